Context: an optimization exercise on an open-source flow, tuned for small area. The choices shown serve that exercise and are no tape-out recipe. In this exercise RTL edits were held to simulation tests only and were not proved equivalent to the original. Runs are listed by start time; runs that overlapped did not see each other's results, and the first one shown may already differ from the original design. Not every run is shown, and edits may drop behaviour that the tests do not exercise. Power and IR drop assume default switching activity.

File: run.sh
#!/bin/bash
# synth_recipe.tcl (not shown) runs the flow's synth.tcl, then flattens the netlist and writes it again
# the make line also repeats each setting of config.mk as NAME=value (left out here)
make -C /OpenROAD-flow-scripts/flow DESIGN_CONFIG=/design/flow/config.mk WORK_HOME=/design/flow/orfs CLKGATE_MAP_FILE= SYNTH_SCRIPT=/design/flow/synth_recipe.tcl finish
File: config.mk
export PLATFORM = sky130hd
export DESIGN_NAME = v68k_periph
export DESIGN_NICKNAME = v68k_periph
export VERILOG_FILES = /design/flow/design.v
export SDC_FILE = /design/flow/constraint.sdc
export NUM_CORES = 4
export LEC_CHECK = 0
export CAP_MARGIN = 20
export CORE_MARGIN = 2
export CORE_UTILIZATION = 40
export SLEW_MARGIN = 20
File: constraint.sdc
create_clock -name core_clock -period 10.0 [get_ports {clk}]
set_input_delay 2.0000 -clock core_clock [delete_from_list [all_inputs] [get_ports {clk}]]
set_output_delay 2.0000 -clock core_clock [all_outputs]
set_load 0.01 [all_outputs]
File: design.v
module v68k_fifo (
    input  wire       clk,
    input  wire       rst,
    input  wire       enq,
    input  wire [7:0] enq_byte,
    input  wire       deq_hi,
    input  wire       deq_lo,
    output wire [7:0] hbyte,
    output wire [7:0] lbyte,
    output wire       rdf
);
    reg [7:0] storage [0:255];
    reg [7:0] wr;
    reg [7:0] wg;
    reg [7:0] wg_s1, wg_s2;
    reg [7:0] rd;
    wire [7:0] wr_next = wr + 8'd1;
    always @(posedge clk) begin
        if (enq)
            storage[wr] <= enq_byte;
    end
    always @(posedge clk) begin
        if (rst) begin
            wr    <= 8'd0;
            wg    <= 8'd0;
            wg_s1 <= 8'd0;
            wg_s2 <= 8'd0;
            rd    <= 8'd0;
        end else begin
            if (enq) begin
                wr <= wr_next;
                wg <= wr_next ^ (wr_next >> 1);
            end
            wg_s1 <= wg;
            wg_s2 <= wg_s1;
            rd <= rd + {7'd0, deq_hi} + {7'd0, deq_lo};
        end
    end
    reg [7:0] ws;
    integer i;
    always @(*) begin
        ws[7] = wg_s2[7];
        for (i = 6; i >= 0; i = i - 1)
            ws[i] = ws[i+1] ^ wg_s2[i];
    end
    assign rdf = (ws != rd);
    wire [7:0] lo_idx = deq_hi ? rd + 8'd1 : rd;
    assign hbyte = storage[rd];
    assign lbyte = storage[lo_idx];
endmodule
module v68k_periph (
    input  wire        clk,
    input  wire        rst,
    input  wire        variant,       
    input  wire        e_req,
    output wire        e_gnt,
    input  wire        bus_req,
    input  wire        bus_we,
    input  wire [23:0] bus_addr,
    input  wire        bus_hi,
    input  wire        bus_lo,
    input  wire [15:0] bus_wdata,
    input  wire [23:0] bus_pc,
    output wire        bus_rvalid,
    output wire [15:0] bus_rdata,
    output wire        mem_req,
    output wire        mem_we,
    output wire        mem_ram,
    output wire [17:0] mem_addr,
    output wire [1:0]  mem_be,
    output wire [15:0] mem_wdata,
    input  wire [15:0] mem_rdata,
    input  wire        tick,
    output wire        irq_strobe,
    output wire [2:0]  irq_level,
    input  wire        in_valid,
    input  wire [7:0]  in_byte,
    output wire [1:0]  out_valid,
    output wire [15:0] out_data,
    output wire        diag_valid,
    output wire [1:0]  diag_kind,
    output wire [23:0] diag_pc,
    output wire [23:0] diag_addr,
    output wire        halt
);
    localparam [7:0] ESC_BYTE = 8'h1B;
    localparam [1:0] KIND_ROM_WRITE     = 2'd1;
    localparam [1:0] KIND_INVALID_READ  = 2'd2;
    localparam [1:0] KIND_INVALID_WRITE = 2'd3;
    localparam [1:0] OWN_FREE = 2'd0;
    localparam [1:0] OWN_E    = 2'd1;
    localparam [1:0] OWN_T    = 2'd2;
    reg variant_q;
    reg halted;
    reg esc_prev;
    reg running;           
    always @(posedge clk) begin
        if (rst)
            variant_q <= variant;
    end
    wire live = !halted;
    wire txn  = bus_req && live;
    wire [19:0] a = bus_addr[19:0];
    wire is_ram = a[19];
    wire is_io  = !a[19] && (a[18:15] == 4'b1111);
    wire is_rom = !is_ram && !is_io;
    wire io_sin  = is_io && (a[14:13] == 2'b00);
    wire io_sout = is_io && (a[14:13] == 2'b01);
    wire io_stat = is_io && (a[14:13] == 2'b10);
    wire io_led  = is_io && (a[14:13] == 2'b11);
    wire rd_txn = txn && !bus_we;
    wire wr_txn = txn &&  bus_we;
    wire in_fire  = in_valid && live;
    wire in_esc   = (in_byte == ESC_BYTE);
    wire term     = in_fire && in_esc && esc_prev;
    wire enq      = in_fire && !term;
    wire deq_hi = rd_txn && io_sin && bus_hi;
    wire deq_lo = rd_txn && io_sin && bus_lo;
    wire [7:0] fifo_hbyte, fifo_lbyte;
    wire       rdf;
    v68k_fifo u_fifo (
        .clk      (clk),
        .rst      (rst),
        .enq      (enq),
        .enq_byte (in_byte),
        .deq_hi   (deq_hi),
        .deq_lo   (deq_lo),
        .hbyte    (fifo_hbyte),
        .lbyte    (fifo_lbyte),
        .rdf      (rdf)
    );
    always @(posedge clk) begin
        if (rst) begin
            halted   <= 1'b0;
            esc_prev <= 1'b0;
        end else if (term) begin
            halted   <= 1'b1;
            esc_prev <= 1'b0;
        end else if (enq) begin
            esc_prev <= in_esc;
        end
    end
    reg [7:0] stat_byte;
    always @(*) begin
        if (!variant_q)
            stat_byte = {6'd0, 1'b1, rdf};
        else if (!a[12])
            stat_byte = {7'd0, rdf};
        else
            stat_byte = 8'h01;
    end
    reg [15:0] io_rdata;
    always @(*) begin
        io_rdata = 16'h0000;
        if (io_sin)
            io_rdata = {bus_hi ? fifo_hbyte : 8'h00, bus_lo ? fifo_lbyte : 8'h00};
        else if (io_stat)
            io_rdata = {bus_hi ? stat_byte : 8'h00, bus_lo ? stat_byte : 8'h00};
    end
    assign mem_req   = txn && (is_ram || (is_rom && !bus_we)) && (bus_hi || bus_lo);
    assign mem_we    = bus_we;
    assign mem_ram   = is_ram;
    assign mem_addr  = a[18:1];
    assign mem_be    = {bus_hi, bus_lo};
    assign mem_wdata = bus_wdata;
    reg        rvalid_q;
    reg        rmem_q;
    reg        rhi_q, rlo_q;
    reg [15:0] io_rdata_q;
    reg [1:0]  out_valid_q;
    reg [15:0] out_data_q;
    reg        diag_valid_q;
    reg [1:0]  diag_kind_q;
    reg [23:0] diag_pc_q;
    reg [23:0] diag_addr_q;
    reg       bad;
    reg [1:0] bad_kind;
    always @(*) begin
        bad      = 1'b0;
        bad_kind = KIND_INVALID_READ;
        if (bus_we) begin
            if (is_rom) begin
                bad      = 1'b1;
                bad_kind = KIND_ROM_WRITE;
            end else if (io_sin || io_stat) begin
                bad      = 1'b1;
                bad_kind = KIND_INVALID_WRITE;
            end
        end else begin
            if (io_sout || io_led) begin
                bad      = 1'b1;
                bad_kind = KIND_INVALID_READ;
            end
        end
    end
    always @(posedge clk) begin
        if (rst) begin
            rvalid_q     <= 1'b0;
            out_valid_q  <= 2'b00;
            diag_valid_q <= 1'b0;
        end else begin
            rvalid_q     <= rd_txn;
            out_valid_q  <= {wr_txn && io_sout && bus_hi, wr_txn && io_sout && bus_lo};
            diag_valid_q <= txn && bad;
        end
        rmem_q      <= is_ram || is_rom;
        rhi_q       <= bus_hi;
        rlo_q       <= bus_lo;
        io_rdata_q  <= io_rdata;
        out_data_q  <= bus_wdata;
        diag_kind_q <= bad_kind;
        diag_pc_q   <= bus_pc;
        diag_addr_q <= bus_addr;
    end
    assign bus_rvalid = rvalid_q;
    assign bus_rdata  = rmem_q ? {rhi_q ? mem_rdata[15:8] : 8'h00,
                                  rlo_q ? mem_rdata[7:0]  : 8'h00}
                               : io_rdata_q;
    assign out_valid  = out_valid_q;
    assign out_data   = out_data_q;
    assign diag_valid = diag_valid_q;
    assign diag_kind  = diag_kind_q;
    assign diag_pc    = diag_pc_q;
    assign diag_addr  = diag_addr_q;
    reg [1:0] owner;
    reg       tick_pend;
    reg       irq_q;
    reg [2:0] irq_level_q;
    reg       t_more;          
    wire grant_t = (owner == OWN_FREE) && tick_pend;
    always @(posedge clk) begin
        if (rst) begin
            running     <= 1'b0;
            owner       <= OWN_FREE;
            tick_pend   <= 1'b0;
            irq_q       <= 1'b0;
            irq_level_q <= 3'd0;
            t_more      <= 1'b0;
        end else if (halted || term) begin
            owner     <= OWN_FREE;
            tick_pend <= 1'b0;
            irq_q     <= 1'b0;
            t_more    <= 1'b0;
        end else begin
            irq_q     <= 1'b0;
            tick_pend <= (tick_pend && !grant_t) || (tick && running);
            case (owner)
                OWN_FREE: begin
                    if (tick_pend) begin
                        owner       <= OWN_T;
                        irq_q       <= 1'b1;
                        irq_level_q <= rdf ? 3'd2 : 3'd5;
                        t_more      <= rdf;
                    end else if (e_req) begin
                        owner <= OWN_E;
                    end
                end
                OWN_E: begin
                    if (!e_req) begin
                        owner   <= OWN_FREE;
                        running <= 1'b1;
                    end
                end
                default: begin
                    if (t_more) begin
                        irq_q       <= 1'b1;
                        irq_level_q <= 3'd5;
                        t_more      <= 1'b0;
                    end else begin
                        owner <= OWN_FREE;
                    end
                end
            endcase
        end
    end
    assign e_gnt      = (owner == OWN_E);
    assign irq_strobe = irq_q;
    assign irq_level  = irq_level_q;
    assign halt       = halted;
endmodule
==> impl_metrics.env, run 1 <==
export IMPL_synth_edf_count=2049
export IMPL_status="no timing/DRC/antenna violations"
export IMPL_syn_avg_cell_area_um2=13.90
export IMPL_r2r_start="u_fifo.rd[0]$_SDFF_PP0_"
export IMPL_drtAntennaViolNets=0
export IMPL_drv_slew=0
export IMPL_crit_path_start_kind="input pin"
export IMPL_relSlewSlack=0.1271
export IMPL_cts_setup_buffers=0
export IMPL_drc_errors=0
export IMPL_netlist_instances=7450
export IMPL_clock_latency_ns=0.93
export IMPL_cp_startpoint="bus_addr[14]"
export IMPL_finalCritPeriodShare=0.7562
export IMPL_die_area_um2=263100
export IMPL_cp_end_kind="flop"
export IMPL_max_freq_mhz=132.2
export IMPL_cts_clk_slew_worst_paths_ns=0.06
export IMPL_finalClockSkew_ns=0.05882
export IMPL_crit_type="input pin to flop"
export IMPL_timing_setup_tns_ns=0
export IMPL_dr_pass1_iters=9
export IMPL_critPathArrivalTime_ns=8.35
export IMPL_dp_cells=10690
export IMPL_finalNetCount=7642
export IMPL_hold_viol=0
export IMPL_r2r_end="io_rdata_q[3]$_SDFF_PN0_"
export IMPL_place_gp_congestion=0.9553
export IMPL_rrSetupSlack_ns=3.27
export IMPL_fp_row_count=186
export IMPL_rsz0062_at_grt="false"
export IMPL_worst_hold_slack_ns=0.4346
export IMPL_grt_max_degree=168
export IMPL_postCtsHoldBufs=0
export IMPL_gr_total_overflow=0
export IMPL_synth_seq_cells=2187
export IMPL_cts_made_buffers=228
export IMPL_vias_per_cell=6.641
export IMPL_grt_pass1_vias=70220
export IMPL_cts_resized=0
export IMPL_min_path_type="flop to flop"
export IMPL_setup_worst_path_end="io_rdata_q[3]$_SDFF_PN0_"
export IMPL_maxCapViolCount=0
export IMPL_drive_gt1_frac=0.1755
export IMPL_seq_area_frac_synth=0.6206
export IMPL_dp_hpwl_um=255500
export IMPL_ir_worst_vdd_v=0.0001644
export IMPL_io_pin_count=229
export IMPL_synth_area_um2=103600
export IMPL_worstMarginPinSlew_ns=1.307
export IMPL_instances_no_fill=11130
export IMPL_p_leak_nw=35.68
export IMPL_drt_wl_total_um=396300
export IMPL_die_y_um=512.9
export IMPL_syn2layout_area_growth_pct=13.48
export IMPL_setup_viol=0
export IMPL_min_period_ns=7.562
export IMPL_power_density_nw_per_um2=162.7
export IMPL_cts_sinks=2187
export IMPL_power_mw=19.12
export IMPL_grt_pass1_wl_um=548100
export IMPL_vias=73930
export IMPL_crit_path_max_fanout=45
export IMPL_max_clock_path_buffers=3
export IMPL_drt_iter0_drc=12820
export IMPL_h_tree_depth=4
export IMPL_ys_async_sr_fraction=0
export IMPL_required_ns=10.78
export IMPL_syn_nets=7555
export IMPL_wire_per_inst_um=35.60
export IMPL_yosys_warnings=2
export IMPL_core_area_um2=257200
export IMPL_die_w_um=512.9
export IMPL_cts_tree="built"
export IMPL_track_usage=0.2937
export IMPL_synth_cell_types=83
export IMPL_root_buffer="clkbuf_16"
export IMPL_synthFlopType="edfxtp_1"
export IMPL_worstRegToRegCells=14
export IMPL_io_buffers=228
export IMPL_grt_antenna_before_repair=24
export IMPL_start_util=0.4028
==> flip-flops by register name, summed over array words and instances, names as in the netlist, 8 cells and up <==
signal          cells
u_fifo.storage   2048
u_fifo.wg_s2        8
io_rdata_q         16
out_data_q         16
diag_addr_q        24
u_fifo.wg_s1        8
diag_pc_q          24
u_fifo.wg           8
u_fifo.rd           8
==> metrics by stage <==
step	area, µm²	setup slack, ns	util
after floorplan	103600	4.619	-
after global placement	109800	0.9496	0.4269
after detailed placement	109900	1.843	0.4272
after CTS	117500	2.791	0.4568
after global routing	117500	2.541	0.4570
final	117600	2.438	0.4571
==> Yosys cell counts, drive strengths merged (27+ instances only) <==
| cell | instances | share of area |
|---|---|---|
| a32oi | 72 | 0.0061 |
| o22ai | 97 | 0.0059 |
| mux2 | 34 | 0.0037 |
| mux2i | 472 | 0.046 |
| nand3 | 412 | 0.020 |
| mux4 | 596 | 0.13 |
| a22oi | 29 | 0.0021 |
| edfxtp | 2049 | 0.59 |
| nor2 | 370 | 0.013 |
| nor4 | 29 | 0.0019 |
| clkbuf | 243 | 0.0088 |
| a311oi | 41 | 0.0035 |
| a211oi | 106 | 0.0077 |
| dfxtp | 138 | 0.027 |
| nand2 | 1325 | 0.048 |
| and3 | 58 | 0.0035 |
| nand4 | 55 | 0.0033 |
| a31oi | 116 | 0.0070 |
| nor2b | 36 | 0.0022 |
| o221ai | 48 | 0.0041 |
| nor3 | 56 | 0.0027 |
| a21oi | 254 | 0.012 |
| o21ai | 159 | 0.0077 |
| buf | 378 | 0.019 |
| inv | 27 | 0.00098 |
==> layout by cell type, fill, tap and decap left out, drive strengths merged, types with 116 or more instances in the layout <==
master	n
edfxtp	2049
clkdlybuf4s50	219
clkbuf	275
nand2	1325
mux2i	472
o21ai	159
a21oi	254
a31oi	116
buf	251
nand3	412
mux4	596
dfxtp	138
nor2	370
==> critical path: stages <==
cell             delay [ns]
clkdlybuf4s50_1        0.72
or4b_4                 0.69
or4_1                  0.49
buf_4                  0.29
and2_4                 0.44
buf_4                  0.35
nor2_4                 0.39
buf_4                  0.54
nand3_1                0.15
nand3_1                0.14
o21ai_0                0.34
a311oi_2               0.85
a31oi_1                0.32
or4b_1                 0.56
==> routing by layer <==
metal,share of wire,global-route usage,vias up
met5,0.00010,0,-
met4,0.068,0.1726,8
met3,0.14,0.09088,1131
met2,0.43,0.4332,6026
met1,0.36,0.3816,37420
li1,-,-,29340
==> worst min-delay path by stage <==
stage / start / endpoint / slack, ns / cells after the start
finish: u_fifo.wg_s1[0]$_SDFF_PP0_ / u_fifo.wg_s2[0]$_SDFF_PP0_ / 0.43 / 1
global route: u_fifo.wg_s1[0]$_SDFF_PP0_ / u_fifo.wg_s2[0]$_SDFF_PP0_ / 0.46 / 1
CTS: u_fifo.wg_s1[0]$_SDFF_PP0_ / u_fifo.wg_s2[0]$_SDFF_PP0_ / 0.44 / 1
detailed placement: u_fifo.wg_s1[0]$_SDFF_PP0_ / u_fifo.wg_s2[0]$_SDFF_PP0_ / 0.42 / 1
global placement: u_fifo.wg_s1[0]$_SDFF_PP0_ / u_fifo.wg_s2[0]$_SDFF_PP0_ / 0.42 / 1
floorplan: u_fifo.wg_s1[0]$_SDFF_PP0_ / u_fifo.wg_s2[0]$_SDFF_PP0_ / 0.41 / 1
==> area by class of cell <==
cell class                      instances  area (µm²)
Fill cell                           22390      139600
Sequential cell                      2187       64310
Multi-Input combinational cell       4614       36740
Clock buffer                          267        6005
Timing Repair Buffer                  478        4518
Tap cell                             3384        4234
Clock inverter                        163        1603
Inverter                               28       105.1
Antenna cell                           12       30.03
==> cell families (layout without fill, tap and decap cells) <==
family | after synthesis | count (layout) | share of synthesized area
fa+ha+maj | 7 | 7 | 0.0008455
simple gates | 2427 | 2427 | 0.1011
mux | 1102 | 1102 | 0.1789
compound gates | 1043 | 1043 | 0.06650
buf+inv | 649 | 936 | 0.02901
xor+xnor | 35 | 35 | 0.002959
other cells | 0 | 12 | 0
flops | 2187 | 2187 | 0.6206
==> power breakdown <==
part	switching, mW	total, mW	leakage, nW	internal (mW)
logic	0.273	0.396	12.5	0.122
clock network	3.83	8.69	3.66	4.86
registers	0.0117	10.0	19.6	10.0
total	4.12	19.1	35.7	15.0
==> run 2: changes to the inputs <==
--- a/design.v
+++ b/design.v
@@ -1,52 +1,71 @@
-module v68k_fifo (
-    input  wire       clk,
-    input  wire       rst,
-    input  wire       enq,
-    input  wire [7:0] enq_byte,
-    input  wire       deq_hi,
-    input  wire       deq_lo,
-    output wire [7:0] hbyte,
-    output wire [7:0] lbyte,
-    output wire       rdf
+module v68k_rbank (
+    input  wire [1023:0] d,      
+    input  wire [127:0]  s,      
+    output wire [7:0]    y
 );
-    reg [7:0] storage [0:255];
-    reg [7:0] wr;
-    reg [7:0] wg;
-    reg [7:0] wg_s1, wg_s2;
-    reg [7:0] rd;
-    wire [7:0] wr_next = wr + 8'd1;
-    always @(posedge clk) begin
-        if (enq)
-            storage[wr] <= enq_byte;
-    end
-    always @(posedge clk) begin
-        if (rst) begin
-            wr    <= 8'd0;
-            wg    <= 8'd0;
-            wg_s1 <= 8'd0;
-            wg_s2 <= 8'd0;
-            rd    <= 8'd0;
-        end else begin
-            if (enq) begin
-                wr <= wr_next;
-                wg <= wr_next ^ (wr_next >> 1);
+    genvar b, g;
+    generate
+        for (b = 0; b < 8; b = b + 1) begin : g_bit
+            wire [42:0] l1;
+            wire [10:0] l2;
+            wire [2:0]  l3;
+            for (g = 0; g < 42; g = g + 1) begin : g_l1
+                v68k_aoi222 u (
+                    .a1(s[3*g]),   .a2(d[(3*g)*8+b]),
+                    .b1(s[3*g+1]), .b2(d[(3*g+1)*8+b]),
+                    .c1(s[3*g+2]), .c2(d[(3*g+2)*8+b]),
+                    .y(l1[g]));
             end
-            wg_s1 <= wg;
-            wg_s2 <= wg_s1;
-            rd <= rd + {7'd0, deq_hi} + {7'd0, deq_lo};
+            v68k_aoi22 u_l1x (
+                .a1(s[126]), .a2(d[126*8+b]),
+                .b1(s[127]), .b2(d[127*8+b]),
+                .y(l1[42]));
+            for (g = 0; g < 10; g = g + 1) begin : g_l2
+                v68k_nand4 u (.a(l1[4*g]), .b(l1[4*g+1]), .c(l1[4*g+2]), .d(l1[4*g+3]), .y(l2[g]));
+            end
+            v68k_nand3 u_l2x (.a(l1[40]), .b(l1[41]), .c(l1[42]), .y(l2[10]));
+            v68k_nor4 u_l3a (.a(l2[0]), .b(l2[1]), .c(l2[2]), .d(l2[3]), .y(l3[0]));
+            v68k_nor4 u_l3b (.a(l2[4]), .b(l2[5]), .c(l2[6]), .d(l2[7]), .y(l3[1]));
+            v68k_nor3 u_l3c (.a(l2[8]), .b(l2[9]), .c(l2[10]), .y(l3[2]));
+            v68k_nand3 u_l4 (.a(l3[0]), .b(l3[1]), .c(l3[2]), .y(y[b]));
         end
-    end
-    reg [7:0] ws;
-    integer i;
-    always @(*) begin
-        ws[7] = wg_s2[7];
-        for (i = 6; i >= 0; i = i - 1)
-            ws[i] = ws[i+1] ^ wg_s2[i];
-    end
-    assign rdf = (ws != rd);
-    wire [7:0] lo_idx = deq_hi ? rd + 8'd1 : rd;
-    assign hbyte = storage[rd];
-    assign lbyte = storage[lo_idx];
+    endgenerate
+endmodule
+module v68k_aoi222 (
+    input  wire a1, a2, b1, b2, c1, c2,
+    output wire y
+);
+    assign y = ~((a1 & a2) | (b1 & b2) | (c1 & c2));
+endmodule
+module v68k_aoi22 (
+    input  wire a1, a2, b1, b2,
+    output wire y
+);
+    assign y = ~((a1 & a2) | (b1 & b2));
+endmodule
+module v68k_nand4 (
+    input  wire a, b, c, d,
+    output wire y
+);
+    assign y = ~(a & b & c & d);
+endmodule
+module v68k_nand3 (
+    input  wire a, b, c,
+    output wire y
+);
+    assign y = ~(a & b & c);
+endmodule
+module v68k_nor4 (
+    input  wire a, b, c, d,
+    output wire y
+);
+    assign y = ~(a | b | c | d);
+endmodule
+module v68k_nor3 (
+    input  wire a, b, c,
+    output wire y
+);
+    assign y = ~(a | b | c);
 endmodule
 module v68k_periph (
     input  wire        clk,
@@ -116,19 +135,52 @@
     wire enq      = in_fire && !term;
     wire deq_hi = rd_txn && io_sin && bus_hi;
     wire deq_lo = rd_txn && io_sin && bus_lo;
-    wire [7:0] fifo_hbyte, fifo_lbyte;
-    wire       rdf;
-    v68k_fifo u_fifo (
-        .clk      (clk),
-        .rst      (rst),
-        .enq      (enq),
-        .enq_byte (in_byte),
-        .deq_hi   (deq_hi),
-        .deq_lo   (deq_lo),
-        .hbyte    (fifo_hbyte),
-        .lbyte    (fifo_lbyte),
-        .rdf      (rdf)
-    );
+    reg [7:0] wr;
+    reg [7:0] rd;
+    reg       e1, e2;      
+    always @(posedge clk) begin
+        if (rst) begin
+            wr <= 8'd0;
+            rd <= 8'd0;
+            e1 <= 1'b0;
+            e2 <= 1'b0;
+        end else begin
+            if (enq)
+                wr <= wr + 8'd1;
+            e1 <= enq;
+            e2 <= e1;
+            rd <= rd + {7'd0, deq_hi} + {7'd0, deq_lo};
+        end
+    end
+    wire [7:0] ws = wr - {7'd0, e1} - {7'd0, e2};
+    wire       rdf = (ws != rd);
+    wire [15:0] wlo = enq ? (16'd1 << wr[3:0]) : 16'd0;
+    wire [15:0] whi = 16'd1 << wr[7:4];
+    wire [6:0]   ro = rd[7:1];
+    wire [6:0]   re = rd[7:1] + {6'd0, rd[0]};
+    wire [127:0] so = 128'd1 << ro;
+    wire [127:0] se = 128'd1 << re;
+    wire [1023:0] ed, od;
+    genvar i;
+    generate
+        for (i = 0; i < 256; i = i + 1) begin : g_slot
+            reg [7:0] q;
+            always @(posedge clk) begin
+                if (whi[i >> 4] && wlo[i & 15])
+                    q <= in_byte;
+            end
+            if (i & 1) begin : g_odd
+                assign od[(i >> 1)*8 +: 8] = q;
+            end else begin : g_even
+                assign ed[(i >> 1)*8 +: 8] = q;
+            end
+        end
+    endgenerate
+    wire [7:0] e_out, o_out;
+    v68k_rbank u_even (.d(ed), .s(se), .y(e_out));
+    v68k_rbank u_odd  (.d(od), .s(so), .y(o_out));
+    wire [7:0] fifo_hbyte = rd[0] ? o_out : e_out;
+    wire [7:0] fifo_lbyte = (rd[0] ^ deq_hi) ? o_out : e_out;
     always @(posedge clk) begin
         if (rst) begin
             halted   <= 1'b0;
--- a/config.mk
+++ b/config.mk
@@ -7,5 +7,7 @@
 export LEC_CHECK = 0
 export CAP_MARGIN = 20
 export CORE_MARGIN = 2
-export CORE_UTILIZATION = 40
+export CORE_UTILIZATION = 55
+export CTS_BUF_LIST = sky130_fd_sc_hd__clkbuf_8
 export SLEW_MARGIN = 20
+export SYNTH_HIERARCHICAL = 1
==> run 2 against run 1 <==
First-iteration DRC count is 43% lower. Non-clock buffer count shrank 182. Routed wire length down 46%. Clock skew is 0.0049 ns lower. Maximum frequency is 30% higher. Cell area shrank 25%. Final cell count is 39% lower. Critical path type is now input pin to output port. Largest power group unchanged. Highest routed layer is now met4.
==> impl_metrics.env, run 2 <==
export IMPL_cts_clk_slew_worst_paths_ns=0.06
export IMPL_min_path_type="flop to flop"
export IMPL_worstMarginPinSlew_ns=1.286
export IMPL_timing_setup_tns_ns=0
export IMPL_synth_compound_area_frac=0.09398
export IMPL_worstRegToRegCells=12
export IMPL_required_ns=8.00
export IMPL_drtAntennaViolNets=0
export IMPL_wire_per_inst_um=31.55
export IMPL_yosys_warnings=7
export IMPL_path_buf_inv=2
export IMPL_crit_path_start_kind="input pin"
export IMPL_track_usage=0.2940
export IMPL_synthMuxAreaShare=0.002471
export IMPL_synth_xor_area_share=0.003279
export IMPL_io_pin_count=229
export IMPL_r2r_end="io_rdata_q[0]$_DFF_P_"
export IMPL_synth_edf_count=2049
export IMPL_hold_viol=0
export IMPL_ir_worst_vdd_v=0.0001312
export IMPL_rrSetupSlack_ns=4.79
export IMPL_largest_reg_flops=2048
export IMPL_vias_per_cell=6.700
export IMPL_cts_resized=0
export IMPL_cp_num_cells=4
export IMPL_core_area_um2=139700
export IMPL_status="no timing/DRC/antenna violations"
export IMPL_worst_hold_slack_ns=0.4565
export IMPL_fp_row_count=137
export IMPL_ys_async_sr_fraction=0
export IMPL_cts_made_buffers=349
export IMPL_regMostFlops="g_slot.q"
export IMPL_power_share_sequential=0.579
export IMPL_synth_comb_area_leader="compound AO/OA/AOI/OAI gates"
export IMPL_crit_type="input pin to output port"
export IMPL_cts_sinks=2166
export IMPL_synth_area_um2=77460
export IMPL_grt_max_degree=170
export IMPL_placed_area_um2=82060
export IMPL_syn_avg_cell_area_um2=18.75
export IMPL_seq_area_frac_synth=0.8246
export IMPL_grt_pass1_wl_um=303000
export IMPL_drt_wl_total_um=213600
export IMPL_p_sw_frac=0.2072
export IMPL_crit_path_max_fanout=6
export IMPL_setup_worst_path_end="mem_req"
export IMPL_net_switching_power_mw=3.561
export IMPL_clock_latency_ns=1.01
export IMPL_drt_iter0_drc=7310
export IMPL_finalClockSkew_ns=0.05388
export IMPL_layout_commonest_cell="edfxtp_1"
export IMPL_rsz0062_at_grt="false"
export IMPL_io_buffers=228
export IMPL_synth_seq_cells=2166
export IMPL_synth_common_cells="edfxtp_1, a222oi_1, nor2_1"
export IMPL_p_leak_nw=27.49
export IMPL_place_gp_congestion=0.8484
export IMPL_power_mw=17.18
export IMPL_h_tree_depth=5
export IMPL_max_freq_mhz=171.9
export IMPL_grt_antenna_before_repair=4
export IMPL_synthFlopType="edfxtp_1"
export IMPL_maxCapViolCount=0
export IMPL_design_area_um2=88200
export IMPL_syn_nets=4243
export IMPL_grt_pass1_vias=43680
export IMPL_die_y_um=379.3
export IMPL_root_buffer="clkbuf_8"
export IMPL_power_frac_comb=0.022
export IMPL_max_clock_path_buffers=4
export IMPL_gr_total_overflow=0
export IMPL_cp_end_kind="output port"
export IMPL_r2r_start="rd[1]$_SDFF_PP0_"
export IMPL_synth_cell_types=60
export IMPL_p_int_mw=13.62
export IMPL_drc_errors=0
export IMPL_start_util=0.5545
export IMPL_slowest_stage="clkdlybuf4s50_1"
export IMPL_postCtsHoldBufs=0
export IMPL_power_density_nw_per_um2=194.8
export IMPL_drive_gt1_frac=0.1141
export IMPL_dr_pass1_iters=13
export IMPL_cpPeakStageDelay_ns=0.61
export IMPL_drv_slew=0
export IMPL_setup_viol=0
export IMPL_synth_top_area_frac=0.7943
export IMPL_synth_area_top_cells="edfxtp_1, a222oi_1, dfxtp_1"
export IMPL_die_area_um2=143900
export IMPL_netlist_instances=4131
export IMPL_cp_startpoint="bus_req"
export IMPL_yosysTopAreaCell="edfxtp_1"
export IMPL_dp_hpwl_um=131500
export IMPL_critPathArrivalTime_ns=3.82
export IMPL_final_cell_mix="edfxtp_1, a222oi_1, nor2_1, clkbuf_8, clkdlybuf4s50_1"
export IMPL_synth_simple_area_share=0.06377
export IMPL_yosysMostFrequentCell="edfxtp_1"
export IMPL_hold_start="irq_level_q[1]$_SDFFE_PP0P_"
export IMPL_cts_setup_buffers=0
export IMPL_synth_adder_area_share=0.002455
export IMPL_crit_top_cell="clkdlybuf4s50_1"
export IMPL_finalCritPeriodShare=0.5817
export IMPL_vias=45340
export IMPL_relSlewSlack=0.1303
export IMPL_die_w_um=379.3
export IMPL_finalNetCount=4767
export IMPL_path_cells="clkdlybuf4s50_1, nand2b_1, nor4_1, clkdlybuf4s50_1"
export IMPL_post_route_util=0.6313
export IMPL_min_period_ns=5.817
export IMPL_crit_family="buffers and inverters"
export IMPL_reg_top3="g_slot.q x2048, diag_addr_q x24, diag_pc_q x24"
export IMPL_cts_tree="built"
export IMPL_hold_depth=2
export IMPL_syn2layout_area_growth_pct=13.86
export IMPL_pwr_share_clk=0.399
-- run 2: final cells by class --
type | count | area [µm²]
timing repair buffer | 296 | 2890
tap | 1876 | 2347
antenna | 1 | 2.502
clock buffer | 367 | 5051
clock inverter | 220 | 1089
sequential | 2166 | 63870
multi-input combinational | 1817 | 12850
fill | 9997 | 51500
inverter | 25 | 93.84
-- run 2: worst min-delay path by stage --
stage | endpoint | slack, ns
final | irq_level_q[1]$_SDFFE_PP0P_ | 0.46
after detailed placement | irq_level_q[1]$_SDFFE_PP0P_ | 0.45
after global placement | irq_level_q[1]$_SDFFE_PP0P_ | 0.44
after floorplan | tick_pend$_SDFF_PP0_ | 0.43
after global routing | irq_level_q[1]$_SDFFE_PP0P_ | 0.48
after CTS | irq_level_q[1]$_SDFFE_PP0P_ | 0.46
-- run 2: layer usage --
metal  vias up  GRT usage  share of wire
li1      19070          -              -
met1     23340     0.4331           0.41
met2      2594     0.4461           0.46
met3       335    0.06369           0.11
met4         0    0.08498          0.024
met5         -          0              0
-- run 2: modules after synthesis (local to each module, per instance), excerpt --
module | cells inside | times used | flip-flops and latches | cell area, µm²
v68k_nand4 | 1 | 160 | 0 | 6.256
v68k_aoi222 | 1 | 672 | 0 | 10.01
v68k_nand3 | 1 | 32 | 0 | 5.005
v68k_periph | 3203 | 1 | 2166 | 68810
v68k_nor3 | 1 | 16 | 0 | 10.01
v68k_nor4 | 1 | 32 | 0 | 12.51
v68k_aoi22 | 1 | 16 | 0 | 12.51
-- run 2: power by group through the flow --
stage	Clock, mW	Combinational (mW)	Sequential [mW]
after floorplan	0	0.0731	10.1
after global placement	0	0.367	10.1
after detailed placement	0	0.374	10.1
after CTS	6.95	0.374	9.95
after global routing	7.32	0.394	9.95
final	6.86	0.372	9.95
-- run 2: worst min-delay path, stage by stage, from the launching register on --
cell	delay, ns
dfxtp_1	0.31
nand2_1	0.05
a21oi_1	0.05
-- run 2: cells by family (layout without fill, tap and decap cells) --
logic type                 after synthesis  after routing
AOI/OAI and AO/OA                      746            746
xor gates and xnor gates                26             26
adders and majority gates               14             14
buffers and inverters                  148            908
DFF                                   2166           2166
muxes                                   19             19
other                                    0              1
and+or+nand+nor                       1012           1012
-- run 2: per-stage QoR --
step / worst slack, ns / cells
after detailed placement: 4.191 / 6180
after global routing: 4.170 / 6768
final: 4.183 / 6768
after CTS: 4.165 / 6767
after global placement: 4.171 / 6179
after floorplan: 5.383 / 4131
==> run 3: changes to the inputs <==
==> design.v (replaced) <==
module v68k_rbank (
    input  wire [1023:0] d,      
    input  wire [127:0]  s,      
    output wire [87:0]   y       
);
    genvar b, g;
    generate
        for (b = 0; b < 8; b = b + 1) begin : g_bit
            wire [41:0] l1;
            wire [10:0] l2;
            for (g = 0; g < 42; g = g + 1) begin : g_l1
                v68k_aoi222 u (
                    .a1(s[3*g]),   .a2(d[(3*g)*8+b]),
                    .b1(s[3*g+1]), .b2(d[(3*g+1)*8+b]),
                    .c1(s[3*g+2]), .c2(d[(3*g+2)*8+b]),
                    .y(l1[g]));
            end
            for (g = 0; g < 10; g = g + 1) begin : g_l2
                v68k_nand4 u (.a(l1[4*g]), .b(l1[4*g+1]), .c(l1[4*g+2]), .d(l1[4*g+3]), .y(l2[g]));
            end
            v68k_l2x u_l2x (.a(l1[40]), .b(l1[41]),
                           .s1(s[126]), .d1(d[126*8+b]),
                           .s2(s[127]), .d2(d[127*8+b]),
                           .y(l2[10]));
            assign y[b*11 +: 11] = l2;
        end
    endgenerate
endmodule
module v68k_aoi222 (
    input  wire a1, a2, b1, b2, c1, c2,
    output wire y
);
    assign y = ~((a1 & a2) | (b1 & b2) | (c1 & c2));
endmodule
module v68k_l2x (
    input  wire a, b, s1, d1, s2, d2,
    output wire y
);
    assign y = ~(a & b & ~((s1 & d1) | (s2 & d2)));
endmodule
module v68k_nand4 (
    input  wire a, b, c, d,
    output wire y
);
    assign y = ~(a & b & c & d);
endmodule
module v68k_rmerge (
    input  wire [10:0] e,        
    input  wire [10:0] o,        
    input  wire        hsel,     
    input  wire        lsel,     
    input  wire        ph,       
    output wire        hb,
    output wire        lb
);
    wire eb = |e;
    wire ob = |o;
    assign hb = (hsel ? ob : eb) ^ ph;
    assign lb = (lsel ? ob : eb) ^ ph;
endmodule
module v68k_slotbit (
    input  wire q, sel, sel_n, x,
    output wire y
);
    assign y = ~((q | sel) & (x | sel_n));
endmodule
module v68k_periph (
    input  wire        clk,
    input  wire        rst,
    input  wire        variant,       
    input  wire        e_req,
    output wire        e_gnt,
    input  wire        bus_req,
    input  wire        bus_we,
    input  wire [23:0] bus_addr,
    input  wire        bus_hi,
    input  wire        bus_lo,
    input  wire [15:0] bus_wdata,
    input  wire [23:0] bus_pc,
    output wire        bus_rvalid,
    output wire [15:0] bus_rdata,
    output wire        mem_req,
    output wire        mem_we,
    output wire        mem_ram,
    output wire [17:0] mem_addr,
    output wire [1:0]  mem_be,
    output wire [15:0] mem_wdata,
    input  wire [15:0] mem_rdata,
    input  wire        tick,
    output wire        irq_strobe,
    output wire [2:0]  irq_level,
    input  wire        in_valid,
    input  wire [7:0]  in_byte,
    output wire [1:0]  out_valid,
    output wire [15:0] out_data,
    output wire        diag_valid,
    output wire [1:0]  diag_kind,
    output wire [23:0] diag_pc,
    output wire [23:0] diag_addr,
    output wire        halt
);
    localparam [7:0] ESC_BYTE = 8'h1B;
    reg variant_q;
    reg halted;
    reg esc_prev;
    reg running;           
    always @(posedge clk) begin
        if (rst)
            variant_q <= variant;
    end
    wire live = !halted;
    wire txn  = bus_req && live;
    wire [19:0] a = bus_addr[19:0];
    wire is_ram = a[19];
    wire is_io  = !a[19] && (a[18:15] == 4'b1111);
    wire is_rom = !is_ram && !is_io;
    wire io_sin  = is_io && (a[14:13] == 2'b00);
    wire io_sout = is_io && (a[14:13] == 2'b01);
    wire io_stat = is_io && (a[14:13] == 2'b10);
    wire io_led  = is_io && (a[14:13] == 2'b11);
    wire in_fire  = in_valid && live;
    wire in_esc   = (in_byte == ESC_BYTE);
    wire term     = in_fire && in_esc && esc_prev;
    wire enq      = in_fire && !term;
    wire deq_hi = txn && !bus_we && io_sin && bus_hi;
    wire deq_lo = txn && !bus_we && io_sin && bus_lo;
    always @(posedge clk) begin
        if (rst) begin
            halted   <= 1'b0;
            esc_prev <= 1'b0;
        end else if (term) begin
            halted   <= 1'b1;
            esc_prev <= 1'b0;
        end else if (enq) begin
            esc_prev <= in_esc;
        end
    end
    reg [7:0] wr;
    reg [7:0] rd;
    reg       e1, e2;      
    always @(posedge clk) begin
        if (rst) begin
            wr <= 8'd0;
            rd <= 8'd0;
            e1 <= 1'b0;
            e2 <= 1'b0;
        end else begin
            if (enq)
                wr <= wr + 8'd1;
            e1 <= enq;
            e2 <= e1;
            rd <= rd + {7'd0, deq_hi} + {7'd0, deq_lo};
        end
    end
    wire [7:0] occ = wr - rd;
    wire       rdf = (occ != {6'd0, e1 && e2, e1 ^ e2});
    wire [6:0]   ro = rd[7:1];
    wire [6:0]   re = rd[7:1] + {6'd0, rd[0]};
    wire [127:0] so = 128'd1 << ro;
    wire [127:0] se = 128'd1 << re;
    reg        ph;
    always @(posedge clk)
        ph <= !ph;
    wire [15:0] wlo = enq ? (16'd1 << wr[3:0]) : 16'd0;
    wire [15:0] whi = 16'd1 << wr[7:4];
    wire [7:0]  wx  = in_byte ^ {8{ph}};
    wire [1023:0] ed, od;
    genvar i, b;
    generate
        for (i = 0; i < 256; i = i + 1) begin : g_slot
            reg  [7:0] q;
            wire [7:0] nq;
            wire       sel      = whi[i >> 4] && wlo[i & 15];
            wire       sel_lo_n = !wlo[i & 15];
            wire [7:0] x        = wx | {8{!whi[i >> 4]}};
            for (b = 0; b < 8; b = b + 1) begin : g_bit
                v68k_slotbit u (.q(q[b]), .sel(sel), .sel_n(sel_lo_n), .x(x[b]), .y(nq[b]));
            end
            always @(posedge clk)
                q <= nq;
            if (i & 1) begin : g_odd
                assign od[(i >> 1)*8 +: 8] = q;
            end else begin : g_even
                assign ed[(i >> 1)*8 +: 8] = q;
            end
        end
    endgenerate
    wire [87:0] e_l2, o_l2;
    v68k_rbank u_even (.d(ed), .s(se), .y(e_l2));
    v68k_rbank u_odd  (.d(od), .s(so), .y(o_l2));
    wire [7:0] fifo_hbyte, fifo_lbyte;
    generate
        for (b = 0; b < 8; b = b + 1) begin : g_rbit
            v68k_rmerge u (.e(e_l2[b*11 +: 11]), .o(o_l2[b*11 +: 11]),
                           .hsel(rd[0]), .lsel(rd[0] ^ deq_hi), .ph(ph),
                           .hb(fifo_hbyte[b]), .lb(fifo_lbyte[b]));
        end
    endgenerate
    assign mem_req   = txn && (is_ram || (is_rom && !bus_we)) && (bus_hi || bus_lo);
    assign mem_we    = bus_we;
    assign mem_ram   = is_ram;
    assign mem_addr  = a[18:1];
    assign mem_be    = {bus_hi, bus_lo};
    assign mem_wdata = bus_wdata;
    wire bad = bus_we ? (is_rom || io_sin || io_stat) : (io_sout || io_led);
    wire [7:0] stat_byte = !variant_q ? {6'd0, 1'b1, rdf} :
                           !a[12]     ? {7'd0, rdf} : 8'h01;
    wire [15:0] io_bytes = a[14] ? {stat_byte, stat_byte} : {fifo_hbyte, fifo_lbyte};
    reg        txn_q, we_q, hi_q, lo_q;
    reg [15:0] low_q;
    reg [7:0]  pc_hi_q;
    reg [23:0] addr_q;
    always @(posedge clk) begin
        if (rst)
            txn_q <= 1'b0;
        else
            txn_q <= txn;
        we_q    <= bus_we;
        hi_q    <= bus_hi;
        lo_q    <= bus_lo;
        low_q   <= bad ? bus_pc[15:0] : bus_we ? bus_wdata : io_bytes;
        pc_hi_q <= bus_pc[23:16];
        addr_q  <= bus_addr;
    end
    wire q_io   = !addr_q[19] && (addr_q[18:15] == 4'b1111);
    wire q_rom  = !addr_q[19] && !q_io;
    wire q_sout = q_io && (addr_q[14:13] == 2'b01);
    wire q_bad  = q_rom ? we_q : (q_io && (addr_q[13] ^ we_q));
    assign bus_rvalid = txn_q && !we_q;
    assign bus_rdata  = {hi_q ? (q_io ? (addr_q[13] ? 8'h00 : low_q[15:8]) : mem_rdata[15:8]) : 8'h00,
                         lo_q ? (q_io ? (addr_q[13] ? 8'h00 : low_q[7:0])  : mem_rdata[7:0])  : 8'h00};
    assign out_valid  = (txn_q && we_q && q_sout) ? {hi_q, lo_q} : 2'b00;
    assign out_data   = low_q;
    assign diag_valid = txn_q && q_bad;
    assign diag_kind  = {!(we_q && q_rom), we_q};
    assign diag_pc    = {pc_hi_q, low_q};
    assign diag_addr  = addr_q;
    localparam [1:0] ST_FREE   = 2'b00;
    localparam [1:0] ST_E      = 2'b01;
    localparam [1:0] ST_T_LAST = 2'b10;
    localparam [1:0] ST_T_MORE = 2'b11;
    reg [1:0] st;
    reg       tick_pend;
    wire grant_t = (st == ST_FREE) && tick_pend;
    always @(posedge clk) begin
        if (rst) begin
            running   <= 1'b0;
            st        <= ST_FREE;
            tick_pend <= 1'b0;
        end else if (halted || term) begin
            st        <= ST_FREE;
            tick_pend <= 1'b0;
        end else begin
            tick_pend <= (tick_pend && !grant_t) || (tick && running);
            case (st)
                ST_FREE: begin
                    if (tick_pend)
                        st <= rdf ? ST_T_MORE : ST_T_LAST;
                    else if (e_req)
                        st <= ST_E;
                end
                ST_E: begin
                    if (!e_req) begin
                        st      <= ST_FREE;
                        running <= 1'b1;
                    end
                end
                ST_T_MORE: st <= ST_T_LAST;
                default:   st <= ST_FREE;
            endcase
        end
    end
    assign e_gnt      = (st == ST_E);
    assign irq_strobe = st[1];
    assign irq_level  = st[0] ? 3'd2 : 3'd5;
    assign halt       = halted;
endmodule
==> flow/run.sh (new file) <==
#!/bin/bash
# Own layout flow: the standard flow (standard.sh, with its synthesis
# unchanged), with two settings changed:
#  - the input and output ports get sky130_fd_sc_hd__buf_1 buffers instead of
#    the clkdlybuf4s50_1 cells buffer_ports picks by default;
#  - clock tree synthesis builds the tree from clkbuf_8 cells with sink
#    clusters of up to 25 flip-flops, and inserts no dummy loads.
# make's full output goes to standard_flow.log in the work folder; each ORFS
# step also keeps its own log under orfs/logs.
set -euo pipefail
bash standard.sh \
  "BUFFER_PORTS_ARGS=-buffer_cell sky130_fd_sc_hd__buf_1" \
  "CTS_ARGS=-sink_clustering_enable -repair_clock_nets -dont_use_dummy_load -buf_list sky130_fd_sc_hd__clkbuf_8 -sink_clustering_size 15 -sink_clustering_max_diameter 50" \
  finish > standard_flow.log 2>&1
==> standard.sh (new file) <==
#!/bin/bash
# synth_recipe.tcl (not shown) runs the flow's synth.tcl, then flattens the netlist and writes it again
# the make line also repeats each setting of config.mk as NAME=value (left out here)
make -C /OpenROAD-flow-scripts/flow DESIGN_CONFIG=/design/flow/config.mk WORK_HOME=/design/flow/orfs CLKGATE_MAP_FILE= SYNTH_SCRIPT=/design/flow/synth_recipe.tcl "${@:-finish}"
removed: run.sh
==> run 3 against run 2 <==
Die area is 9.8% lower. Still clean on timing, DRC and antenna. Via count is 42% higher. Combinational power is about 60% higher. Highest routed layer is now met5. Largest power group unchanged. Critical path type is now flop to flop.
==> impl_metrics.env, run 3 <==
export IMPL_status="no timing/DRC/antenna violations"
export IMPL_cts_made_buffers=180
export IMPL_cts_resized=0
export IMPL_p_leak_nw=25.62
export IMPL_core_area_um2=125700
export IMPL_yosysTopAreaCell="dfxtp_1"
export IMPL_critPathArrivalTime_ns=7.12
export IMPL_seq_area_frac_synth=0.6102
export IMPL_netlist_instances=6360
export IMPL_synth_edf_count=1
export IMPL_crit_path_start_kind="flop"
export IMPL_place_ws_ns=4.116
export IMPL_place_gp_congestion=0.9724
export IMPL_worstMarginPinSlew_ns=1.199
export IMPL_synth_top_area_frac=0.6098
export IMPL_r2r_start="rd[3]$_SDFF_PP0_"
export IMPL_path_buf_inv=1
export IMPL_power_frac_comb=0.044
export IMPL_reg_top3="g_slot.q x2048, addr_q x24, low_q x16"
export IMPL_r2r_end="low_q[0]$_DFF_P_"
export IMPL_relSlewSlack=0.1934
export IMPL_grt_pass1_vias=58450
export IMPL_root_buffer="clkbuf_8"
export IMPL_syn_avg_cell_area_um2=10.97
export IMPL_min_period_ns=6.295
export IMPL_gr_total_overflow=0
export IMPL_p_sw_frac=0.2348
export IMPL_rrSetupSlack_ns=3.70
export IMPL_drt_wl_total_um=274000
export IMPL_vias=64340
export IMPL_synth_common_cells="dfxtp_1, o22ai_1, a222oi_1"
export IMPL_synth_simple_area_share=0.07411
export IMPL_grt_max_degree=118
export IMPL_drc_errors=0
export IMPL_start_util=0.5549
export IMPL_worstRegToRegCells=14
export IMPL_regMostFlops="g_slot.q"
export IMPL_synthFlopType="dfxtp_1"
export IMPL_synth_adder_area_share=0.004161
export IMPL_grt_pass1_wl_um=394700
export IMPL_die_w_um=360.2
export IMPL_synth_area_um2=69760
export IMPL_grt_antenna_before_repair=15
export IMPL_synth_xor_area_share=0.006116
export IMPL_track_usage=0.4031
export IMPL_rsz0062_at_grt="false"
export IMPL_die_area_um2=129700
export IMPL_power_share_sequential=0.638
export IMPL_h_tree_depth=4
export IMPL_synth_compound_area_frac=0.2905
export IMPL_pwr_share_clk=0.318
export IMPL_setup_viol=0
export IMPL_synthMuxAreaShare=0.002601
export IMPL_max_clock_path_buffers=3
export IMPL_power_mw=13.54
export IMPL_cp_end_kind="flop"
export IMPL_yosysMostFrequentCell="dfxtp_1"
export IMPL_finalCritPeriodShare=0.6295
export IMPL_fill_cells=10750
export IMPL_required_ns=10.82
export IMPL_drtAntennaViolNets=0
export IMPL_path_cells="inv_2, nor3_4, nand3_2, xnor2_2, nand2_2, nor2_1, a222oi_1, nand4_1, nor4_1, nand3_1, mux2i_1, xnor2_1, a221o_1, o32a_1"
export IMPL_syn2layout_area_growth_pct=8.178
export IMPL_synth_seq_cells=2126
export IMPL_crit_family="simple AND/OR/NAND/NOR gates"
export IMPL_ys_async_sr_fraction=0
export IMPL_cts_sinks=2126
export IMPL_clock_latency_ns=0.98
export IMPL_p_int_mw=10.36
export IMPL_crit_path_max_fanout=16
export IMPL_syn_nets=6480
export IMPL_setup_ws_ns=3.705
export IMPL_cpPeakStageDelay_ns=1.03
export IMPL_timing_setup_tns_ns=0
export IMPL_cts_tree="built"
export IMPL_post_route_util=0.6002
export IMPL_net_switching_power_mw=3.180
export IMPL_finalNetCount=6831
export IMPL_hold_depth=1
export IMPL_drv_slew=0
export IMPL_fp_row_count=130
export IMPL_drt_iter0_drc=12280
export IMPL_cts_clk_slew_worst_paths_ns=0.08
export IMPL_postCtsHoldBufs=0
export IMPL_maxCapViolCount=0
export IMPL_finalClockSkew_ns=0.08501
export IMPL_synth_cell_types=59
export IMPL_cts_setup_buffers=0
export IMPL_largest_reg_flops=2048
export IMPL_dp_hpwl_um=181400
export IMPL_whs_endpoint="g_slot[45].q[4]$_DFF_P_"
export IMPL_dr_pass1_iters=10
export IMPL_min_path_type="flop to flop"
export IMPL_vias_per_cell=7.685
export IMPL_io_buffers=228
export IMPL_io_pin_count=229
export IMPL_yosys_warnings=7
export IMPL_ir_worst_vdd_v=0.0001658
export IMPL_synth_comb_area_leader="compound AO/OA/AOI/OAI gates"
export IMPL_hold_start="g_slot[45].q[4]$_DFF_P_"
export IMPL_wire_per_inst_um=32.74
export IMPL_power_density_nw_per_um2=179.5
export IMPL_drive_gt1_frac=0.04770
export IMPL_layout_commonest_cell="dfxtp_1"
export IMPL_slowest_stage="nor4_1"
export IMPL_die_y_um=360.2
export IMPL_synth_area_top_cells="dfxtp_1, o22ai_1, a222oi_1"
export IMPL_crit_type="flop to flop"
export IMPL_max_freq_mhz=158.8
export IMPL_final_cell_mix="dfxtp_1, o22ai_1, a222oi_1, nor2_1, buf_1"
export IMPL_hold_viol=0
## run 3: per-layer routing
layer	GRT usage	share of wire
met3	0.1091	0.13
met1	0.5497	0.39
met2	0.5829	0.42
met5	0	0.00043
met4	0.2125	0.060
## run 3: worst max path at each step
stage	end	startpoint	depth (start not counted)
after floorplan	g_slot[103].q[0]$_DFF_P_	in_byte[6]	7
after global placement	low_q[9]$_DFF_P_	rd[1]$_SDFF_PP0_	17
after detailed placement	g_slot[103].q[2]$_DFF_P_	in_byte[4]	9
after CTS	low_q[9]$_DFF_P_	rd[1]$_SDFF_PP0_	17
after global routing	low_q[8]$_DFF_P_	rd[1]$_SDFF_PP0_	15
final	low_q[0]$_DFF_P_	rd[3]$_SDFF_PP0_	14
## run 3: final cells by class
type	count	area (µm²)	share of cell area
antenna	12	30.03	0.0003979
clock buffer	180	2477	0.03283
inverter	18	67.56	0.0008953
multi-input combinational	4071	26630	0.3529
sequential	2126	42570	0.5641
tap	1650	2064	0.02736
timing repair buffer	314	1625	0.02154
## run 3: per-stage QoR
stage / hold WS [ns] / area [µm²] / instances
CTS: 0.4450 / 75390 / 8357
floorplan: 0.4206 / 69760 / 6360
global route: 0.4534 / 75440 / 8361
detailed placement: 0.4358 / 72910 / 8177
global placement: 0.4279 / 72860 / 8174
finish: 0.4414 / 75470 / 8371
## run 3: kinds of logic (layout without fill, tap and decap cells)
logic type                 Yosys count  count (layout)
and+or+nand+nor                   1161            1161
adders and majority gates           22              22
muxes                               18              18
DFF                               2126            2126
AOI/OAI and AO/OA                 2823            2823
other                                0              12
xor gates and xnor gates            47              47
buffers and inverters              163             512
## run 3: power by group through the flow
stage	registers [mW]	logic [mW]	clock network (mW)
global route	8.66	0.607	4.64
floorplan	8.83	0.294	0
CTS	8.64	0.567	4.34
detailed placement	8.84	0.566	0
global placement	8.84	0.560	0
finish	8.64	0.597	4.30
## run 3: per-module statistics from Yosys (local to each module, per instance), a selection
module | times used | cells inside | flip-flops and latches | area [µm²]
v68k_aoi222 | 672 | 1 | 0 | 10.01
v68k_rmerge | 8 | 12 | 0 | 82.58
v68k_periph | 1 | 3352 | 2126 | 48360
v68k_nand4 | 160 | 1 | 0 | 6.256
v68k_slotbit | 2048 | 1 | 0 | 6.256
v68k_l2x | 16 | 2 | 0 | 12.51
==> run 4: changes to the inputs <==
==> run.sh (new file) <==
#!/bin/bash
# synth_recipe.tcl (not shown) runs the flow's synth.tcl, then flattens the netlist and writes it again
# the make line also repeats each setting of config.mk as NAME=value (left out here)
make -C /OpenROAD-flow-scripts/flow DESIGN_CONFIG=/design/flow/config.mk WORK_HOME=/design/flow/orfs CLKGATE_MAP_FILE= SYNTH_SCRIPT=/design/flow/synth_recipe.tcl finish
removed: flow/run.sh
removed: standard.sh
==> run 4 against run 3 <==
Still clean on timing, DRC and antenna. Register-to-register slack worse by 0.36 ns. Via count up 2.9%. Critical path depth up 1. Sequential share of layout area down 3.8 points. Combinational power up 13%. Highest routed layer unchanged.
==> impl_metrics.env, run 4 <==
export IMPL_status="no timing/DRC/antenna violations"
export IMPL_place_gp_congestion=0.9990
export IMPL_power_frac_comb=0.041
export IMPL_vias_per_cell=7.581
export IMPL_setup_viol=0
export IMPL_path_cells="ha_1, ha_1, nand3_1, xnor2_1, nor2_1, nand2_1, nor2_1, a222oi_1, nand4_1, nor3_1, nand3_1, mux2i_1, xnor2_1, a221o_1, o32a_1"
export IMPL_min_path_type="flop to flop"
export IMPL_synth_area_um2=69760
export IMPL_cp_end_kind="flop"
export IMPL_place_ws_ns=3.826
export IMPL_dp_cells=8168
export IMPL_io_pin_count=229
export IMPL_core_area_um2=125700
export IMPL_start_util=0.5549
export IMPL_post_route_util=0.6431
export IMPL_cts_resized=0
export IMPL_instances_no_fill=8729
export IMPL_finalClockSkew_ns=0.05056
export IMPL_vias=66180
export IMPL_drt_iter0_drc=11630
export IMPL_yosys_warnings=7
export IMPL_drc_errors=0
export IMPL_hold_viol=0
export IMPL_power_density_nw_per_um2=204.5
export IMPL_drive_gt1_frac=0.08530
export IMPL_drtAntennaViolNets=0
export IMPL_critPathArrivalTime_ns=7.53
export IMPL_netlist_instances=6360
export IMPL_die_y_um=360.2
export IMPL_min_period_ns=6.654
export IMPL_seqCellArea_um2=42570
export IMPL_power_mw=16.54
export IMPL_reg_top3="g_slot.q x2048, addr_q x24, low_q x16"
export IMPL_relSlewSlack=0.09204
export IMPL_final_cell_mix="dfxtp_1, o22ai_1, a222oi_1, nor2_1, clkbuf_8"
export IMPL_h_tree_depth=5
export IMPL_p_leak_nw=28.57
export IMPL_grt_use_met1=0.5462
export IMPL_maxCapViolCount=0
export IMPL_worstMarginPinSlew_ns=1.352
export IMPL_layout_commonest_cell="dfxtp_1"
export IMPL_yosysTopAreaCell="dfxtp_1"
export IMPL_io_buffers=228
export IMPL_track_usage=0.4092
export IMPL_ir_worst_vdd_v=0.0001618
export IMPL_crit_family="simple AND/OR/NAND/NOR gates"
export IMPL_grt_antenna_before_repair=18
export IMPL_synth_area_top_cells="dfxtp_1, o22ai_1, a222oi_1"
export IMPL_largest_reg_flops=2048
export IMPL_max_freq_mhz=150.3
export IMPL_die_w_um=360.2
export IMPL_p_int_mw=12.71
export IMPL_seq_area_frac_synth=0.6102
export IMPL_cpPeakStageDelay_ns=1.12
export IMPL_crit_path_start_kind="flop"
export IMPL_grt_max_degree=127
export IMPL_clock_latency_ns=1.04
export IMPL_synth_cell_types=59
export IMPL_finalNetCount=6986
export IMPL_cts_sinks=2126
export IMPL_finalCritPeriodShare=0.6654
export IMPL_grt_use_met3=0.1284
export IMPL_die_area_um2=129700
export IMPL_gr_total_overflow=0
export IMPL_worst_hold_slack_ns=0.4414
export IMPL_root_buffer="clkbuf_8"
export IMPL_postCtsHoldBufs=0
export IMPL_synth_edf_count=1
export IMPL_dp_hpwl_um=182300
export IMPL_synthFlopType="dfxtp_1"
export IMPL_max_clock_path_buffers=4
export IMPL_cts_setup_buffers=0
export IMPL_grt_pass1_wl_um=402300
export IMPL_grt_busiest_layer="met2"
export IMPL_net_switching_power_mw=3.829
export IMPL_drv_slew=0
export IMPL_drt_wl_total_um=278500
export IMPL_synth_common_cells="dfxtp_1, o22ai_1, a222oi_1"
export IMPL_syn2layout_area_growth_pct=15.90
export IMPL_synth_seq_cells=2126
export IMPL_multi_input_area_um2=26660
export IMPL_cts_clk_slew_worst_paths_ns=0.06
export IMPL_required_ns=10.88
export IMPL_dr_pass1_iters=14
export IMPL_power_share_sequential=0.524
export IMPL_fill_cells=10330
export IMPL_ys_async_sr_fraction=0
export IMPL_cts_made_buffers=344
export IMPL_regMostFlops="g_slot.q"
export IMPL_p_sw_frac=0.2315
export IMPL_placed_area_um2=74330
export IMPL_syn_avg_cell_area_um2=10.97
export IMPL_rsz0062_at_grt="false"
export IMPL_wire_per_inst_um=31.91
export IMPL_timing_setup_tns_ns=0
export IMPL_crit_type="flop to flop"
export IMPL_slowest_stage="nor3_1"
export IMPL_syn_nets=6480
export IMPL_pwr_share_clk=0.436
export IMPL_crit_path_max_fanout=12
export IMPL_design_area_um2=80860
export IMPL_yosysMostFrequentCell="dfxtp_1"
export IMPL_path_buf_inv=0
export IMPL_grt_pass1_vias=60680
export IMPL_fp_row_count=130
export IMPL_setup_ws_ns=3.346
export IMPL_cts_tree="built"
export IMPL_grt_use_met2=0.5797
export IMPL_synth_top_area_frac=0.6098
-- run 4: cell counts after synthesis --
No cell type changed its count.
-- run 4: layout make-up --
cell class / count / share of cell area
Antenna cell: 10 / 0.0003095
Sequential cell: 2126 / 0.5265
Multi-Input combinational cell: 4071 / 0.3297
Clock inverter: 121 / 0.007103
Clock buffer: 428 / 0.07285
Inverter: 18 / 0.0008356
Timing Repair Buffer: 305 / 0.03718
Tap cell: 1650 / 0.02553
-- run 4: worst reg2reg max path, cell delays in order, from the launching register on --
cell and delay (ns):
dfxtp_1 0.88, ha_1 0.34, ha_1 0.33, nand3_1 0.24
xnor2_1 0.26, nor2_1 0.10, nand2_1 0.63, nor2_1 0.37
a222oi_1 0.58, nand4_1 0.35, nor3_1 1.12, nand3_1 0.38
mux2i_1 0.28, xnor2_1 0.13, a221o_1 0.37, o32a_1 0.16
-- run 4: worst paths after layout --
kind,from,to,slack [ns],cells past startpoint
setup reg to reg,rd[0]$_SDFF_PP0_,low_q[8]$_DFF_P_,3.35,15
hold / removal,g_slot[225].q[0]$_DFF_P_,g_slot[225].q[0]$_DFF_P_,0.44,1
hold reg to reg,g_slot[225].q[0]$_DFF_P_,g_slot[225].q[0]$_DFF_P_,0.44,1
setup / recovery,rd[0]$_SDFF_PP0_,low_q[8]$_DFF_P_,3.35,15
-- run 4: cells by family (layout without fill, tap and decap cells) --
| kind of cell | Yosys count | count (layout) | synth area share |
|---|---|---|---|
| adder cells (fa/ha/maj) | 22 | 22 | 0.004161 |
| XOR/XNOR | 47 | 47 | 0.006116 |
| other | 0 | 10 | 0 |
| AO/OA/AOI/OAI | 2823 | 2823 | 0.2905 |
| buffers and inverters | 163 | 872 | 0.01227 |
| AND/OR/NAND/NOR | 1161 | 1161 | 0.07411 |
| flip-flops | 2126 | 2126 | 0.6102 |
| multiplexers | 18 | 18 | 0.002601 |
-- run 4: power groups by stage --
stage          clock [mW]  sequential [mW]  combinational [mW]
2_1_floorplan           0             8.83               0.294
3_3_place_gp            0             8.84               0.635
4_1_cts              7.25             8.66               0.643
5_1_grt              7.63             8.67               0.684
6_report             7.20             8.66               0.673
3_5_place_dp            0             8.84               0.641
-- run 4: modules after synthesis, one instance, submodules excluded, a selection --
module        flops+latches  cells inside  area (µm²)  times used
v68k_aoi222               0             1       10.01         672
v68k_slotbit              0             1       6.256        2048
v68k_nand4                0             1       6.256         160
v68k_periph            2126          3352       48360           1
v68k_rmerge               0            12       82.58           8
v68k_l2x                  0             2       12.51          16
-- run 4: metal layers --
layer | part of all wire | vias up | wire (µm)
met5 | 0.00041 | - | 115
met2 | 0.42 | 4856 | 116100
met3 | 0.13 | 945 | 37250
met1 | 0.38 | 32260 | 107200
li1 | - | 28090 | -
met4 | 0.064 | 18 | 17950
==> run 5: changes to the inputs <==
==> flow/run.sh (new file) <==
#!/bin/bash
# Own layout flow: the standard flow (standard.sh, with its synthesis
# unchanged), with two settings changed:
#  - the input and output ports get sky130_fd_sc_hd__buf_1 buffers instead of
#    the clkdlybuf4s50_1 cells buffer_ports picks by default;
#  - clock tree synthesis builds the tree from clkbuf_8 cells with sink
#    clusters of up to 17 flip-flops within 50 um, and inserts no dummy
#    loads.
# make's full output goes to standard_flow.log in the work folder; each ORFS
# step also keeps its own log under orfs/logs.
set -euo pipefail
bash standard.sh \
  "BUFFER_PORTS_ARGS=-buffer_cell sky130_fd_sc_hd__buf_1" \
  "CTS_ARGS=-sink_clustering_enable -repair_clock_nets -dont_use_dummy_load -buf_list sky130_fd_sc_hd__clkbuf_8 -sink_clustering_size 17 -sink_clustering_max_diameter 50" \
  finish > standard_flow.log 2>&1
==> standard.sh (new file) <==
#!/bin/bash
# synth_recipe.tcl (not shown) runs the flow's synth.tcl, then flattens the netlist and writes it again
# the make line also repeats each setting of config.mk as NAME=value (left out here)
make -C /OpenROAD-flow-scripts/flow DESIGN_CONFIG=/design/flow/config.mk WORK_HOME=/design/flow/orfs CLKGATE_MAP_FILE= SYNTH_SCRIPT=/design/flow/synth_recipe.tcl "${@:-finish}"
--- a/config.mk
+++ b/config.mk
@@ -7,7 +7,7 @@
 export LEC_CHECK = 0
 export CAP_MARGIN = 20
 export CORE_MARGIN = 2
-export CORE_UTILIZATION = 55
-export CTS_BUF_LIST = sky130_fd_sc_hd__clkbuf_8
+export CORE_UTILIZATION = 70
+export PLACE_DENSITY = 0.85
 export SLEW_MARGIN = 20
 export SYNTH_HIERARCHICAL = 1
removed: run.sh
==> run 5 against run 4 <==
Synthesized cell count stayed put. Clock power is 44% lower. Cell area is 7.8% lower. Critical path type unchanged. Via count is 0.52% higher. Largest power group unchanged. Clock skew is 0.021 ns higher.
==> impl_metrics.env, run 5 <==
export IMPL_status="no timing/DRC/antenna violations"
export IMPL_grt_pass1_wl_um=382500
export IMPL_critPathArrivalTime_ns=7.30
export IMPL_p_leak_nw=25.37
export IMPL_finalNetCount=6787
export IMPL_place_gp_congestion=1.057
export IMPL_postCtsHoldBufs=0
export IMPL_yosys_warnings=7
export IMPL_crit_path_start_kind="flop"
export IMPL_cts_sinks=2126
export IMPL_crit_type="flop to flop"
export IMPL_finalCritPeriodShare=0.6588
export IMPL_start_util=0.7078
export IMPL_layout_commonest_cell="dfxtp_1"
export IMPL_placed_area_um2=72300
export IMPL_cts_made_buffers=158
export IMPL_min_path_type="flop to flop"
export IMPL_rsz0062_at_grt="false"
export IMPL_die_w_um=319.7
export IMPL_yosysTopAreaCell="dfxtp_1"
export IMPL_relSlewSlack=0.04702
export IMPL_vias_per_cell=8.351
export IMPL_h_tree_depth=4
export IMPL_vias=66520
export IMPL_crit_path_max_fanout=12
export IMPL_grt_antenna_before_repair=14
export IMPL_syn_nets=6480
export IMPL_drv_slew=0
export IMPL_finalClockSkew_ns=0.07177
export IMPL_clock_latency_ns=0.94
export IMPL_netlist_instances=6360
export IMPL_yosysMostFrequentCell="dfxtp_1"
export IMPL_regMostFlops="g_slot.q"
export IMPL_gr_total_overflow=0
export IMPL_drt_wl_total_um=261000
export IMPL_grt_max_degree=118
export IMPL_die_y_um=319.7
export IMPL_fp_row_count=115
export IMPL_io_pin_count=229
export IMPL_timing_setup_tns_ns=0
export IMPL_dp_hpwl_um=171600
export IMPL_worst_hold_slack_ns=0.4455
export IMPL_drc_errors=0
export IMPL_dr_pass1_iters=15
export IMPL_design_area_um2=74550
export IMPL_min_period_ns=6.588
export IMPL_largest_reg_flops=2048
export IMPL_synth_top_area_frac=0.6098
export IMPL_synth_seq_cells=2126
export IMPL_drive_gt1_frac=0.04096
export IMPL_worstMarginPinSlew_ns=1.425
export IMPL_cts_clk_slew_worst_paths_ns=0.10
export IMPL_max_freq_mhz=151.8
export IMPL_ir_worst_vdd_v=0.0001765
export IMPL_wire_per_inst_um=32.77
export IMPL_reg_top3="g_slot.q x2048, addr_q x24, low_q x16"
export IMPL_cts_resized=0
export IMPL_drt_iter0_drc=16060
export IMPL_synth_area_top_cells="dfxtp_1, o22ai_1, a222oi_1"
export IMPL_setup_viol=0
export IMPL_syn2layout_area_growth_pct=6.860
export IMPL_die_area_um2=102200
export IMPL_maxCapViolCount=0
export IMPL_synthFlopType="dfxtp_1"
export IMPL_io_buffers=228
export IMPL_required_ns=10.71
export IMPL_final_cell_mix="dfxtp_1, o22ai_1, a222oi_1, nor2_1"
export IMPL_power_density_nw_per_um2=177.6
export IMPL_cts_setup_buffers=0
export IMPL_cts_tree="built"
export IMPL_seq_area_frac_synth=0.6102
export IMPL_track_usage=0.4887
export IMPL_hold_viol=0
export IMPL_synth_area_um2=69760
export IMPL_max_clock_path_buffers=3
export IMPL_core_area_um2=98560
export IMPL_cp_end_kind="flop"
export IMPL_drtAntennaViolNets=0
export IMPL_ys_async_sr_fraction=0
export IMPL_synth_common_cells="dfxtp_1, o22ai_1, a222oi_1"
export IMPL_root_buffer="clkbuf_8"
export IMPL_syn_avg_cell_area_um2=10.97
export IMPL_synth_edf_count=1
export IMPL_synth_cell_types=59
export IMPL_grt_pass1_vias=60390
run 5: changes by cell type in the layout (fill, tap and decap cells not counted), moves of 2 or more:
cell | before | now
inv_1 | 94 | 12
buf_1 | 0 | 228
clkinvlp_4 | 7 | 0
nand2_1 | 226 | 228
clkbuf_8 | 428 | 158
nor4_1 | 29 | 34
buf_4 | 63 | 52
bufinv_16 | 2 | 0
clkinv_2 | 29 | 0
clkdlybuf4s50_1 | 228 | 0
nand2_2 | 3 | 1
diode_2 | 10 | 14
nor4_2 | 7 | 2
run 5: cell type report:
cell class	instances	area [µm²]
Sequential cell	2126	42570
Multi-Input combinational cell	4071	26620
Fill cell	6779	24010
Clock buffer	158	2175
Tap cell	1287	1610
Timing Repair Buffer	292	1471
Inverter	18	67.56
Antenna cell	14	35.03
run 5: routing by layer:
layer,track usage,vias up,part of all wire
met5,0,-,0.00039
met1,0.6445,31540,0.35
met4,0.3077,14,0.076
li1,-,27480,-
met2,0.6786,6172,0.40
met3,0.1787,1317,0.17
run 5: per-module statistics from Yosys, one instance, submodules excluded, a selection:
module | flops+latches | cells inside | copies in the design
v68k_aoi222 | 0 | 1 | 672
v68k_l2x | 0 | 2 | 16
v68k_nand4 | 0 | 1 | 160
v68k_periph | 2126 | 3352 | 1
v68k_rmerge | 0 | 12 | 8
v68k_slotbit | 0 | 1 | 2048
run 5: logic make-up after synthesis:
family | Yosys count | share of synthesized area
compound gates | 2823 | 0.2905
flops | 2126 | 0.6102
simple gates | 1161 | 0.07411
buf+inv | 163 | 0.01227
xor+xnor | 47 | 0.006116
fa+ha+maj | 22 | 0.004161
mux | 18 | 0.002601
run 5: worst paths after layout:
check	from	end	slack (ns)	depth (start not counted)
setup / recovery	rd[0]$_SDFF_PP0_	low_q[13]$_DFF_P_	3.41	15
setup reg to reg	rd[0]$_SDFF_PP0_	low_q[13]$_DFF_P_	3.41	15
hold reg to reg	g_slot[29].q[1]$_DFF_P_	g_slot[29].q[1]$_DFF_P_	0.45	1
hold / removal	g_slot[29].q[1]$_DFF_P_	g_slot[29].q[1]$_DFF_P_	0.45	1
run 5: metrics by stage:
step	instances	power (mW)	worst slack [ns]	utilization
2_1_floorplan	6360	9.122	3.434	-
3_3_place_gp	7793	9.368	4.046	0.7334
3_5_place_dp	7793	9.380	3.970	0.7336
4_1_cts	7951	13.15	3.949	0.7556
5_1_grt	7955	13.52	3.570	0.7561
6_report	7966	13.24	3.412	0.7564
run 5: power by group:
group / switching, mW / internal, mW
clock network: 2.59 / 1.42
registers: 0.0717 / 8.58
logic: 0.403 / 0.184
total: 3.06 / 10.2
run 5: worst max-delay path: stages, from the launching register on:
cell      delay, ns
dfxtp_1        0.84
ha_1           0.34
ha_1           0.33
nand3_1        0.22
xnor2_1        0.26
nor2b_1        0.11
nand2_1        0.57
nor2_1         0.35
a222oi_1       0.46
nand4_1        0.51
nor4_1         1.17
nand3_1        0.53
mux2i_1        0.33
xnor2_1        0.10
a22oi_1        0.19
o21ai_0        0.10
==> run 6: changes to the inputs <==
--- a/config.mk
+++ b/config.mk
@@ -7,7 +7,6 @@
 export LEC_CHECK = 0
 export CAP_MARGIN = 20
 export CORE_MARGIN = 2
-export CORE_UTILIZATION = 70
-export PLACE_DENSITY = 0.85
+export CORE_UTILIZATION = 60
 export SLEW_MARGIN = 20
 export SYNTH_HIERARCHICAL = 1
==> run 6 against run 5 <==
Worst hold slack got worse by 0.00084 ns. Synthesized cell count unchanged. Maximum frequency increased by 9.6%. First-iteration DRC count decreased by 20%. Total power increased by 1.2%. Via count decreased by 2.4%. Critical path depth increased by 3. Sequential power about the same. Highest routed layer unchanged. Critical path type unchanged.
==> impl_metrics.env, run 6 <==
export IMPL_layout_commonest_cell="dfxtp_1"
export IMPL_track_usage=0.4311
export IMPL_min_period_ns=6.012
export IMPL_seq_area_frac_synth=0.6102
export IMPL_power_density_nw_per_um2=178.3
export IMPL_max_freq_mhz=166.3
export IMPL_net_switching_power_mw=3.141
export IMPL_syn_avg_cell_area_um2=10.97
export IMPL_yosys_warnings=7
export IMPL_design_area_um2=75150
export IMPL_finalClockSkew_ns=0.09590
export IMPL_cts_setup_buffers=0
export IMPL_multi_input_area_um2=26650
export IMPL_ys_async_sr_fraction=0
export IMPL_synth_area_um2=69760
export IMPL_worstRegToRegCells=18
export IMPL_vias=64920
export IMPL_dr_pass1_iters=13
export IMPL_yosysMostFrequentCell="dfxtp_1"
export IMPL_synth_edf_count=1
export IMPL_cts_resized=0
export IMPL_crit_type="flop to flop"
export IMPL_wire_per_inst_um=32.53
export IMPL_timing_setup_tns_ns=0
export IMPL_worstMarginPinSlew_ns=1.273
export IMPL_netlist_instances=6360
export IMPL_relSlewSlack=0.1440
export IMPL_drtAntennaViolNets=0
export IMPL_rrSetupSlack_ns=3.99
export IMPL_crit_path_max_fanout=16
export IMPL_die_area_um2=119000
export IMPL_grt_antenna_before_repair=17
export IMPL_p_int_mw=10.26
export IMPL_regMostFlops="g_slot.q"
export IMPL_r2r_end="low_q[9]$_DFF_P_"
export IMPL_power_mw=13.40
export IMPL_place_gp_congestion=1.020
export IMPL_die_w_um=345.0
export IMPL_vias_per_cell=7.884
export IMPL_setup_ws_ns=3.988
export IMPL_synth_seq_cells=2126
export IMPL_synth_top_area_frac=0.6098
export IMPL_cts_tree="built"
export IMPL_max_clock_path_buffers=3
export IMPL_root_buffer="clkbuf_8"
export IMPL_required_ns=10.77
export IMPL_h_tree_depth=4
export IMPL_cts_made_buffers=167
export IMPL_r2r_start="rd[1]$_SDFF_PP0_"
export IMPL_gr_total_overflow=0
export IMPL_placed_area_um2=72800
export IMPL_setup_viol=0
export IMPL_status="no timing/DRC/antenna violations"
export IMPL_yosysTopAreaCell="dfxtp_1"
export IMPL_drive_gt1_frac=0.04614
export IMPL_p_sw_frac=0.2345
export IMPL_finalCritPeriodShare=0.6012
export IMPL_critPathArrivalTime_ns=6.78
export IMPL_p_leak_nw=25.54
export IMPL_grt_max_degree=108
export IMPL_start_util=0.6028
export IMPL_grt_pass1_vias=58090
export IMPL_drv_slew=0
export IMPL_setup_worst_path_end="low_q[9]$_DFF_P_"
export IMPL_fill_cells=9527
export IMPL_hold_viol=0
export IMPL_syn_nets=6480
export IMPL_place_ws_ns=4.344
export IMPL_finalNetCount=6819
export IMPL_ir_worst_vdd_v=0.0001490
export IMPL_final_cell_mix="dfxtp_1, o22ai_1, a222oi_1, nor2_1, buf_1"
export IMPL_grt_pass1_wl_um=385000
export IMPL_cts_clk_slew_worst_paths_ns=0.08
export IMPL_pwr_share_clk=0.310
export IMPL_dp_hpwl_um=177500
export IMPL_die_y_um=345.0
export IMPL_fp_row_count=125
export IMPL_clock_latency_ns=0.99
export IMPL_drt_iter0_drc=12900
export IMPL_io_pin_count=229
export IMPL_reg_top3="g_slot.q x2048, addr_q x24, low_q x16"
export IMPL_maxCapViolCount=0
export IMPL_postCtsHoldBufs=0
export IMPL_min_path_type="flop to flop"
export IMPL_power_frac_comb=0.045
export IMPL_synth_area_top_cells="dfxtp_1, o22ai_1, a222oi_1"
export IMPL_cp_startpoint="rd[1]$_SDFF_PP0_"
export IMPL_syn2layout_area_growth_pct=7.725
export IMPL_drt_wl_total_um=267800
export IMPL_rsz0062_at_grt="false"
export IMPL_cts_sinks=2126
export IMPL_synth_common_cells="dfxtp_1, o22ai_1, a222oi_1"
export IMPL_io_buffers=228
export IMPL_drc_errors=0
export IMPL_largest_reg_flops=2048
export IMPL_crit_path_start_kind="flop"
export IMPL_cp_end_kind="flop"
export IMPL_core_area_um2=115700
export IMPL_synth_cell_types=59
export IMPL_synthFlopType="dfxtp_1"
export IMPL_power_share_sequential=0.645
export IMPL_seqCellArea_um2=42570
==> run 6: how the worst min path moves through the flow <==
| stage | slack [ns] | depth (start not counted) | start | to |
|---|---|---|---|---|
| final | 0.44 | 1 | g_slot[76].q[6]$_DFF_P_ | g_slot[76].q[6]$_DFF_P_ |
| after CTS | 0.44 | 1 | g_slot[2].q[0]$_DFF_P_ | g_slot[2].q[0]$_DFF_P_ |
| after global placement | 0.43 | 1 | g_slot[84].q[7]$_DFF_P_ | g_slot[84].q[7]$_DFF_P_ |
| after detailed placement | 0.44 | 1 | g_slot[145].q[2]$_DFF_P_ | g_slot[145].q[2]$_DFF_P_ |
| after floorplan | 0.42 | 1 | g_slot[0].q[0]$_DFF_P_ | g_slot[0].q[0]$_DFF_P_ |
| after global routing | 0.45 | 1 | g_slot[175].q[4]$_DFF_P_ | g_slot[175].q[4]$_DFF_P_ |
==> run 6: metrics by stage <==
step,utilization,std cells,hold WS [ns]
5_1_grt,0.6491,8225,0.4537
4_1_cts,0.6489,8221,0.4446
2_1_floorplan,-,6360,0.4206
3_5_place_dp,0.6290,8054,0.4358
6_report,0.6493,8234,0.4446
3_3_place_gp,0.6288,8053,0.4279
==> run 6: per-layer routing <==
metal	global-route usage	vias up	wire length, µm
met4	0.2158	24	14860
met5	0.005609	-	235
met1	0.5980	31650	103400
met2	0.6011	4885	110300
li1	-	27560	-
met3	0.1396	793	39020
==> run 6: layout make-up <==
cell class / instances / area share
inverters: 18 / 0.0008990
diodes: 13 / 0.0004329
repair buffers: 315 / 0.02158
clock buffers: 167 / 0.03058
flip-flops and latches: 2126 / 0.5665
well taps: 1524 / 0.02537
multi-input cells: 4071 / 0.3547
==> run 6: Yosys stat by module, one instance, submodules excluded, excerpt <==
module        flops+latches  cells inside  copies in the design
v68k_aoi222               0             1                   672
v68k_l2x                  0             2                    16
v68k_periph            2126          3352                     1
v68k_rmerge               0            12                     8
v68k_nand4                0             1                   160
v68k_slotbit              0             1                  2048
==> run 6: worst max-delay path, cell delays in order, from the launching register on <==
cell      delay (ns)
dfxtp_1         0.72
ha_1            0.34
ha_1            0.32
nand3_1         0.22
nand2_1         0.11
o21ai_0         0.17
nand2_1         0.67
nor2_1          0.33
a222oi_1        0.56
nand4_1         0.65
nor4_1          0.69
buf_4           0.21
nand3_1         0.13
mux2i_1         0.21
xnor2_1         0.10
a21oi_1         0.18
nor2_1          0.07
a21oi_1         0.13
o21ai_0         0.08
==> run 6: kinds of logic (layout without fill, tap and decap cells) <==
| kind of cell | Yosys count | after routing | synth area share |
|---|---|---|---|
| buffers and inverters | 163 | 500 | 0.01227 |
| other | 0 | 13 | 0 |
| multiplexers | 18 | 18 | 0.002601 |
| XOR/XNOR | 47 | 47 | 0.006116 |
| AO/OA/AOI/OAI | 2823 | 2823 | 0.2905 |
| adder cells (fa/ha/maj) | 22 | 22 | 0.004161 |
| AND/OR/NAND/NOR | 1161 | 1161 | 0.07411 |
| flip-flops | 2126 | 2126 | 0.6102 |
==> run 6: power groups by stage <==
stage	clock network [mW]	registers [mW]	logic, mW
after floorplan	0	8.83	0.294
after global placement	0	8.84	0.557
after detailed placement	0	8.84	0.565
after CTS	4.15	8.64	0.565
after global routing	4.46	8.66	0.615
final	4.15	8.65	0.600

[separate check: timing with driven ports]
Ports are ideal in the flow. The routed layouts listed here were re-timed in OpenROAD.
Step 1, drivers: a clkbuf_16 drives clk and a buf_2 each remaining input, both assumed.
Step 2 times the ports against the registers' clock, not the clock port: input delays grow and output delays shrink by t, the midpoint of the rising clock arrivals with the driver on.
Three values: ideal ports, drivers, drivers and shift; two values: the first two.
run | t, ns | setup WS [ns] | hold WS [ns] | clock arrival spread, ns | pins driven straight from the clock port
run 1 | 1.014 | 2.438 / 2.522 / 1.507 | 0.435 / 0.435 / 0.435 | 0.065 / 0.065 | 1
run 2 | 1.047 | 4.183 / 4.157 / 4.157 | 0.456 / 0.456 / 0.456 | 0.060 / 0.060 | 1
run 3 | 1.008 | 3.705 / 3.705 / 3.705 | 0.441 / 0.441 / 0.441 | 0.085 / 0.085 | 1
run 4 | 1.096 | 3.346 / 3.346 / 3.346 | 0.441 / 0.441 / 0.441 | 0.056 / 0.056 | 1
run 5 | 0.968 | 3.412 / 3.412 / 3.412 | 0.445 / 0.445 / 0.445 | 0.072 / 0.073 | 1
run 6 | 1.005 | 3.988 / 3.988 / 3.988 | 0.445 / 0.445 / 0.445 | 0.118 / 0.118 | 1
After both steps every run listed still meets setup and hold. For run 1, which loses most, drivers alone change the setup slack by +0.084 ns; drivers and shift together by -0.931 ns.
